From an optimization exercise on the open Yosys and OpenROAD flow, aimed at small area, a short achievable clock period and few clock cycles per item; shortcuts taken in it are not production practice. Only simulation tests tie the RTL to the original design; equivalence was not proved. The runs stand in the order in which they began. Some may have run side by side, so a run need not build on the results above it, and the first need not be the original design. The series may have gaps, and a smaller design here may also do less where the tests do not look. Power figures rest on the tool's default switching activity, not on a simulated workload.

[config.mk]
export PLATFORM = sky130hd
export DESIGN_NAME = wd0_core
export DESIGN_NICKNAME = wd0_core
export VERILOG_FILES = /design/flow/design.v
export SDC_FILE = /design/flow/constraint.sdc
export NUM_CORES = 4
export LEC_CHECK = 0
export CAP_MARGIN = 20
export CORE_MARGIN = 2
export CORE_UTILIZATION = 60
export SETUP_SLACK_MARGIN = 5
export SLEW_MARGIN = 20
export SYNTH_MEMORY_MAX_BITS = 4096
[constraint.sdc]
create_clock -name core_clock -period 9.0 [get_ports {clk}]
set_input_delay 1.8000 -clock core_clock [delete_from_list [all_inputs] [get_ports {clk}]]
set_output_delay 1.8000 -clock core_clock [all_outputs]
set_load 0.01 [all_outputs]
[design.v]
module wd0_core (
    input  wire        clk,
    input  wire        rst,
    input  wire        cmd_valid,
    output wire        cmd_ready,
    input  wire [1:0]  cmd_op,
    input  wire [7:0]  cmd_addr,
    input  wire [15:0] cmd_data,
    output wire        rsp_valid,
    output wire [7:0]  rsp_res,
    output wire [7:0]  rsp_rdata,
    output wire [7:0]  rsp_a,
    output wire [7:0]  rsp_x,
    output wire [7:0]  rsp_y,
    output wire [7:0]  rsp_sp,
    output wire [7:0]  rsp_p,
    output wire [15:0] rsp_pc
);
    localparam [1:0] CMD_EXEC   = 2'd0;
    localparam [1:0] CMD_MEM_WR = 2'd1;
    localparam [1:0] CMD_MEM_RD = 2'd2;
    localparam [1:0] CMD_REG_WR = 2'd3;
    localparam [5:0] OP_LDA = 6'd0,  OP_LDX = 6'd1,  OP_LDY = 6'd2;
    localparam [5:0] OP_STA = 6'd3,  OP_STX = 6'd4,  OP_STY = 6'd5;
    localparam [5:0] OP_TAX = 6'd6,  OP_TAY = 6'd7,  OP_TXA = 6'd8;
    localparam [5:0] OP_TYA = 6'd9,  OP_TSX = 6'd10, OP_TXS = 6'd11;
    localparam [5:0] OP_PHA = 6'd12, OP_PHP = 6'd13, OP_PLA = 6'd14;
    localparam [5:0] OP_PLP = 6'd15, OP_AND = 6'd16, OP_EOR = 6'd17;
    localparam [5:0] OP_ORA = 6'd18, OP_BIT = 6'd19, OP_INC = 6'd20;
    localparam [5:0] OP_INX = 6'd21, OP_INY = 6'd22, OP_DEX = 6'd23;
    localparam [5:0] OP_DEY = 6'd24, OP_ASL = 6'd25, OP_LSR = 6'd26;
    localparam [5:0] OP_ROL = 6'd27, OP_ROR = 6'd28, OP_CLC = 6'd29;
    localparam [5:0] OP_CLD = 6'd30, OP_CLI = 6'd31, OP_CLV = 6'd32;
    localparam [5:0] OP_SEC = 6'd33, OP_SED = 6'd34, OP_SEI = 6'd35;
    localparam [5:0] OP_NOP = 6'd36;
    localparam [5:0] OP_FIRST_UNIMPL = 6'd37;
    localparam FC = 0, FZ = 1, FI = 2, FD = 3, FB = 4, FV = 6, FN = 7;
    reg [7:0]  a_q, x_q, y_q, sp_q, p_q;
    reg [15:0] pc_q;
    reg        rsp_valid_q;
    reg [7:0]  res_q;
    reg [7:0]  rdata_q;
    reg  ready_q;
    assign cmd_ready = ready_q;
    wire fire = cmd_valid && ready_q;
    reg  [7:0]  fsp_q;                  
    reg         r_v;                    
    reg  [1:0]  r_cop;
    reg  [15:0] r_data;
    reg  [2:0]  r_sel;
    reg  [7:0]  r_maddr;
    wire [7:0] x_n_e;                   
    wire [5:0] c_op = cmd_data[15:10];
    wire       c_exec = (cmd_op == CMD_EXEC);
    wire       c_push = c_exec && (c_op == OP_PHA || c_op == OP_PHP);
    wire       c_pop  = c_exec && (c_op == OP_PLA || c_op == OP_PLP);
    wire       c_spwr = (cmd_op == CMD_REG_WR) && (cmd_addr[2:0] == 3'd3);
    wire       c_txs  = c_exec && (c_op == OP_TXS);
    wire       r_txs  = r_v && (r_cop == CMD_EXEC) && (r_data[15:10] == OP_TXS);
    wire [5:0] r_op   = r_data[15:10];
    wire       r_modx = r_v && (((r_cop == CMD_EXEC) &&
                        (r_op == OP_LDX || r_op == OP_TAX || r_op == OP_TSX ||
                         r_op == OP_INX || r_op == OP_DEX)) ||
                        ((r_cop == CMD_REG_WR) && r_sel == 3'd1));
    reg        r_txs_late;
    wire [7:0] base   = r_txs ? x_q : fsp_q;
    wire [7:0] base_m = r_txs ? x_q - 8'd1 : fsp_q - 8'd1;
    reg [7:0] c_maddr;
    always @(*) begin
        if (cmd_op == CMD_MEM_WR || cmd_op == CMD_MEM_RD)
            c_maddr = cmd_addr;
        else if (c_push)
            c_maddr = base;
        else if (c_pop)
            c_maddr = base_m;
        else
            c_maddr = cmd_data[7:0];
    end
    always @(posedge clk) begin
        if (fire) begin
            if (c_spwr)      fsp_q <= cmd_data[7:0];
            else if (c_push) fsp_q <= base + 8'd1;
            else if (c_pop)  fsp_q <= base_m;
            else             fsp_q <= base;
        end else if (r_txs_late) begin
            fsp_q <= x_n_e;
        end else begin
            fsp_q <= base;
        end
    end
    always @(posedge clk) begin
        if (rst) begin
            ready_q    <= 1'b1;
            r_txs_late <= 1'b0;
        end else begin
            ready_q    <= !(fire && c_txs && r_modx);
            r_txs_late <= fire && c_txs && r_modx;
        end
    end
    reg r_rsp, e_rsp;
    always @(posedge clk) begin
        r_v     <= fire;
        r_rsp   <= fire && !rst;
        r_cop   <= cmd_op;
        r_data  <= cmd_data;
        r_sel   <= cmd_addr[2:0];
        r_maddr <= c_maddr;
    end
    reg [1:0] s1_q [0:15];              
    reg [1:0] s2_q [0:3];               
    genvar gs;
    generate
        for (gs = 0; gs < 16; gs = gs + 1) begin : sel1
            always @(posedge clk)
                s1_q[gs] <= (c_maddr[7:4] == gs) ? c_maddr[1:0] : 2'd0;
        end
        for (gs = 0; gs < 4; gs = gs + 1) begin : sel2
            always @(posedge clk)
                s2_q[gs] <= (c_maddr[7:6] == gs) ? c_maddr[3:2] : 2'd0;
        end
    endgenerate
    reg        e_v;
    reg  [1:0] e_cop;
    reg [15:0] e_data;
    reg  [2:0] e_sel;
    reg  [7:0] e_maddr;
    reg  [7:0] e_rd;
    reg        w_en;
    reg  [7:0] w_addr, w_data;
    wire       e_we;                    
    wire [7:0] mem_wd;                  
    wire [7:0] l0 [0:255];
    wire [7:0] l1 [0:63];
    wire [7:0] l2 [0:15];
    wire [7:0] l3 [0:3];
    genvar gi;
    generate
        for (gi = 0; gi < 256; gi = gi + 1) begin : row
            reg [7:0] q;
            always @(posedge clk)
                if (w_en && w_addr == gi)
                    q <= w_data;
            assign l0[gi] = q;
        end
        for (gi = 0; gi < 64; gi = gi + 1) begin : rd1
            assign l1[gi] = s1_q[gi/4][1] ? (s1_q[gi/4][0] ? l0[4*gi+3] : l0[4*gi+2])
                                          : (s1_q[gi/4][0] ? l0[4*gi+1] : l0[4*gi]);
        end
        for (gi = 0; gi < 16; gi = gi + 1) begin : rd2
            assign l2[gi] = s2_q[gi/4][1] ? (s2_q[gi/4][0] ? l1[4*gi+3] : l1[4*gi+2])
                                          : (s2_q[gi/4][0] ? l1[4*gi+1] : l1[4*gi]);
        end
        for (gi = 0; gi < 4; gi = gi + 1) begin : rd3
            assign l3[gi] = r_maddr[5] ? (r_maddr[4] ? l2[4*gi+3] : l2[4*gi+2])
                                       : (r_maddr[4] ? l2[4*gi+1] : l2[4*gi]);
        end
    endgenerate
    wire [7:0] arr_rd = r_maddr[7] ? (r_maddr[6] ? l3[3] : l3[2])
                                   : (r_maddr[6] ? l3[1] : l3[0]);
    always @(posedge clk) begin
        e_v     <= r_v;
        e_rsp   <= r_rsp && !rst;
        e_cop   <= r_cop;
        e_data  <= r_data;
        e_sel   <= r_sel;
        e_maddr <= r_maddr;
        if (e_we && e_maddr == r_maddr)
            e_rd <= mem_wd;
        else if (w_en && w_addr == r_maddr)
            e_rd <= w_data;
        else
            e_rd <= arr_rd;
    end
    wire [5:0] op = e_data[15:10];
    wire       t  = e_data[8];
    wire [7:0] v  = e_data[7:0];
    wire [7:0] rd = e_rd;
    wire op_unimpl = (op >= OP_FIRST_UNIMPL);
    wire op_imm_or_addr = (op <= OP_STY) || (op == OP_AND) || (op == OP_EOR) ||
                          (op == OP_ORA) || (op == OP_INC);
    wire ex  = (e_cop == CMD_EXEC);
    wire ok  = ex && !op_unimpl && !(op_imm_or_addr && t);
    wire rw  = (e_cop == CMD_REG_WR);
    wire mw  = (e_cop == CMD_MEM_WR);
    wire i_lda = ok && op == OP_LDA, i_ldx = ok && op == OP_LDX, i_ldy = ok && op == OP_LDY;
    wire i_sta = ok && op == OP_STA, i_stx = ok && op == OP_STX, i_sty = ok && op == OP_STY;
    wire i_tax = ok && op == OP_TAX, i_tay = ok && op == OP_TAY;
    wire i_txa = ok && op == OP_TXA, i_tya = ok && op == OP_TYA;
    wire i_tsx = ok && op == OP_TSX, i_txs = ok && op == OP_TXS;
    wire i_pha = ok && op == OP_PHA, i_php = ok && op == OP_PHP;
    wire i_pla = ok && op == OP_PLA, i_plp = ok && op == OP_PLP;
    wire i_and = ok && op == OP_AND, i_eor = ok && op == OP_EOR, i_ora = ok && op == OP_ORA;
    wire i_inc = ok && op == OP_INC;
    wire i_inx = ok && op == OP_INX, i_iny = ok && op == OP_INY;
    wire i_dex = ok && op == OP_DEX, i_dey = ok && op == OP_DEY;
    wire i_asl = ok && (op == OP_ASL || op == OP_ROL);
    wire i_lsr = ok && op == OP_LSR, i_ror = ok && op == OP_ROR;
    wire i_sh  = i_asl || i_lsr || i_ror;
    wire i_clc = ok && op == OP_CLC, i_cld = ok && op == OP_CLD;
    wire i_cli = ok && op == OP_CLI, i_clv = ok && op == OP_CLV;
    wire i_sec = ok && op == OP_SEC, i_sed = ok && op == OP_SED, i_sei = ok && op == OP_SEI;
    wire w_a  = rw && e_sel == 3'd0, w_x = rw && e_sel == 3'd1, w_y = rw && e_sel == 3'd2;
    wire w_sp = rw && e_sel == 3'd3, w_p = rw && e_sel == 3'd4, w_pc = rw && e_sel == 3'd5;
    wire [7:0] x_inc = x_q + 8'd1, x_dec = x_q - 8'd1;
    wire [7:0] y_inc = y_q + 8'd1, y_dec = y_q - 8'd1;
    wire [7:0] rd_inc = rd + 8'd1;
    wire [7:0] lg = i_and ? (a_q & rd) : i_eor ? (a_q ^ rd) : (a_q | rd);
    wire [7:0] sh_old = t ? a_q : rd;
    wire [7:0] sh_res = i_asl ? {sh_old[6:0], 1'b0} :
                        i_lsr ? {1'b0, sh_old[7:1]} : {p_q[FC], sh_old[7:1]};
    wire       sh_c   = i_asl ? sh_old[7] : sh_old[0];
    wire i_lg = i_and || i_eor || i_ora;
    wire set_nz = i_lg || i_inc || i_inx || i_iny || i_dex || i_dey;
    wire nz_n = i_lg  ? lg[7] :
                i_inc ? rd_inc[7] :
                i_inx ? x_inc[7] : i_dex ? x_dec[7] :
                i_iny ? y_inc[7] : y_dec[7];
    wire nz_z = i_lg  ? (lg == 8'd0) :
                i_inc ? (rd == 8'hff) :
                i_inx ? (x_q == 8'hff) : i_dex ? (x_q == 8'h01) :
                i_iny ? (y_q == 8'hff) : (y_q == 8'h01);
    wire sel_a_v = i_lda || w_a;
    wire sel_a_sh = i_sh && t;
    wire [7:0] a_n = sel_a_v ? v : i_txa ? x_q : i_tya ? y_q : i_pla ? rd :
                     sel_a_sh ? sh_res : a_q;
    wire [7:0] x_n = (i_ldx || w_x) ? v : i_tax ? a_q : i_tsx ? sp_q :
                     i_inx ? x_inc : i_dex ? x_dec : x_q;
    wire [7:0] y_n = (i_ldy || w_y) ? v : i_tay ? a_q :
                     i_iny ? y_inc : i_dey ? y_dec : y_q;
    wire [7:0] sp_n = w_sp ? v : i_txs ? x_q : (i_pha || i_php) ? sp_q + 8'd1 :
                      (i_pla || i_plp) ? sp_q - 8'd1 : sp_q;
    reg  [7:0] p_n;
    always @(*) begin
        if (i_plp)
            p_n = rd;
        else if (w_p)
            p_n = v;
        else begin
            p_n = p_q;
            if (i_clc)      p_n[FC] = 1'b0;
            else if (i_sec) p_n[FC] = 1'b1;
            else if (i_sh)  p_n[FC] = sh_c;
            if (i_cld)      p_n[FD] = 1'b0;
            else if (i_sed) p_n[FD] = 1'b1;
            if (i_cli)      p_n[FI] = 1'b0;
            else if (i_sei) p_n[FI] = 1'b1;
            if (i_clv)      p_n[FV] = 1'b0;
            if (set_nz) begin
                p_n[FN] = nz_n;
                p_n[FZ] = nz_z;
            end
        end
    end
    wire [15:0] pc_n = w_pc ? e_data : pc_q;
    wire sh_m = i_sh && !t;
    assign e_we = e_v && (mw || i_sta || i_stx || i_sty || i_pha || i_php || i_inc || sh_m);
    assign mem_wd = mw ? v : (i_sta || i_pha) ? a_q : i_stx ? x_q : i_sty ? y_q :
                    i_php ? p_q : i_inc ? rd_inc : sh_res;
    wire [7:0] res_n = !ex ? 8'd0 : op_unimpl ? {op, 2'b01} :
                       (op_imm_or_addr && t) ? {op, 2'b10} : 8'd0;
    assign x_n_e = e_v ? x_n : x_q;
    always @(posedge clk) begin
        if (e_v) begin
            a_q  <= a_n;
            x_q  <= x_n;
            y_q  <= y_n;
            sp_q <= sp_n;
            p_q  <= p_n;
            pc_q <= pc_n;
        end
        res_q   <= res_n;
        rdata_q <= rd;
        w_en   <= e_we;
        w_addr <= e_maddr;
        w_data <= mem_wd;
    end
    always @(posedge clk) begin
        if (rst)
            rsp_valid_q <= 1'b0;
        else
            rsp_valid_q <= e_v && e_rsp;
    end
    assign rsp_valid = rsp_valid_q;
    assign rsp_res   = res_q;
    assign rsp_rdata = rdata_q;
    assign rsp_a     = a_q;
    assign rsp_x     = x_q;
    assign rsp_y     = y_q;
    assign rsp_sp    = sp_q;
    assign rsp_p     = p_q;
    assign rsp_pc    = pc_q;
endmodule
[flow/run.sh]
#!/bin/bash
set -euo pipefail
bash standard.sh SETUP_SLACK_MARGIN=5.8 finish > standard.log 2>&1
[standard.sh]
#!/bin/bash
# synth_recipe.tcl (not shown) runs the flow's synth.tcl, then flattens the netlist and writes it again
# the make line also repeats each setting of config.mk as NAME=value (left out here)
make -C /OpenROAD-flow-scripts/flow DESIGN_CONFIG=/design/flow/config.mk WORK_HOME=/design/flow/orfs CLKGATE_MAP_FILE= SYNTH_SCRIPT=/design/flow/synth_recipe.tcl "${@:-finish}"
==> results of run 1 <==
==> cells in the mapped netlist, types with 8 or more instances <==
cell | n | area (µm²)
a2111oi_0 | 14 | 123
a211o_1 | 12 | 105
a211oi_1 | 33 | 248
a21oi_1 | 96 | 480
a221oi_1 | 15 | 131
a22o_1 | 14 | 123
a22oi_1 | 61 | 458
a31oi_1 | 27 | 169
and2_1 | 21 | 131
and3_1 | 27 | 169
buf_1 | 26 | 97.6
buf_2 | 96 | 480
buf_4 | 18 | 135
clkbuf_1 | 152 | 571
dfxtp_1 | 162 | 3240
edfxtp_1 | 2096 | 62900
ha_1 | 28 | 350
inv_1 | 51 | 191
mux2_2 | 30 | 338
mux2i_1 | 140 | 1400
mux4_2 | 482 | 10900
nand2_1 | 205 | 769
nand2b_1 | 30 | 188
nand3_1 | 98 | 490
nand3b_1 | 11 | 82.6
nand4_1 | 29 | 181
nor2_1 | 396 | 1490
nor2b_1 | 42 | 263
nor3_1 | 69 | 345
nor3_2 | 9 | 90.1
nor4_1 | 11 | 68.8
o2111ai_1 | 16 | 140
o211ai_1 | 26 | 195
o21ai_0 | 104 | 521
o221ai_1 | 20 | 175
o22ai_1 | 39 | 244
o31ai_1 | 21 | 158
or3_1 | 17 | 106
or4_1 | 8 | 60.1
xnor2_1 | 37 | 324
xor2_1 | 15 | 131
==> cells in the final DEF (no fill, tap or decap), types with 28 or more instances in the layout <==
cell type	netlist	routed
buf_4	18	146
clkbuf_1	152	44
nor2b_1	42	32
a211oi_1	33	28
mux2i_1	140	137
nor2_2	1	104
inv_1	51	47
dfxtp_1	162	112
nor3_1	69	61
mux2_2	30	30
o22ai_1	39	39
nand3_1	98	87
nor2_1	396	293
clkinv_1	2	61
nand4_1	29	29
a21oi_1	96	94
edfxtp_1	2096	2096
clkinv_2	0	38
o21ai_0	104	101
a22oi_1	61	61
nand2_1	205	191
mux4_2	482	482
dfxtp_2	0	32
clkbuf_16	0	220
xnor2_1	37	37
buf_2	96	63
==> registers in the layout, summed over array words and instances (netlist names), 8 cells and up <==
name and cells:
row.q 2048, s1_q 32, e_data 16, pc_q 16
r_data 16, a_q 8, e_maddr 8, e_rd 8
fsp_q 8, p_q 8, r_maddr 8, rdata_q 8
res_q 8, s2_q 8, sp_q 8, w_addr 8
w_data 8, x_q 8, y_q 8
==> final timing paths <==
check                                     end  depth (start not counted)
worst max-delay path            row[141].q[4]                          3
worst min-delay path                e_data[0]                          0
worst max register to register  row[141].q[4]                          3
worst min register to register      e_data[0]                          0
==> logic make-up after synthesis <==
group | Yosys count | synth area share (%)
AND/OR/NAND/NOR | 1029 | 5.48
adder cells (fa/ha/maj) | 28 | 0.388
XOR/XNOR | 52 | 0.504
multiplexers | 658 | 14.1
flip-flops | 2258 | 73.3
AO/OA/AOI/OAI | 581 | 4.50
buffers and inverters | 353 | 1.72
==> critical path: stages, from the launching register on <==
cell and delay, ns:
dfxtp_1 0.74, nor2b_1 0.70, nand2_1 0.62, nor2_1 0.88
==> power by group through the flow <==
| stage | Sequential (mW) | Clock (mW) | Combinational [mW] |
|---|---|---|---|
| 6_report | 12.2 | 8.75 | 1.91 |
| 5_1_grt | 12.2 | 9.26 | 2.01 |
| 4_1_cts | 12.2 | 8.86 | 1.83 |
| 3_5_place_dp | 12.5 | 0 | 1.76 |
| 3_3_place_gp | 12.5 | 0 | 1.73 |
| 2_1_floorplan | 12.5 | 0 | 0.846 |
==> final cells by class <==
cell class                 instances  area [µm²]
inverter                          56         236
clock buffer                     268        5730
clock inverter                   134        1090
multi-input combinational       2348       23300
tap                             2016        2520
timing repair buffer             280        2310
sequential                      2258       66300
antenna                            1        2.50
fill                            9931       48100
==> routing by layer <==
layer	vias to the layer above	share of wire, %
met4	4	3.4
li1	20544	-
met2	2467	47
met3	418	9.6
met5	-	0.014
met1	25464	40
==> repair_timing <==
| action | 4_1_cts | 5_1_grt |
|---|---|---|
| setup endpoints to repair | 1587 | 983 |
| endpoints found under the hold margin | 0 | 0 |
| setup buffers | 45 | 15 |
| pin swaps | 6 | 6 |
| gates resized for setup | 457 | 112 |
==> notes.md, run 1 <==
sequential area share after synthesis=73.3%; Hold Slack=0.323 ns; CP required=9.47 ns; final hold vios=0; latest clock arrival within the worst-skew pair=0.86 ns; DIE WIDTH=392 µm; All-Layer GR Usage=31.7%; Die Span Y=392 µm; die area=0.154 mm²; post-route cell area=0.101 mm²; Worst setup EP type=flip-flop; Final WS setup=5.67 ns; H-tree levels=4; DR iter-0 viols=5573; GRT met3 Usage=6.55%; final setup violation count=0; initial core utilization=60.4%; min cycle time layout=3.33 ns; first-pass GRT wire length=344 mm; Vias per Instance=6.64; Critical Path AT=3.80 ns; Sw Pwr=5.48 mW; Reg2Reg Launch Point=w_addr[7]; Synth async-reset ratio=0%; Startpoint Class=flip-flop; Final Non-Filler Cells=7361; M2 GR Usage=48.6%; Critical Path Fanout Max=16; Mapped Cells=4959; register bit total from synthesis=2258; Netlist cell types=99; Worst VDD drop=213 µV; R2R Setup Slk=5.67 ns; total power=22.9 mW; Synth Flop Type=edfxtp_1; GRT overflow=0; clk sinks=2258; Pwr Density=225 mW/mm²; Net Sw Frac=24.0%; root buffer cell=clkbuf_16; Total Routed Length=240 mm; quantity of I/O buffers inserted on ports=102; Reg clk slew, reported paths=0.06 ns; P_int=17.4 mW; row cnt=142; met1 usage=46.2%; largest net degree at the start of global routing=226; combinational share of power=8.4%; setup TNS=0 ns; Max Clock Freq=300 MHz; syn_area_per_cell=18.2 µm²; Post-DRT Antenna Nets=0; fin nets=5218; CTS Buffer Depth=3; CTS tree=built; RSZ-0062 raised after global routing=yes; maxcap violations=0; Pre-antenna DRT Iters=6; fin util=67.8%; Warnings, synthesis=3; cts hold-fix bufs=0; Final Max Slew Viols=0; Seq pwr share=53.4%; Setup Skew=0.0506 ns; vias in the first global route=47722; Netlist Area Pre-Place=0.0903 mm²; Worst Hold Class=flip-flop to flip-flop; min-delay src=r_data[0]; Place WS=3.71 ns; fraction of layout cells with a size suffix above 1=25.3%; initial antenna violation count=4; core region area=0.150 mm²; Layout area overhead=12.4%; Clk pwr share=38.3%; IO Pins=103; cts bufs inserted=217; DRC viols=0; WS Path Type=flip-flop to flip-flop; Vias=48897; total nets after synthesis=5016; slew at the pin closest to its max-slew limit=1.13 ns; relative max-transition margin=24.5%; gpl congestion=0.944; Final Cycle Share=37.0%; mean routed wirelength per cell=32.6 µm; Post-synth EDFFs=2096; layer with the highest usage=met2; status=complete, no violations; total placed cells including tap cells=6895; leak pwr=31.2 nW; placed cell areas=0.0936 mm²; hpwl dp=147 mm; Worst Setup SP=w_addr[7]
Testbench counts, summed over its fixed seeds: cycles 24,073, items 24,000.
==> inputs of run 2 (changes only) <==
--- a/design.v
+++ b/design.v
@@ -128,4 +128,5 @@
     reg        w_en;
     reg  [7:0] w_addr, w_data;
+    reg [15:0] w_hi_n, w_lo_n;          
     wire       e_we;                    
     wire [7:0] mem_wd;                  
@@ -139,5 +140,5 @@
             reg [7:0] q;
             always @(posedge clk)
-                if (w_en && w_addr == gi)
+                if (!w_hi_n[gi / 16] && !w_lo_n[gi % 16])
                     q <= w_data;
             assign l0[gi] = q;
@@ -273,4 +274,6 @@
         w_en   <= e_we;
         w_addr <= e_maddr;
+        w_hi_n <= e_we ? ~(16'd1 << e_maddr[7:4]) : 16'hffff;
+        w_lo_n <= ~(16'd1 << e_maddr[3:0]);
         w_data <= mem_wd;
     end
--- a/config.mk
+++ b/config.mk
@@ -9,4 +9,6 @@
 export CORE_MARGIN = 2
 export CORE_UTILIZATION = 60
+export CTS_CLUSTER_DIAMETER = 80
+export CTS_CLUSTER_SIZE = 24
 export SETUP_SLACK_MARGIN = 5
 export SLEW_MARGIN = 20
==> run 2 against run 1 <==
Still clean on timing, DRC and antenna. Area after synthesis about the same. Flip-flop and latch count increased by 32. Highest routed layer unchanged. Largest power group unchanged. Wire length decreased by 2.5%. Global-route usage decreased by 0.87 points.
==> notes.md, run 2 <==
DRC viols=0 (unchanged); H-tree levels=3 (-1); Hold Slack=0.332 ns (+0.00881 ns); vias in the first global route=46136 (-3.3%); cts hold-fix bufs=0 (unchanged); CP required=7.20 ns (-2.27 ns); Worst Hold Class=flip-flop to flip-flop; Warnings, synthesis=3 (unchanged); final hold vios=0 (unchanged); total nets after synthesis=4955 (-1.2%); DR iter-0 viols=5458 (-2.1%); leak pwr=29.7 nW (-4.9%); Vias=47611 (-2.6%); first-pass GRT wire length=334 mm (-2.9%); Max stage delay on crit path=0.51 ns (-0.37 ns); Critical Path Fanout Max=2 (-14); fin nets=5022 (-3.8%); row cnt=142 (unchanged); most common cell after layout, fill and taps aside=edfxtp_1; post-route cell area=0.0981 mm² (-3.4%); WS Path Type=flip-flop to output port; Max Clock Freq=305 MHz (+1.6%); cts bufs inserted=116 (-47%); Synth area leaders=edfxtp_1 70%, mux4_2 12%, dfxtp_1 4.3%, nor2_1 1.7%, mux2i_1 1.3%; Post-synth top cells=2096 x edfxtp_1, 497 x mux4_2, 416 x nor2_1; worst path cell trace=buf_2; Synth async-reset ratio=0% (unchanged); root buffer cell=clkbuf_16; register bit total from synthesis=2290 (+1.4%); IO Pins=103 (unchanged); RSZ-0062 raised after global routing=yes; Reg2Reg Depth=7 (+4); Setup Skew=0.0437 ns (-0.00690 ns); area share of the largest cell type after synthesis=69.7% (about the same); min-delay src=r_data[2]; maxcap violations=0 (unchanged); CTS Buffer Depth=3 (unchanged); Pwr Density=207 mW/mm² (-8.1%); fin util=65.6% (-2.3 points); relative max-transition margin=19.6% (-4.8 points); latest clock arrival within the worst-skew pair=0.78 ns (-0.08 ns); Post-synth EDFFs=2096 (unchanged); top cell type by total area after synthesis=edfxtp_1; Netlist Area Pre-Place=0.0903 mm² (about the same); Worst VDD drop=219 µV (+2.7%); gpl congestion=0.955 (+1.2%); clk sinks=2290 (+1.4%); Final Max Slew Viols=0 (unchanged); GRT overflow=0 (unchanged); core region area=0.150 mm² (unchanged); cell with the most instances after synthesis=edfxtp_1; Startpoint Class=flip-flop; fraction of layout cells with a size suffix above 1=21.4% (-3.9 points); syn_area_per_cell=18.4 µm² (+1.3%); hpwl dp=146 mm (-0.71%); commonest non-fill, non-tap cells in the layout=2096 x edfxtp_1, 497 x mux4_2, 408 x nor2_1; crit path buf inv count=1 (+1); Mapped Cells=4898 (-1.2%); final setup violation count=0 (unchanged); Reg clk slew, reported paths=0.09 ns (+0.03 ns); CP max-delay cell=edfxtp_1; placed cell areas=0.0936 mm² (about the same); Total Routed Length=234 mm (-2.5%); Final Cycle Share=36.5% (-0.57 points); quantity of I/O buffers inserted on ports=102 (unchanged); Reg2Reg Launch Point=s1_q[15][1]; DIE WIDTH=392 µm (about the same); min cycle time layout=3.28 ns (-0.0510 ns); WHS Path Cells=0 (unchanged); slew at the pin closest to its max-slew limit=1.21 ns (+0.0721 ns); total power=20.3 mW (-11%); largest net degree at the start of global routing=194 (-14%); setup TNS=0 ns (unchanged); Die Span Y=392 µm (about the same); Top delay family on crit path=flip-flops; All-Layer GR Usage=30.8% (-0.87 points); biggest regs=row.q (2048), s1_q (32); Post-DRT Antenna Nets=0 (unchanged); die area=0.154 mm² (about the same); Layout area overhead=8.58%; Vias per Instance=6.73 (+1.3%); Pre-antenna DRT Iters=8 (+2); Worst setup EP type=output port; reg-to-reg endpoint=e_rd[7]; Synth Flop Type=edfxtp_1; CTS tree=built; initial core utilization=60.4% (about the same); initial antenna violation count=12 (+8); WHS Endpoint=e_data[2]; Critical Path AT=1.48 ns (-2.32 ns); sequential area share after synthesis=74.0% (+0.69 points); status=complete, no violations; Biggest register=row.q; mean routed wirelength per cell=33.1 µm (+1.4%); max FFs per register=2048 (unchanged); Netlist cell types=88 (-11%); R2R Setup Slk=5.81 ns (+0.14 ns)
## run 2: how the worst max path moves through the flow
stage	start	endpoint	slack, ns	depth (start not counted)
after floorplan	cmd_op[1]	s1_q[12][0]	5.49	10
after global placement	cmd_op[1]	s1_q[12][0]	4.34	10
after detailed placement	cmd_op[1]	s1_q[15][0]	4.26	10
after CTS	a_q[4]	rsp_a[4]	5.70	1
after global routing	a_q[4]	rsp_a[4]	5.72	1
final	a_q[4]	rsp_a[4]	5.72	1
## run 2: layer usage
| metal | track usage, % | up-vias | share of wire (%) |
|---|---|---|---|
| li1 | - | 19898 | - |
| met1 | 46.0 | 25119 | 41 |
| met2 | 48.0 | 2220 | 48 |
| met3 | 4.20 | 366 | 8.3 |
| met4 | 9.53 | 8 | 3.2 |
| met5 | 0 | - | 0.023 |
## run 2: logic make-up after synthesis
family	synth area share, %
AO/OA/AOI/OAI	4.67
AND/OR/NAND/NOR	4.74
adder cells (fa/ha/maj)	0.388
XOR/XNOR	0.495
flip-flops	74.0
multiplexers	14.1
buffers and inverters	1.61
## run 2: power by group
group / internal [mW] / switching (mW)
combinational: 0.533 / 1.26
clock: 2.69 / 3.37
sequential: 12.1 / 0.345
## run 2: stage by stage
step	worst slack [ns]	instances
after floorplan	5.49	4898
after global placement	4.34	6806
after detailed placement	4.26	6806
after CTS	5.70	7066
after global routing	5.72	7073
final	5.72	7074
## run 2: final cells by class
type | instances | area, µm²
antenna | 1 | 2.50
clock buffer | 163 | 3170
clock inverter | 47 | 544
fill | 10243 | 51500
inverter | 55 | 225
multi-input combinational | 2246 | 22500
sequential | 2290 | 66900
tap | 2016 | 2520
timing repair buffer | 256 | 2120
## run 2: timing repair
item | in CTS | in global routing
pin swaps | 7 | 10
cloned | 2 | 0
resized for setup | 317 | 55
setup endpoints to repair | 273 | 90
setup buffers | 48 | 6
Testbench counts for the RTL of run 2, summed over its fixed seeds: cycles 24,073, items 24,000.
==> inputs of run 3 (changes only) <==
--- a/design.v
+++ b/design.v
@@ -107,5 +107,5 @@
         r_maddr <= c_maddr;
     end
-    reg [1:0] s1_q [0:15];              
+    reg [3:0] s1_q [0:15];              
     reg [1:0] s2_q [0:3];               
     genvar gs;
@@ -113,5 +113,5 @@
         for (gs = 0; gs < 16; gs = gs + 1) begin : sel1
             always @(posedge clk)
-                s1_q[gs] <= (c_maddr[7:4] == gs) ? c_maddr[1:0] : 2'd0;
+                s1_q[gs] <= (c_maddr[7:4] == gs) ? (4'd1 << c_maddr[1:0]) : 4'd0;
         end
         for (gs = 0; gs < 4; gs = gs + 1) begin : sel2
@@ -145,6 +145,6 @@
         end
         for (gi = 0; gi < 64; gi = gi + 1) begin : rd1
-            assign l1[gi] = s1_q[gi/4][1] ? (s1_q[gi/4][0] ? l0[4*gi+3] : l0[4*gi+2])
-                                          : (s1_q[gi/4][0] ? l0[4*gi+1] : l0[4*gi]);
+            assign l1[gi] = ({8{s1_q[gi/4][3]}} & l0[4*gi+3]) | ({8{s1_q[gi/4][2]}} & l0[4*gi+2]) |
+                            ({8{s1_q[gi/4][1]}} & l0[4*gi+1]) | ({8{s1_q[gi/4][0]}} & l0[4*gi]);
         end
         for (gi = 0; gi < 16; gi = gi + 1) begin : rd2
==> run 3 against run 2 <==
Flip-flop and latch count is 32 higher. Critical endpoint is now rsp_p[3]. First-iteration DRC count is 25% higher. Setup slack better by 0.018 ns. Area after synthesis decreased by 1.8%. Combinational power fell by 2%. Wire length increased by 10%.
==> notes.md, run 3 <==
register bit total from synthesis=2322 (+1.4%); combinational share of power=8.6% (-0.2 points); post-route cell area=0.0963 mm² (-1.8%); relative max-transition margin=8.99% (-11 points); RSZ-0062 raised after global routing=yes; clk sinks=2322 (+1.4%); CP required=7.20 ns (about the same); Post-synth top cells=2096 x edfxtp_1, 690 x a22oi_1, 461 x nor2_1; commonest non-fill, non-tap cells in the layout=2096 x edfxtp_1, 690 x a22oi_1, 452 x nor2_1; Warnings, synthesis=3 (unchanged); min cycle time layout=3.26 ns (-0.0182 ns); Top delay family on crit path=flip-flops; Pwr Density=211 mW/mm² (+2.0%); Setup Skew=0.0432 ns (-0.000546 ns); Worst Hold Class=flip-flop to flip-flop; first-pass GRT wire length=369 mm (+10%); sequential area share after synthesis=76.0% (+2.1 points); root buffer cell=clkbuf_16; Critical Path AT=1.46 ns (-0.02 ns); Synth area leaders=edfxtp_1 71%, a22oi_1 5.8%, dfxtp_1 5.1%, nand3_1 2.2%, nor2_1 2.0%; initial core utilization=60.2% (-0.14 points); Pre-antenna DRT Iters=8 (unchanged); worst path cell trace=buf_6; latest clock arrival within the worst-skew pair=0.78 ns (about the same); Critical Path Fanout Max=2 (unchanged); max layer used=met5; syn_area_per_cell=15.5 µm² (-16%); Clk pwr share=29.8% (about the same); H-tree levels=3 (unchanged); setup TNS=0 ns (unchanged); most common cell after layout, fill and taps aside=edfxtp_1; routed wl met3=25.5 mm (+31%); Post-synth EDFFs=2096 (unchanged); initial antenna violation count=13 (+1); slew at the pin closest to its max-slew limit=1.37 ns (+0.160 ns); WHS Endpoint=e_data[2]; Final Non-Filler Cells=7770 (+9.8%); Worst setup EP type=output port; maxcap violations=0 (unchanged); DIE WIDTH=389 µm (-0.88%); Synth async-reset ratio=0% (unchanged); biggest regs=row.q (2048), s1_q (64); leak pwr=29.3 nW (-1.4%); Netlist cell types=101 (+15%); quantity of I/O buffers inserted on ports=102 (unchanged); R2R Setup Slk=5.80 ns (about the same); Post-DRT Antenna Nets=0 (unchanged); All-Layer GR Usage=33.8% (+3.0 points); fraction of layout cells with a size suffix above 1=11.1% (-10 points); total placed cells including tap cells=7489 (+10%); Biggest register=row.q; IO Pins=103 (unchanged); Startpoint Class=flip-flop; fin util=65.4% (-0.17 points); Sw Pwr=5.03 mW (+1.0%); mean routed wirelength per cell=33.1 µm (+0.23%); CTS tree=built; P_int=15.3 mW (-0.13%); fin nets=5804 (+16%); Place WS=4.00 ns (-0.262 ns); reg-to-reg endpoint=e_rd[2]; final hold vios=0 (unchanged); Vias=53943 (+13%); row cnt=141 (-0.70%); Net Sw Frac=24.7% (+0.21 points); wl on met1=102 mm (+6.6%); total nets after synthesis=5791 (+17%); gpl congestion=0.952 (-0.34%); Final WS setup=5.74 ns (+0.0182 ns); largest net degree at the start of global routing=213 (+9.8%); core region area=0.147 mm² (-1.5%); WHS Path Cells=0 (unchanged); Synth Flop Type=edfxtp_1; area share of the largest cell type after synthesis=70.9% (+1.3 points); Die Span Y=389 µm (-0.88%); cts bufs inserted=115 (-0.86%); Reg clk slew, reported paths=0.09 ns (about the same); Seq pwr share=61.5% (+0.2 points); CTS Buffer Depth=3 (unchanged); cts hold-fix bufs=0 (unchanged); Max Clock Freq=307 MHz (+0.56%); Vias per Instance=6.94 (+3.2%); WS Path Type=flip-flop to output port; crit path buf inv count=1 (unchanged); Reg2Reg Depth=9 (+2); CP max-delay cell=edfxtp_1; Final Max Slew Viols=0 (unchanged); top cell type by total area after synthesis=edfxtp_1; Max stage delay on crit path=0.52 ns (about the same); hpwl dp=154 mm (+5.7%); status=complete, no violations; Met2 Wirelength=120 mm (+8.1%); max FFs per register=2048 (unchanged); Worst VDD drop=228 µV (+3.9%); Final Cycle Share=36.3% (-0.20 points); GRT overflow=0 (unchanged); placed cell areas=0.0917 mm² (-2.1%); DR iter-0 viols=6803 (+25%); number of fill cells=10497 (+2.5%); DRC viols=0 (unchanged); Netlist Area Pre-Place=0.0887 mm² (-1.8%); Layout area overhead=8.55% (about the same); vias in the first global route=50987 (+11%); Mapped Cells=5734 (+17%); Reg2Reg Launch Point=e_data[13]; min-delay src=r_data[2]; final setup violation count=0 (unchanged); cell with the most instances after synthesis=edfxtp_1; die area=0.151 mm² (-1.7%); Total Routed Length=257 mm (+10%)
## run 3: cell type report
class | instances | area, µm² | share of cell area, %
antenna | 5 | 12.5 | 0.0130
clock inverter | 39 | 470 | 0.488
timing repair inverter | 1 | 6.26 | 0.00649
inverter | 51 | 233 | 0.242
sequential | 2322 | 67600 | 70.1
multi-input combinational | 2957 | 20000 | 20.8
timing repair buffer | 299 | 2410 | 2.51
tap | 1930 | 2410 | 2.51
clock buffer | 166 | 3210 | 3.33
## run 3: logic make-up after synthesis
| kind of cell | count (synthesis) | share of synthesized area, % |
|---|---|---|
| flops | 2322 | 76.0 |
| simple gates | 1341 | 7.13 |
| mux | 83 | 1.54 |
| buf+inv | 457 | 2.08 |
| fa+ha+maj | 28 | 0.395 |
| xor+xnor | 57 | 0.563 |
| compound gates | 1446 | 12.3 |
## run 3: how the worst max path moves through the flow
stage                          from           to  depth (start not counted)
final                        p_q[3]     rsp_p[3]                          1
after global routing         p_q[0]     rsp_p[0]                          1
after CTS                    p_q[0]     rsp_p[0]                          1
after detailed placement  cmd_op[1]  s1_q[10][0]                         10
after global placement    cmd_op[1]   s1_q[9][3]                         10
after floorplan           cmd_op[1]   s2_q[2][0]                         13
## run 3: worst register-to-register path, cell delays in order (launching register included)
cell and delay (ns):
dfxtp_1 0.31, buf_4 0.19, nor2_1 0.61, and3_1 0.25, o21a_1 0.65, nand2b_1 0.23, a221oi_1 0.09, a21oi_1 0.58
nor2_1 0.11, a21oi_1 0.13
## run 3: routing by layer
layer	vias to the layer above	track usage [%]
met5	-	0
met4	6	11.1
met2	2887	52.3
met3	467	5.89
li1	22932	-
met1	27651	49.3
## run 3: power groups by stage
stage                     Combinational (mW)  Sequential [mW]  Clock (mW)
final                                   1.75             12.5        6.07
after global routing                    1.84             12.5        6.45
after CTS                               1.70             12.5        6.11
after detailed placement                1.61             12.8           0
after global placement                  1.59             12.8           0
after floorplan                        0.712             12.8           0
## run 3: metrics by stage
step	hold WS [ns]	power [mW]
finish	0.333	20.3
global route	0.338	20.8
CTS	0.336	20.3
detailed placement	0.314	14.4
global placement	0.310	14.4
floorplan	0.310	13.5
## run 3: what timing repair did
item                       4_1_cts  5_1_grt
setup endpoints to repair      227      140
cloned                           1        2
setup buffers                   55       13
pin swaps                        9       11
gates resized for setup        389       57
Testbench counts for the RTL of run 3, summed over its fixed seeds: cycles 24,073, items 24,000.
==> inputs of run 4 (changes only) <==
--- a/design.v
+++ b/design.v
@@ -261,5 +261,13 @@
                        (op_imm_or_addr && t) ? {op, 2'b10} : 8'd0;
     assign x_n_e = e_v ? x_n : x_q;
-    always @(posedge clk) begin
+    reg [7:0]  ra_q, rx_q, ry_q, rsp_q, rp_q;
+    reg [15:0] rpc_q;
+    always @(posedge clk) begin
+        ra_q  <= a_n;
+        rx_q  <= x_n;
+        ry_q  <= y_n;
+        rsp_q <= sp_n;
+        rp_q  <= p_n;
+        rpc_q <= pc_n;
         if (e_v) begin
             a_q  <= a_n;
@@ -287,9 +295,9 @@
     assign rsp_res   = res_q;
     assign rsp_rdata = rdata_q;
-    assign rsp_a     = a_q;
-    assign rsp_x     = x_q;
-    assign rsp_y     = y_q;
-    assign rsp_sp    = sp_q;
-    assign rsp_p     = p_q;
-    assign rsp_pc    = pc_q;
+    assign rsp_a     = ra_q;
+    assign rsp_x     = rx_q;
+    assign rsp_y     = ry_q;
+    assign rsp_sp    = rsp_q;
+    assign rsp_p     = rp_q;
+    assign rsp_pc    = rpc_q;
 endmodule
==> flow/run.sh (replaced) <==
#!/bin/bash
set -euo pipefail
bash standard.sh SETUP_SLACK_MARGIN=6.0 \
    "BUFFER_PORTS_ARGS=-buffer_cell sky130_fd_sc_hd__buf_2" finish > standard.log 2>&1
==> run 4 against run 3 <==
Largest cell class unchanged. Clock power about the same. Clock skew is 0.0044 ns lower. Non-clock buffer count is 9 lower. Hold slack hardly changed. Critical path type is now input port to flip-flop. Register-to-register slack improved by 0.18 ns. Core utilization increased by 0.33 points. Critical path depth increased by 10. Sequential share of layout area down 0.071 points. Final area up 1.8%. Sequential power increased by 3%. Area after synthesis rose by 1.3%. Fmax grew 5.5%.
==> notes.md, run 4 <==
status=complete, no violations; Mapped Cells=5778 (+0.77%); setup TNS=0 ns (unchanged); total nets after synthesis=5836 (+0.78%); most common cell after layout, fill and taps aside=edfxtp_1; Pwr Density=213 mW/mm² (+0.68%); Critical Path AT=3.81 ns (+2.35 ns); Final Cycle Share=34.3% (-1.9 points); row cnt=142 (+0.71%); CP required=9.72 ns (+2.52 ns); Die Span Y=391 µm (+0.62%); min-delay src=r_data[6]; placed cell areas=0.0926 mm² (+0.99%); top cell type by total area after synthesis=edfxtp_1; Critical Path Fanout Max=7 (+5); All-Layer GR Usage=33.8% (+0.046 points); final hold vios=0 (unchanged); leak pwr=29.8 nW (+1.9%); Vias per Instance=6.98 (+0.53%); R2R Setup Slk=5.98 ns (+0.18 ns); GRT overflow=0 (unchanged); Post-synth EDFFs=2096 (unchanged); Total Routed Length=261 mm (+1.3%); Warnings, synthesis=3 (unchanged); H-tree levels=3 (unchanged); Synth async-reset ratio=0% (unchanged); commonest non-fill, non-tap cells in the layout=2096 x edfxtp_1, 679 x a22oi_1, 406 x nor2_1; WHS Path Cells=0 (unchanged); Setup Skew=0.0388 ns (-0.00441 ns); clk sinks=2378 (+2.4%); min cycle time layout=3.09 ns (-0.171 ns); cell with the most instances after synthesis=edfxtp_1; reg-to-reg endpoint=e_rd[6]; syn_area_per_cell=15.6 µm² (+0.48%); Pre-antenna DRT Iters=8 (unchanged); final setup violation count=0 (unchanged); Reg2Reg Depth=9 (unchanged); cts bufs inserted=117 (+1.7%); Synth area leaders=edfxtp_1 70%, dfxtp_1 6.3%, a22oi_1 5.7%, nor2_1 1.8%, a221oi_1 1.7%; core region area=0.149 mm² (+1.3%); Synth Flop Type=edfxtp_1; root buffer cell=clkbuf_16; Worst Setup SP=cmd_op[0]; fin nets=5842 (+0.65%); Final Max Slew Viols=0 (unchanged); fraction of layout cells with a size suffix above 1=13.0% (+1.9 points); Reg2Reg Launch Point=s1_q[15][3]; Worst Hold Class=flip-flop to flip-flop; slew at the pin closest to its max-slew limit=1.23 ns (-0.138 ns); initial core utilization=60.2% (about the same); gpl congestion=0.967 (+1.6%); biggest regs=row.q (2048), s1_q (64); Place WS=4.22 ns (+0.220 ns); Vias=54548 (+1.1%); Netlist cell types=90 (-11%); vias in the first global route=51356 (+0.72%); Netlist Area Pre-Place=0.0898 mm² (+1.3%); Reg clk slew, reported paths=0.09 ns (about the same); Worst setup EP type=flip-flop; hpwl dp=159 mm (+2.8%); Final WS setup=5.91 ns (+0.171 ns); maxcap violations=0 (unchanged); IO Pins=103 (unchanged); Max Clock Freq=323 MHz (+5.5%); Startpoint Class=input port; post-route cell area=0.0981 mm² (+1.8%); max FFs per register=2048 (unchanged); WHS Endpoint=e_data[6]; quantity of I/O buffers inserted on ports=102 (unchanged); Biggest register=row.q; CTS tree=built; RSZ-0062 raised after global routing=yes; mean routed wirelength per cell=33.4 µm (+0.67%); die area=0.153 mm² (+1.2%); first-pass GRT wire length=373 mm (+1.2%); register bit total from synthesis=2378 (+2.4%); Layout area overhead=9.16%; CTS Buffer Depth=3 (unchanged); Post-DRT Antenna Nets=0 (unchanged); latest clock arrival within the worst-skew pair=0.79 ns (about the same); initial antenna violation count=6 (-7); DIE WIDTH=391 µm (+0.62%); Worst VDD drop=183 µV (-20%); DRC viols=0 (unchanged); Post-synth top cells=2096 x edfxtp_1, 679 x a22oi_1, 436 x nor2_1; number of fill cells=10557 (+0.57%); largest net degree at the start of global routing=210 (-1.4%); WS Path Type=input port to flip-flop; sequential area share after synthesis=76.3% (+0.31 points); cts hold-fix bufs=0 (unchanged); DR iter-0 viols=6949 (+2.1%); area share of the largest cell type after synthesis=70.1% (-0.88 points); relative max-transition margin=18.2% (+9.2 points)
## run 4: area by class of cell
cell class / instances / area [µm²] / area share [%]
well taps: 1944 / 2430 / 2.48
multi-input cells: 2940 / 20500 / 20.9
flip-flops and latches: 2378 / 68700 / 70.1
clock buffers: 168 / 3200 / 3.27
clock inverters: 36 / 373 / 0.380
repair buffers: 290 / 2560 / 2.61
inverters: 57 / 254 / 0.259
diodes: 3 / 7.51 / 0.00765
## run 4: critical path: stages
cell	delay [ns]
buf_12	0.11
inv_12	0.04
ha_4	0.11
nor4bb_4	0.21
buf_6	0.18
nand3_4	0.15
a211oi_4	0.23
o31a_1	0.39
nor2b_4	0.30
nand3_2	0.15
nor2_2	0.12
## run 4: how the worst max path moves through the flow
stage          depth (start not counted)  slack, ns           to
4_1_cts                                1       5.91     rsp_p[5]
2_1_floorplan                         11       5.58  s1_q[13][0]
5_1_grt                               11       5.88   s1_q[9][0]
3_5_place_dp                          11       4.22      e_rd[5]
3_3_place_gp                          11       4.33      e_rd[5]
6_report                              11       5.91   s1_q[1][2]
## run 4: cells by family after synthesis
logic type / after synthesis / share of synthesized area, %
DFF: 2378 / 76.3
AOI/OAI and AO/OA: 1557 / 12.9
and+or+nand+nor: 1207 / 6.33
buffers and inverters: 460 / 1.98
muxes: 91 / 1.49
xor gates and xnor gates: 56 / 0.546
adders and majority gates: 29 / 0.404
## run 4: power breakdown
part | internal, mW | switching, mW | leakage [nW]
logic | 0.533 | 1.36 | 6.82
clock network | 2.59 | 3.45 | 1.73
registers | 12.5 | 0.418 | 21.3
## run 4: layer usage
metal  routed length (µm)  global-route usage, %  up-vias
met5                   34                      0        -
met4                 9710                   10.4        4
met3                23500                   5.20      437
met2               122000                   53.1     2826
met1               105000                   49.3    28127
li1                     -                      -    23154
## run 4: what timing repair did
action	CTS	global route
resized for setup	181	168
pin swaps	14	30
setup buffers	21	24
setup endpoints to repair	320	288
cloned	0	3
## run 4: through the flow
step | cells | utilization (%) | total power, mW | hold slack [ns]
detailed placement | 7560 | 62.0 | 14.9 | 0.313
finish | 7816 | 65.7 | 20.9 | 0.333
global placement | 7559 | 62.0 | 14.8 | 0.312
floorplan | 5778 | - | 13.9 | 0.310
CTS | 7785 | 65.1 | 20.8 | 0.335
global route | 7813 | 65.7 | 21.4 | 0.344
Testbench counts for the RTL of run 4, summed over its fixed seeds: cycles 24,073, items 24,000.
==> inputs of run 5 (changes only) <==
--- a/design.v
+++ b/design.v
@@ -262,5 +262,4 @@
     assign x_n_e = e_v ? x_n : x_q;
     reg [7:0]  ra_q, rx_q, ry_q, rsp_q, rp_q;
-    reg [15:0] rpc_q;
     always @(posedge clk) begin
         ra_q  <= a_n;
@@ -269,5 +268,4 @@
         rsp_q <= sp_n;
         rp_q  <= p_n;
-        rpc_q <= pc_n;
         if (e_v) begin
             a_q  <= a_n;
@@ -300,4 +298,4 @@
     assign rsp_sp    = rsp_q;
     assign rsp_p     = rp_q;
-    assign rsp_pc    = rpc_q;
+    assign rsp_pc    = pc_q;
 endmodule
==> flow/run.sh (replaced) <==
#!/bin/bash
set -euo pipefail
bash standard.sh SETUP_SLACK_MARGIN=6.2 \
    "BUFFER_PORTS_ARGS=-buffer_cell sky130_fd_sc_hd__buf_2" finish > standard.log 2>&1
==> run 5 against run 4 <==
Synthesized cell count shrank 1.4%. Die area shrank 0.57%. Core utilization grew 1.8 points. First-iteration DRC count grew 12%. Register-to-register slack gained 0.08 ns. Sequential power is essentially flat. Largest cell class unchanged. Largest power group unchanged. Highest routed layer unchanged.
==> notes.md, run 5 <==
CP required=9.70 ns (-0.02 ns); initial core utilization=60.4% (+0.22 points); DIE WIDTH=390 µm (-0.28%); Die Span Y=390 µm (-0.28%); Worst setup EP type=flip-flop; vias in the first global route=51247 (-0.21%); DR iter-0 viols=7761 (+12%); Max Clock Freq=318 MHz (-1.6%); Critical Path AT=3.84 ns (+0.03 ns); Synth async-reset ratio=0% (unchanged); Pwr Density=210 mW/mm² (-1.1%); Warnings, synthesis=3 (unchanged); cts bufs inserted=115 (-1.7%); slew at the pin closest to its max-slew limit=1.23 ns (+0.00766 ns); clk sinks=2362 (-0.67%); CTS tree=built; Max stage delay on crit path=0.40 ns (about the same); IO Pins=103 (unchanged); status=complete, no violations; Top delay family on crit path=simple AND/OR/NAND/NOR gates; latest clock arrival within the worst-skew pair=0.81 ns (+0.02 ns); syn_area_per_cell=15.7 µm² (+0.87%); min cycle time layout=3.14 ns (+0.0498 ns); Vias per Instance=7.08 (+1.4%); Critical Path Fanout Max=5 (-2); root buffer cell=clkbuf_16; Reg clk slew, reported paths=0.09 ns (about the same); relative max-transition margin=17.7% (-0.51 points); H-tree levels=3 (unchanged); register bit total from synthesis=2362 (-0.67%); quantity of I/O buffers inserted on ports=102 (unchanged); sequential area share after synthesis=76.4% (+0.083 points); total nets after synthesis=5753 (-1.4%); area share of the largest cell type after synthesis=70.5% (+0.41 points); row cnt=141 (-0.70%); gpl congestion=0.966 (-0.13%); max FFs per register=2048 (unchanged); cell with the most instances after synthesis=edfxtp_1; final setup violation count=0 (unchanged); Total Routed Length=269 mm (+3.2%); commonest non-fill, non-tap cells in the layout=2096 x edfxtp_1, 559 x a22oi_1, 402 x nor2_1; largest net degree at the start of global routing=178 (-15%); Final Cycle Share=34.9% (+0.55 points); Synth Flop Type=edfxtp_1; leak pwr=30.3 nW (+1.6%); top cell type by total area after synthesis=edfxtp_1; initial antenna violation count=6 (unchanged); Synth area leaders=edfxtp_1 70%, dfxtp_1 6.0%, a22oi_1 4.7%, a22o_1 2.0%, a221oi_1 2.0%; hpwl dp=157 mm (-1.1%); total power=21.0 mW (+0.61%); Netlist cell types=90 (unchanged); worst path cell trace=buf_8 -> clkinv_4 -> ha_4 -> nor4bb_4 -> buf_6 -> and2_4 -> nand2_8 -> a211oi_4 -> o31a_4 -> buf_12 -> nor2b_4 -> buf_6 -> nand3_4 -> nor2_2; Crit path top cell by count=buf_6; mean routed wirelength per cell=34.5 µm (+3.4%); Post-DRT Antenna Nets=0 (unchanged); setup TNS=0 ns (unchanged); Startpoint Class=input port; WS Path Type=input port to flip-flop; core region area=0.148 mm² (-0.94%); DRC viols=0 (unchanged); first-pass GRT wire length=374 mm (+0.16%); Netlist Area Pre-Place=0.0893 mm² (-0.58%); biggest regs=row.q (2048), s1_q (64); CTS Buffer Depth=3 (unchanged); Layout area overhead=11.7%; Mapped Cells=5695 (-1.4%); FF+latch area=0.0685 mm² (-0.39%); Setup Skew=0.0547 ns (+0.0159 ns); area of the multi-input gates=0.0211 mm² (+2.9%); Post-synth top cells=2096 x edfxtp_1, 559 x a22oi_1, 453 x nor2_1; Final Max Slew Viols=0 (unchanged); Worst VDD drop=221 µV (+21%); RSZ-0062 raised after global routing=yes; Pre-antenna DRT Iters=7 (-1); crit path buf inv count=5 (+2); final hold vios=0 (unchanged); GRT overflow=0 (unchanged); fraction of layout cells with a size suffix above 1=16.1% (+3.1 points); maxcap violations=0 (unchanged); cts hold-fix bufs=0 (unchanged); most common cell after layout, fill and taps aside=edfxtp_1; Vias=55248 (+1.3%); die area=0.152 mm² (-0.57%); fin nets=5852 (+0.17%); number of fill cells=10161 (-3.8%); CP max-delay cell=o31a_4; Worst Hold Class=flip-flop to flip-flop; All-Layer GR Usage=34.1% (+0.31 points); Post-synth EDFFs=2096 (unchanged); Biggest register=row.q
==> run 5: area by class of cell <==
type                    count  share of cell area (%)
diodes                      2                 0.00502
clock buffers             164                    3.20
clock inverters            33                   0.458
inverters                  53                   0.242
multi-input cells        2895                    21.2
flip-flops and latches   2362                    68.6
well taps                1930                    2.42
repair buffers            366                    3.86
repair inverters            1                  0.0113
==> run 5: worst register-to-register path, cell delays in order, from the launching register on <==
cell	delay, ns
dfxtp_1	0.38
nor3_1	0.40
nand3_4	0.33
mux2i_2	0.51
o31ai_1	0.15
o31a_4	0.40
buf_4	0.16
nor2b_4	0.19
buf_6	0.13
nand3_4	0.11
nor2_2	0.13
==> run 5: worst paths after layout <==
check,start,slack [ns],cells after the start,to
setup reg to reg,r_cop[1],6.06,10,s1_q[13][3]
hold / removal,r_data[4],0.33,0,e_data[4]
setup / recovery,cmd_op[0],5.86,14,s1_q[2][0]
hold reg to reg,r_data[4],0.33,0,e_data[4]
==> run 5: logic make-up after synthesis <==
| group | count (synthesis) | synth area share (%) |
|---|---|---|
| DFF | 2362 | 76.4 |
| AOI/OAI and AO/OA | 1488 | 12.7 |
| and+or+nand+nor | 1224 | 6.37 |
| buffers and inverters | 451 | 1.93 |
| muxes | 90 | 1.67 |
| xor gates and xnor gates | 51 | 0.500 |
| adders and majority gates | 29 | 0.406 |
==> run 5: timing repair <==
action,4_1_cts,5_1_grt
setup buffers,59,53
endpoints found under the setup margin,255,196
gates resized for setup,350,277
cloned,15,15
pin swaps,56,66
==> run 5: per-layer routing <==
metal  up-vias  wire length, µm  global-route usage [%]
met5         -               41                       0
met4         6            11200                    11.6
met3       522            28800                    6.26
met2      3338           123000                    51.8
met1     28286           106000                    50.4
li1      23096                -                       -
==> run 5: through the flow <==
step / std cells / hold WS, ns / instance area [µm²] / util (%) / setup WS [ns]
finish: 7806 / 0.334 / 99800 / 67.5 / 5.86
global placement: 7463 / 0.310 / 92000 / 62.2 / 4.38
detailed placement: 7463 / 0.313 / 92000 / 62.2 / 4.32
global route: 7804 / 0.341 / 99700 / 67.5 / 5.81
CTS: 7734 / 0.329 / 97900 / 66.2 / 5.81
floorplan: 5695 / 0.310 / 89600 / - / 5.47
==> run 5: power by group <==
group / switching (mW) / internal [mW] / total, mW
clock network: 3.43 / 2.67 / 6.11
logic: 1.46 / 0.613 / 2.07
registers: 0.386 / 12.4 / 12.8
total: 5.28 / 15.7 / 21.0
Testbench counts for the RTL of run 5, summed over its fixed seeds: cycles 24,073, items 24,000.
==> inputs of run 6 (changes only) <==
==> flow/run.sh (replaced) <==
#!/bin/bash
set -euo pipefail
bash standard.sh SETUP_SLACK_MARGIN=6.0 \
    "BUFFER_PORTS_ARGS=-buffer_cell sky130_fd_sc_hd__buf_2" finish > standard.log 2>&1
--- a/config.mk
+++ b/config.mk
@@ -8,5 +8,5 @@
 export CAP_MARGIN = 20
 export CORE_MARGIN = 2
-export CORE_UTILIZATION = 60
+export CORE_UTILIZATION = 50
 export CTS_CLUSTER_DIAMETER = 80
 export CTS_CLUSTER_SIZE = 24
==> run 6 against run 5 <==
Synthesized cell count did not move. Fmax is 0.23% higher. Largest power group unchanged. First-iteration DRC count is 11% lower. Largest cell class unchanged. Sequential power hardly changed. Die area up 20%. Clock skew increased by 0.021 ns.
==> notes.md, run 6 <==
Final Max Slew Viols=0 (unchanged); fraction of layout cells with a size suffix above 1=13.4% (-2.7 points); DRC viols=0 (unchanged); commonest non-fill, non-tap cells in the layout=2096 x edfxtp_1, 559 x a22oi_1, 412 x nor2_1; CP required=7.20 ns (-2.50 ns); Max stage delay on crit path=0.38 ns (-0.02 ns); clk sinks=2362 (unchanged); total power=20.9 mW (-0.17%); Worst VDD drop=182 µV (-17%); core region area=0.178 mm² (+20%); first-pass GRT wire length=376 mm (+0.55%); final hold vios=0 (unchanged); Synth async-reset ratio=0% (unchanged); fin nets=5774 (-1.3%); Post-synth EDFFs=2096 (unchanged); Warnings, synthesis=3 (unchanged); status=complete, no violations; Critical Path AT=1.33 ns (-2.51 ns); initial core utilization=50.2% (-10 points); leak pwr=29.6 nW (-2.2%); top cell type by total area after synthesis=edfxtp_1; row cnt=155 (+9.9%); largest net degree at the start of global routing=222 (+25%); Vias per Instance=6.60 (-6.8%); Final Cycle Share=34.8% (-0.080 points); initial antenna violation count=7 (+1); setup TNS=0 ns (unchanged); mean routed wirelength per cell=32.2 µm (-6.6%); hpwl dp=159 mm (+1.5%); cell with the most instances after synthesis=edfxtp_1; area share of the largest cell type after synthesis=70.5% (unchanged); GRT overflow=0 (unchanged); worst path cell trace=buf_2; fin util=55.3% (-12 points); Max Clock Freq=319 MHz (+0.23%); Pre-antenna DRT Iters=7 (unchanged); Netlist cell types=90 (unchanged); sequential area share after synthesis=76.4% (unchanged); cts hold-fix bufs=0 (unchanged); Layout area overhead=10.2%; die area=0.182 mm² (+20%); total nets after synthesis=5753 (unchanged); Post-synth top cells=2096 x edfxtp_1, 559 x a22oi_1, 453 x nor2_1; DIE WIDTH=427 µm (+9.4%); biggest regs=row.q (2048), s1_q (64); Die Span Y=427 µm (+9.4%); Pwr Density=213 mW/mm² (+1.2%); All-Layer GR Usage=28.4% (-5.7 points); slew at the pin closest to its max-slew limit=1.25 ns (+0.0179 ns); Netlist Area Pre-Place=0.0893 mm² (unchanged); root buffer cell=clkbuf_16; Biggest register=row.q; CTS tree=built; maxcap violations=0 (unchanged); register bit total from synthesis=2362 (unchanged); most common cell after layout, fill and taps aside=edfxtp_1; min cycle time layout=3.13 ns (-0.00724 ns); Reg clk slew, reported paths=0.09 ns (about the same); Hold Slack=0.333 ns (-0.000912 ns); DR iter-0 viols=6934 (-11%); latest clock arrival within the worst-skew pair=0.82 ns (about the same); H-tree levels=3 (unchanged); syn_area_per_cell=15.7 µm² (unchanged); Total Routed Length=263 mm (-2.2%); Critical Path Fanout Max=1 (-4); cts bufs inserted=118 (+2.6%); max FFs per register=2048 (unchanged); gpl congestion=0.934 (-3.4%); CTS Buffer Depth=3 (unchanged); IO Pins=103 (unchanged); quantity of I/O buffers inserted on ports=102 (unchanged); RSZ-0062 raised after global routing=yes; Post-DRT Antenna Nets=0 (unchanged); Worst Hold Class=flip-flop to flip-flop; final setup violation count=0 (unchanged); Setup Skew=0.0758 ns (+0.0210 ns); WS Path Type=flip-flop to output port; crit path buf inv count=1 (-4); CP max-delay cell=edfxtp_1; Worst setup EP type=output port; Synth Flop Type=edfxtp_1; Synth area leaders=edfxtp_1 70%, dfxtp_1 6.0%, a22oi_1 4.7%, a22o_1 2.0%, a221oi_1 2.0%; Top delay family on crit path=flip-flops; Mapped Cells=5695 (unchanged); vias in the first global route=51470 (+0.44%); Startpoint Class=flip-flop; relative max-transition margin=16.5% (-1.2 points); Vias=53913 (-2.4%)
-- run 6: path summary, 6_finish.rpt --
path | from | to | slack, ns | depth (start not counted)
hold reg to reg | r_data[9] | e_data[9] | 0.33 | 0
setup reg to reg | r_maddr[6] | e_rd[2] | 6.00 | 10
hold / removal | r_data[9] | e_data[9] | 0.33 | 0
setup / recovery | pc_q[11] | rsp_pc[11] | 5.87 | 1
-- run 6: report_power, final --
group	internal, mW	switching (mW)	total [mW]
logic	0.516	1.36	1.88
registers	12.4	0.376	12.8
clock network	2.75	3.52	6.27
total	15.7	5.26	20.9
-- run 6: cell type report --
class	count	area, µm²
clock buffer	183	3390
inverter	53	238
tap	2355	2950
sequential	2362	68400
fill	14172	79600
timing repair buffer	292	2450
clock inverter	35	452
antenna	2	5.00
timing repair inverter	1	8.76
multi-input combinational	2888	20500
-- run 6: metrics by stage --
| stage | std cells | cell area, µm² | setup slack (ns) |
|---|---|---|---|
| 2_1_floorplan | 5695 | 89600 | 5.47 |
| 3_3_place_gp | 7889 | 92500 | 4.21 |
| 3_5_place_dp | 7889 | 92500 | 4.17 |
| 4_1_cts | 8128 | 97300 | 5.78 |
| 5_1_grt | 8169 | 98400 | 5.77 |
| 6_report | 8171 | 98400 | 5.87 |
-- run 6: repair_timing --
item	4_1_cts	5_1_grt
setup buffers	21	34
hold endpoints to repair	0	0
gates cloned	0	7
pin swaps	20	39
gates resized for setup	166	201
setup endpoints to repair	242	194
-- run 6: per-layer routing --
metal | track usage, % | vias to the layer above | part of all wire (%)
met5 | 0 | - | 0.018
met4 | 10.6 | 6 | 4.3
met2 | 45.1 | 2576 | 47
met3 | 4.32 | 494 | 7.9
met1 | 40.0 | 27900 | 41
li1 | - | 22937 | -
-- run 6: logic make-up (layout without fill, tap and decap cells) --
kind of cell	Yosys count	after routing	share of synthesized area [%]
buf+inv	451	564	1.93
compound gates	1488	1488	12.7
fa+ha+maj	29	29	0.406
xor+xnor	51	51	0.500
other cells	0	2	0
mux	90	90	1.67
simple gates	1224	1230	6.37
flops	2362	2362	76.4
==> inputs of run 7 (changes only) <==
--- a/design.v
+++ b/design.v
@@ -109,13 +109,19 @@
     reg [3:0] s1_q [0:15];              
     reg [1:0] s2_q [0:3];               
+    wire       c_mem = cmd_op[0] ^ cmd_op[1];
+    wire [7:0] c_lin = c_mem ? cmd_addr : cmd_data[7:0];
     genvar gs;
     generate
         for (gs = 0; gs < 16; gs = gs + 1) begin : sel1
+            wire [3:0] stk = (base_m[7:4] == gs) ? (4'd1 << base_m[1:0]) : 4'd0;
+            wire [3:0] lin = (c_lin[7:4] == gs) ? (4'd1 << c_lin[1:0]) : 4'd0;
             always @(posedge clk)
-                s1_q[gs] <= (c_maddr[7:4] == gs) ? (4'd1 << c_maddr[1:0]) : 4'd0;
+                s1_q[gs] <= c_pop ? stk : lin;
         end
         for (gs = 0; gs < 4; gs = gs + 1) begin : sel2
+            wire [1:0] stk = (base_m[7:6] == gs) ? base_m[3:2] : 2'd0;
+            wire [1:0] lin = (c_lin[7:6] == gs) ? c_lin[3:2] : 2'd0;
             always @(posedge clk)
-                s2_q[gs] <= (c_maddr[7:6] == gs) ? c_maddr[3:2] : 2'd0;
+                s2_q[gs] <= c_pop ? stk : lin;
         end
     endgenerate
@@ -262,4 +268,5 @@
     assign x_n_e = e_v ? x_n : x_q;
     reg [7:0]  ra_q, rx_q, ry_q, rsp_q, rp_q;
+    reg [15:0] rpc_q;
     always @(posedge clk) begin
         ra_q  <= a_n;
@@ -268,4 +275,5 @@
         rsp_q <= sp_n;
         rp_q  <= p_n;
+        rpc_q <= pc_n;
         if (e_v) begin
             a_q  <= a_n;
@@ -298,4 +306,4 @@
     assign rsp_sp    = rsp_q;
     assign rsp_p     = rp_q;
-    assign rsp_pc    = pc_q;
+    assign rsp_pc    = rpc_q;
 endmodule
--- a/config.mk
+++ b/config.mk
@@ -8,5 +8,5 @@
 export CAP_MARGIN = 20
 export CORE_MARGIN = 2
-export CORE_UTILIZATION = 50
+export CORE_UTILIZATION = 60
 export CTS_CLUSTER_DIAMETER = 80
 export CTS_CLUSTER_SIZE = 24
==> run 7 against run 6 <==
First-iteration DRC count is 11% higher. Largest cell class unchanged. Clock skew is 0.047 ns lower. Area after synthesis is 0.87% higher. Flip-flop and latch count is 16 higher. Final area is 0.57% lower. Cell count is 3.1% lower. Hold slack better by 0.00071 ns. Sequential power hardly changed. Count of clock-buffer cells in the layout is 31 lower. Register-to-register slack worse by 0.18 ns. Die area is 16% lower. Still clean. Via count is 3.9% higher. Largest power group unchanged.
==> notes.md, run 7 <==
Final WS setup=5.82 ns (-0.0436 ns); Critical Path Fanout Max=9 (+8); CP max-delay cell=nor2_2; Synth area leaders=edfxtp_1 70%, dfxtp_1 6.3%, a22oi_1 5.5%, a221oi_1 1.8%, nor2_1 1.6%; Max Clock Freq=315 MHz (-1.4%); setup TNS=0 ns (unchanged); Post-DRT Antenna Nets=0 (unchanged); clk sinks=2378 (+0.68%); maxcap violations=0 (unchanged); fraction of layout cells with a size suffix above 1=12.4% (-1.0 points); commonest non-fill, non-tap cells in the layout=2096 x edfxtp_1, 663 x a22oi_1, 375 x nor2_1; Layout area overhead=8.58%; slew at the pin closest to its max-slew limit=1.30 ns (+0.0479 ns); Top delay family on crit path=simple AND/OR/NAND/NOR gates; core region area=0.149 mm² (-16%); latest clock arrival within the worst-skew pair=0.77 ns (-0.05 ns); initial antenna violation count=10 (+3); syn_area_per_cell=15.4 µm² (-1.6%); CTS tree=built; area share of the largest cell type after synthesis=69.9% (-0.61 points); DR iter-0 viols=7672 (+11%); Max stage delay on crit path=0.58 ns (+0.20 ns); Place WS=4.80 ns (+0.630 ns); sequential area share after synthesis=76.1% (-0.30 points); Vias per Instance=7.07 (+7.2%); Setup Skew=0.0285 ns (-0.0472 ns); min cycle time layout=3.18 ns (+0.0436 ns); die area=0.153 mm² (-16%); status=complete, no violations; Critical Path AT=3.85 ns (+2.52 ns); Biggest register=row.q; Clk pwr share=29.1% (-0.9 points); relative max-transition margin=13.3% (-3.2 points); quantity of I/O buffers inserted on ports=102 (unchanged); register bit total from synthesis=2378 (+0.68%); CP required=9.67 ns (+2.47 ns); Worst Hold Class=flip-flop to flip-flop; gpl congestion=0.953 (+2.0%); worst path cell trace=buf_4 -> inv_1 -> nor2_2 -> o21ai_0 -> nor4_2 -> a211oi_1 -> a221o_1 -> o21a_1; Die Span Y=392 µm (-8.2%); Vias=56005 (+3.9%); Netlist cell types=97 (+7.8%); RSZ-0062 raised after global routing=yes; IO Pins=103 (unchanged); Post-synth top cells=2096 x edfxtp_1, 663 x a22oi_1, 386 x nor2_1; Mapped Cells=5835 (+2.5%); fin nets=5882 (+1.9%); Worst setup EP type=flip-flop; leak pwr=29.7 nW (+0.14%); Synth async-reset ratio=0% (unchanged); initial core utilization=60.3% (+10 points); DIE WIDTH=392 µm (-8.2%); biggest regs=row.q (2048), s1_q (64); P_int=15.6 mW (-0.54%); Total Routed Length=271 mm (+2.9%); Sw Pwr=5.16 mW (-2.0%); GRT overflow=0 (unchanged); cell with the most instances after synthesis=edfxtp_1; largest net degree at the start of global routing=226 (+1.8%); most common cell after layout, fill and taps aside=edfxtp_1; vias in the first global route=52118 (+1.3%); Pwr Density=212 mW/mm² (-0.33%); Reg clk slew, reported paths=0.10 ns (about the same); Synth Flop Type=edfxtp_1; Pre-antenna DRT Iters=7 (unchanged); root buffer cell=clkbuf_16; Seq pwr share=62.0% (+0.9 points); max FFs per register=2048 (unchanged); total nets after synthesis=5893 (+2.4%); Final Max Slew Viols=0 (unchanged); hpwl dp=163 mm (+2.3%); CTS Buffer Depth=3 (unchanged); combinational share of power=9.0% (about the same); final setup violation count=0 (unchanged); first-pass GRT wire length=384 mm (+2.2%); Netlist Area Pre-Place=0.0901 mm² (+0.87%); Warnings, synthesis=3 (unchanged); WS Path Type=flip-flop to flip-flop; final hold vios=0 (unchanged); Post-synth EDFFs=2096 (unchanged); All-Layer GR Usage=35.0% (+6.6 points); DRC viols=0 (unchanged); mean routed wirelength per cell=34.2 µm (+6.1%); Final Cycle Share=35.3% (+0.48 points); row cnt=142 (-8.4%); Net Sw Frac=24.9% (-0.27 points); cts bufs inserted=116 (-1.7%); Worst VDD drop=193 µV (+6.0%); crit path buf inv count=2 (+1); H-tree levels=3 (unchanged); top cell type by total area after synthesis=edfxtp_1; Startpoint Class=flip-flop
==> run 7: worst reg2reg max path, delay by kind of cell (launching register included) <==
kind / cells / cell delay [ns]
AOI/OAI and AO/OA: 4 / 1.05
and+or+nand+nor: 2 / 1.09
DFF: 1 / 0.34
buffers and inverters: 2 / 0.60
==> run 7: cell families after synthesis <==
kind of cell	Yosys count	share of synthesized area (%)
compound gates	1633	13.5
xor+xnor	58	0.564
fa+ha+maj	30	0.414
buf+inv	461	1.96
flops	2378	76.1
mux	79	1.22
simple gates	1196	6.21
==> run 7: per-stage QoR <==
stage                     power, mW  cell area (µm²)  hold slack, ns  util, %  instances
after floorplan                13.8            90500           0.310        -       5835
after global placement         14.8            93000           0.311     62.2       7684
after detailed placement       14.8            93000           0.314     62.2       7685
after CTS                      20.7            97400           0.334     65.2       7902
after global routing           21.2            97800           0.342     65.5       7914
final                          20.8            97800           0.334     65.5       7920
==> run 7: repair_timing <==
action | in CTS | in global routing
setup buffers | 26 | 8
pin swaps | 8 | 7
hold buffers | 0 | 0
endpoints found under the setup margin | 252 | 263
resized for setup | 167 | 68
hold endpoints to repair | 0 | 0
==> run 7: area by class of cell <==
| class | instances | area (µm²) |
|---|---|---|
| diodes | 7 | 17.5 |
| clock buffers | 152 | 3140 |
| clock inverters | 39 | 397 |
| fillers | 10523 | 51600 |
| inverters | 58 | 248 |
| multi-input cells | 2996 | 20500 |
| flip-flops and latches | 2378 | 68700 |
| well taps | 2016 | 2520 |
| repair buffers | 274 | 2290 |
==> run 7: path summary, 6_finish.rpt <==
kind,from,endpoint,slack (ns),depth (start not counted)
max,r_maddr[7],e_rd[4],5.82,8
min,r_data[5],e_data[5],0.33,0
max reg2reg,r_maddr[7],e_rd[4],5.82,8
min reg2reg,r_data[5],e_data[5],0.33,0
==> run 7: layer usage <==
metal / wire length [µm] / global-route usage (%)
met1: 107000 / 51.8
met2: 124000 / 53.2
met3: 29100 / 6.03
met4: 11000 / 12.3
met5: 35 / 0
==> run 7: power groups by stage <==
stage / registers [mW] / logic (mW) / clock network (mW)
floorplan: 13.1 / 0.728 / 0
global placement: 13.1 / 1.69 / 0
detailed placement: 13.1 / 1.72 / 0
CTS: 12.8 / 1.79 / 6.07
global route: 12.9 / 1.94 / 6.41
finish: 12.9 / 1.86 / 6.04
Testbench counts for the RTL of run 7, summed over its fixed seeds: cycles 24,073, items 24,000.
==> inputs of run 8 (changes only) <==
--- a/config.mk
+++ b/config.mk
@@ -8,5 +8,5 @@
 export CAP_MARGIN = 20
 export CORE_MARGIN = 2
-export CORE_UTILIZATION = 60
+export CORE_UTILIZATION = 55
 export CTS_CLUSTER_DIAMETER = 80
 export CTS_CLUSTER_SIZE = 24
==> run 8 against run 7 <==
Still clean on timing, DRC and antenna. Fmax rose by 2.9%. Synthesized cell count did not move. Non-clock buffer count rose by 8. Critical path depth did not move. Combinational power barely moved. Core utilization fell by 5.1 points. Count of clock-buffer cells in the layout rose by 16. Wire length rose by 3.3%. Cell count rose by 2.2%. Global-route usage fell by 2.2 points. Setup slack improved by 0.088 ns. Register-to-register slack improved by 0.09 ns.
==> notes.md, run 8 <==
status=complete, no violations; Hold Slack=0.323 ns (-0.0108 ns); Worst VDD drop=227 µV (+17%); number of fill cells=12294 (+17%); DR iter-0 viols=7749 (+1.0%); core region area=0.163 mm² (+8.9%); Sw Pwr=5.26 mW (+2.0%); mean routed wirelength per cell=34.6 µm (+1.1%); Worst Hold Class=flip-flop to flip-flop; area share of the largest cell type after synthesis=69.9% (unchanged); R2R Setup Slk=5.91 ns (+0.09 ns); initial antenna violation count=13 (+3); latest clock arrival within the worst-skew pair=0.79 ns (+0.02 ns); max FFs per register=2048 (unchanged); commonest non-fill, non-tap cells in the layout=2096 x edfxtp_1, 663 x a22oi_1, 375 x nor2_1; Post-synth top cells=2096 x edfxtp_1, 663 x a22oi_1, 386 x nor2_1; syn_area_per_cell=15.4 µm² (unchanged); most common cell after layout, fill and taps aside=edfxtp_1; worst path cell trace=buf_12 -> nand2b_2 -> buf_4 -> o22ai_1 -> nor4_2 -> nor4_1 -> a32oi_1 -> a21oi_1; fin nets=5892 (+0.17%); Final Cycle Share=34.3% (-0.98 points); first-pass GRT wire length=396 mm (+3.0%); Netlist cell types=97 (unchanged); fin util=60.3% (-5.1 points); quantity of I/O buffers inserted on ports=102 (unchanged); leak pwr=29.8 nW (+0.31%); root buffer cell=clkbuf_16; Max stage delay on crit path=0.66 ns (+0.08 ns); row cnt=148 (+4.2%); largest net degree at the start of global routing=241 (+6.6%); hpwl dp=170 mm (+4.1%); Net Sw Frac=25.1% (+0.26 points); Setup Skew=0.0413 ns (+0.0128 ns); Netlist Area Pre-Place=0.0901 mm² (unchanged); Critical Path Fanout Max=25 (+16); cts hold-fix bufs=0 (unchanged); setup TNS=0 ns (unchanged); Warnings, synthesis=3 (unchanged); Pwr Density=213 mW/mm² (+0.58%); Final Non-Filler Cells=8095 (+2.2%); Biggest register=row.q; Startpoint Class=flip-flop; Layout area overhead=8.99%; Vias per Instance=6.90 (-2.4%); CTS tree=built; clk sinks=2378 (unchanged); Max Clock Freq=324 MHz (+2.9%); Synth async-reset ratio=0% (unchanged); die area=0.167 mm² (+9.0%); Total Routed Length=280 mm (+3.3%); gpl congestion=0.957 (+0.50%); total placed cells including tap cells=7837 (+2.0%); fraction of layout cells with a size suffix above 1=12.5% (+0.096 points); CP required=9.66 ns (about the same); IO Pins=103 (unchanged); total power=21.0 mW (+0.96%); Seq pwr share=61.4% (-0.6 points); cell with the most instances after synthesis=edfxtp_1; Post-DRT Antenna Nets=0 (unchanged); H-tree levels=3 (unchanged); slew at the pin closest to its max-slew limit=1.36 ns (+0.0635 ns); Die Span Y=409 µm (+4.4%); total nets after synthesis=5893 (unchanged); CTS Buffer Depth=3 (unchanged); Final Max Slew Viols=0 (unchanged); Mapped Cells=5835 (unchanged); combinational share of power=9.0% (about the same); Pre-antenna DRT Iters=7 (unchanged); All-Layer GR Usage=32.9% (-2.2 points); Worst setup EP type=flip-flop; top cell type by total area after synthesis=edfxtp_1; GRT overflow=0 (unchanged); vias in the first global route=52676 (+1.1%); DRC viols=0 (unchanged); Vias=55862 (-0.26%); register bit total from synthesis=2378 (unchanged); P_int=15.7 mW (+0.61%); Synth area leaders=edfxtp_1 70%, dfxtp_1 6.3%, a22oi_1 5.5%, a221oi_1 1.8%, nor2_1 1.6%; initial core utilization=55.4% (-4.9 points); Critical Path AT=3.75 ns (-0.10 ns); biggest regs=row.q (2048), s1_q (64); final hold vios=0 (unchanged); Clk pwr share=29.6% (+0.5 points); Top delay family on crit path=simple AND/OR/NAND/NOR gates; RSZ-0062 raised after global routing=yes; sequential area share after synthesis=76.1% (unchanged); Post-synth EDFFs=2096 (unchanged); DIE WIDTH=409 µm (+4.4%); FF+latch area=0.0687 mm² (about the same); cts bufs inserted=118 (+1.7%); Synth Flop Type=edfxtp_1; min cycle time layout=3.09 ns (-0.0885 ns); relative max-transition margin=9.09% (-4.2 points); final setup violation count=0 (unchanged); maxcap violations=0 (unchanged); WS Path Type=flip-flop to flip-flop; CP max-delay cell=nor4_2; area of the multi-input gates=0.0205 mm² (-0.24%); crit path buf inv count=2 (unchanged); Reg clk slew, reported paths=0.09 ns (about the same)
-- run 8: timing repair --
item / 4_1_cts / 5_1_grt
pin swaps: 12 / 10
setup buffers: 19 / 28
resized for setup: 143 / 88
endpoints found under the setup margin: 208 / 166
-- run 8: cells by family (layout without fill, tap and decap cells) --
family          count (synthesis)  in the layout  share of synthesized area, %
other cells                     0              4                             0
compound gates               1633           1633                          13.5
flops                        2378           2378                          76.1
mux                            79             79                          1.22
fa+ha+maj                      30             30                         0.414
buf+inv                       461            542                          1.96
xor+xnor                       58             58                         0.564
simple gates                 1196           1196                          6.21
-- run 8: final cells by class --
class	instances	share of cell area [%]
sequential	2378	70.0
multi-input combinational	2996	20.8
timing repair buffer	282	2.38
clock buffer	168	3.36
inverter	58	0.252
clock inverter	34	0.405
tap	2175	2.77
antenna	4	0.0102
-- run 8: path summary, 6_finish.rpt --
path                                 start   endpoint  depth (start not counted)
worst min register to register   r_data[5]  e_data[5]                          0
worst min-delay path             r_data[5]  e_data[5]                          0
worst max register to register  r_maddr[4]    e_rd[3]                          8
worst max-delay path            r_maddr[4]    e_rd[3]                          8
-- run 8: power by group through the flow --
stage | registers [mW] | clock network [mW] | logic (mW)
finish | 12.9 | 6.21 | 1.88
floorplan | 13.1 | 0 | 0.728
detailed placement | 13.1 | 0 | 1.73
global route | 12.9 | 6.61 | 1.96
CTS | 12.9 | 6.25 | 1.78
global placement | 13.1 | 0 | 1.70
-- run 8: stage by stage --
stage | cell area, µm² | worst slack (ns)
5_1_grt | 98200 | 5.83
2_1_floorplan | 90500 | 5.81
3_5_place_dp | 93200 | 4.61
4_1_cts | 97500 | 5.90
6_report | 98200 | 5.91
3_3_place_gp | 93100 | 3.21
-- run 8: metal layers --
metal	routed length, µm	GRT usage [%]	vias to the layer above
met5	56	0	-
met4	11000	11.1	8
met3	27100	5.77	479
met2	128000	50.3	3204
met1	114000	48.1	28717
li1	-	-	23454

what the ideal ports hide:
No port has a modelled driver above. Below, the same layouts with a new extraction and two added sets of constraints.
Step 1: set_driving_cell puts a clkbuf_16 on clk and a buf_2 on each other input, an assumption about the parent block.
Step 2 also shifts input and output timing later by t, the mid clock arrival at the registers, as if the neighbouring blocks saw the same clock.
Three values: no drivers, after step 1, after step 2; two values: the first two.
| run | t, ns | setup WS [ns] | worst register clock-pin slew, ns |
|---|---|---|---|
| run 1 | 0.910 | 5.668 / 5.594 / 4.989 | 0.07 / 0.07 |
| run 2 | 0.843 | 5.719 / 5.638 / 5.104 | 0.10 / 0.10 |
| run 3 | 0.854 | 5.737 / 5.652 / 5.061 | 0.10 / 0.10 |
| run 4 | 0.855 | 5.909 / 5.853 / 5.093 | 0.10 / 0.10 |
| run 5 | 0.866 | 5.859 / 5.781 / 5.026 | 0.10 / 0.10 |
| run 6 | 0.865 | 5.866 / 5.780 / 5.046 | 0.10 / 0.10 |
| run 7 | 0.853 | 5.823 / 5.823 / 5.202 | 0.10 / 0.10 |
| run 8 | 0.854 | 5.911 / 5.884 / 5.229 | 0.10 / 0.10 |
After both steps every run listed still meets setup and hold. For run 5, which loses most, drivers alone change the setup slack by -0.078 ns; drivers and shift together by -0.833 ns.
